Background: an optimization exercise with open tools, aiming at a short achievable clock period and few clock cycles. Do not read the settings as production practice. Only simulation tests tie the RTL to the original design; equivalence was not proved. Order is by start time. A run may have started before the one above it ended, and the first run may already hold edits. Not every run is shown, and edits may drop behaviour that the tests do not exercise. No activity file was given, so power comes from the tool's default toggle rates.

--- flow/config.mk ---
export PLATFORM = sky130hd
export DESIGN_NAME = tcf
export DESIGN_NICKNAME = tcf
export VERILOG_FILES = /design/flow/design.v
export SDC_FILE = /design/flow/constraint.sdc
export NUM_CORES = 4
export LEC_CHECK = 0
export CAP_MARGIN = 20
export CORE_MARGIN = 2
export CORE_UTILIZATION = 40
export PLACE_DENSITY = 0.6
export SLEW_MARGIN = 20
--- flow/constraint.sdc ---
create_clock -name core_clock -period 10.0 [get_ports {clk}]
set_input_delay 2.0000 -clock core_clock [delete_from_list [all_inputs] [get_ports {clk}]]
set_output_delay 2.0000 -clock core_clock [all_outputs]
set_load 0.01 [all_outputs]
--- flow/design.v ---
module tcf (
    input  wire        clk,
    input  wire        rst,         
    input  wire        req_valid,
    input  wire        req_write,
    input  wire [7:0]  req_addr,
    input  wire [31:0] req_wdata,
    output wire        req_ready,
    output reg         resp_valid,
    output reg  [31:0] resp_rdata
);
    localparam integer MAX_SEG = 64;
    localparam [15:0] P_ETHERTYPE = 16'h0800;
    localparam [15:0] P_IP_ID     = 16'h0000;
    localparam [7:0]  P_IP_TTL    = 8'd64;
    localparam [7:0]  P_TCP_DOFF  = 8'd5;
    localparam [15:0] P_TCP_WIN   = 16'hFFFF;
    localparam [7:0] A_CAP       = 8'h00, A_CTRL      = 8'h04, A_STATUS   = 8'h08,
                     A_CMD       = 8'h0C, A_LMAC_HI   = 8'h10, A_LMAC_LO  = 8'h14,
                     A_LIP       = 8'h18, A_ENC_VAL   = 8'h1C, A_EDST_HI  = 8'h20,
                     A_EDST_LO   = 8'h24, A_ESRC_HI   = 8'h28, A_ESRC_LO  = 8'h2C,
                     A_ETYPE     = 8'h30, A_EFCS      = 8'h34, A_IP_VER   = 8'h40,
                     A_IP_TOTLEN = 8'h44, A_IP_ID     = 8'h48, A_IP_TTL   = 8'h4C,
                     A_IP_CSUM   = 8'h50, A_IP_SRC    = 8'h54, A_IP_DST   = 8'h58,
                     A_TCP_SPORT = 8'h60, A_TCP_DPORT = 8'h64, A_TCP_SEQ  = 8'h68,
                     A_TCP_ACK   = 8'h6C, A_TCP_DOFF  = 8'h70, A_TCP_RSVD = 8'h74,
                     A_TCP_FLAGS = 8'h78, A_TCP_WIN   = 8'h7C, A_TCP_CSUM = 8'h80,
                     A_TCP_URG   = 8'h84, A_PLEN      = 8'h90, A_PDATA    = 8'h94,
                     A_OUT_LEN   = 8'h98, A_OUT_DATA  = 8'h9C, A_CRC_STATE = 8'hA0,
                     A_CRC_DATA  = 8'hA4, A_CRC_RES   = 8'hA8, A_CK_STATE = 8'hB0,
                     A_CK_DATA   = 8'hB4, A_CK_RES    = 8'hB8;
    localparam [7:0] OP_NOP = 8'h00, OP_CLR_ERR = 8'h01, OP_SRST = 8'h02,
                     OP_PCLR = 8'h10, OP_ENC = 8'h11,
                     OP_CRC_INIT = 8'h20, OP_CRC_FEED = 8'h21,
                     OP_CK_INIT = 8'h30, OP_CK_FEED = 8'h31,
                     OP_BUILD_ETH = 8'h40, OP_BUILD_IP = 8'h41, OP_BUILD_TCP = 8'h42,
                     OP_BUILD_ALL = 8'h43, OP_VALIDATE = 8'h44, OP_EMIT = 8'h50;
    localparam [2:0] J_ENC = 3'd0, J_CRC = 3'd1, J_CK = 3'd2, J_EMIT = 3'd3,
                     J_BETH = 3'd4, J_BIP = 3'd5, J_BTCP = 3'd6, J_VAL = 3'd7;
    localparam [1:0] S_IDLE = 2'd0, S_SETUP = 2'd1, S_RUN = 2'd2, S_FIN = 2'd3;
    reg        local_valid;
    reg        st_valid, e_illcmd, e_plovf, e_outunf, e_addr;
    reg [47:0] local_mac;
    reg [31:0] local_ip;
    reg [31:0] enc_val;
    reg [47:0] eth_dst, eth_src;
    reg [31:0] eth_type, eth_fcs;
    reg [31:0] ip_ver, ip_totlen, ip_id, ip_ttl, ip_csum, ip_src, ip_dst;
    reg [31:0] tcp_sport, tcp_dport, tcp_seq, tcp_ack, tcp_doff, tcp_rsvd;
    reg [31:0] tcp_flags, tcp_win, tcp_csum, tcp_urg;
    reg [6:0]  plen;
    reg [7:0]  pbuf [0:MAX_SEG-1];
    reg [7:0]  outq [0:MAX_SEG+46];
    reg [6:0]  out_head, out_len;
    reg [31:0] crc_state;
    reg [15:0] ck_sum;
    reg [7:0]  ck_hold;
    reg        ck_odd;
    reg [1:0]  state;
    reg [2:0]  job;
    reg        build_all;
    reg [2:0]  sel_r;
    reg [6:0]  pos;        
    reg [6:0]  cnt;        
    reg        zero_ipcsum;
    reg [3:0]  enc_k;      
    assign req_ready = (state == S_IDLE);
    function [31:0] crc_step;
        input [31:0] c;
        input [7:0]  b;
        integer i;
        reg [31:0] x;
        begin
            x = c ^ {24'd0, b};
            for (i = 0; i < 8; i = i + 1)
                x = x[0] ? ((x >> 1) ^ 32'hEDB88320) : (x >> 1);
            crc_step = x;
        end
    endfunction
    function [15:0] add1c;
        input [15:0] a;
        input [15:0] b;
        reg [16:0] t;
        begin
            t = {1'b0, a} + {1'b0, b};
            add1c = t[15:0] + {15'd0, t[16]};
        end
    endfunction
    function [15:0] ck_final;
        input [15:0] sum;
        input [7:0]  hold;
        input        odd;
        begin
            ck_final = ~(odd ? add1c(sum, {hold, 8'd0}) : sum);
        end
    endfunction
    function is_mapped;
        input [7:0] a;
        begin
            case (a)
                A_CAP, A_CTRL, A_STATUS, A_CMD, A_LMAC_HI, A_LMAC_LO, A_LIP, A_ENC_VAL,
                A_EDST_HI, A_EDST_LO, A_ESRC_HI, A_ESRC_LO, A_ETYPE, A_EFCS,
                A_IP_VER, A_IP_TOTLEN, A_IP_ID, A_IP_TTL, A_IP_CSUM, A_IP_SRC, A_IP_DST,
                A_TCP_SPORT, A_TCP_DPORT, A_TCP_SEQ, A_TCP_ACK, A_TCP_DOFF, A_TCP_RSVD,
                A_TCP_FLAGS, A_TCP_WIN, A_TCP_CSUM, A_TCP_URG,
                A_PLEN, A_PDATA, A_OUT_LEN, A_OUT_DATA,
                A_CRC_STATE, A_CRC_DATA, A_CRC_RES, A_CK_STATE, A_CK_DATA, A_CK_RES:
                    is_mapped = 1'b1;
                default: is_mapped = 1'b0;
            endcase
        end
    endfunction
    reg [7:0] img_byte;
    reg [6:0] rel;
    always @(*) begin
        rel = pos - 7'd43;
        img_byte = 8'h00;
        case (pos)
            7'd0:  img_byte = tcp_sport[15:8];
            7'd1:  img_byte = tcp_sport[7:0];
            7'd2:  img_byte = tcp_dport[15:8];
            7'd3:  img_byte = tcp_dport[7:0];
            7'd4:  img_byte = tcp_seq[7:0];
            7'd5:  img_byte = tcp_ack[7:0];
            7'd6:  img_byte = tcp_doff[7:0];
            7'd7:  img_byte = tcp_rsvd[7:0];
            7'd8:  img_byte = tcp_flags[7:0];
            7'd9:  img_byte = tcp_win[15:8];
            7'd10: img_byte = tcp_win[7:0];
            7'd11: img_byte = 8'h00;
            7'd12: img_byte = tcp_urg[7:0];
            7'd13: img_byte = ip_ver[7:0];
            7'd14: img_byte = ip_totlen[15:8];
            7'd15: img_byte = ip_totlen[7:0];
            7'd16: img_byte = ip_id[15:8];
            7'd17: img_byte = ip_id[7:0];
            7'd18: img_byte = ip_ttl[7:0];
            7'd19: img_byte = zero_ipcsum ? 8'h00 : ip_csum[15:8];
            7'd20: img_byte = zero_ipcsum ? 8'h00 : ip_csum[7:0];
            7'd21: img_byte = ip_src[31:24];
            7'd22: img_byte = ip_src[23:16];
            7'd23: img_byte = ip_src[15:8];
            7'd24: img_byte = ip_src[7:0];
            7'd25: img_byte = ip_dst[31:24];
            7'd26: img_byte = ip_dst[23:16];
            7'd27: img_byte = ip_dst[15:8];
            7'd28: img_byte = ip_dst[7:0];
            7'd29: img_byte = eth_dst[47:40];
            7'd30: img_byte = eth_dst[39:32];
            7'd31: img_byte = eth_dst[31:24];
            7'd32: img_byte = eth_dst[23:16];
            7'd33: img_byte = eth_dst[15:8];
            7'd34: img_byte = eth_dst[7:0];
            7'd35: img_byte = eth_src[47:40];
            7'd36: img_byte = eth_src[39:32];
            7'd37: img_byte = eth_src[31:24];
            7'd38: img_byte = eth_src[23:16];
            7'd39: img_byte = eth_src[15:8];
            7'd40: img_byte = eth_src[7:0];
            7'd41: img_byte = eth_type[15:8];
            7'd42: img_byte = eth_type[7:0];
            default: begin
                if (rel < plen)
                    img_byte = pbuf[rel[5:0]];
                else
                    case (rel - plen)
                        7'd0:    img_byte = eth_fcs[31:24];
                        7'd1:    img_byte = eth_fcs[23:16];
                        7'd2:    img_byte = eth_fcs[15:8];
                        default: img_byte = eth_fcs[7:0];
                    endcase
            end
        endcase
    end
    reg [6:0] img_start, img_len;
    always @(*) begin
        case (sel_r)
            3'd0: begin img_start = 7'd43; img_len = plen;          end  
            3'd1: begin img_start = 7'd29; img_len = plen + 7'd14;  end  
            3'd2: begin img_start = 7'd29; img_len = plen + 7'd18;  end  
            3'd3: begin img_start = 7'd13; img_len = 7'd16;         end  
            3'd4: begin img_start = 7'd13; img_len = 7'd16;         end  
            3'd5: begin img_start = 7'd13; img_len = plen + 7'd34;  end  
            3'd6: begin img_start = 7'd0;  img_len = 7'd13;         end  
            default: begin img_start = 7'd0; img_len = plen + 7'd47; end  
        endcase
    end
    reg [7:0] enc_byte;
    always @(*) begin
        case (enc_k)
            4'd0:    enc_byte = enc_val[7:0];
            4'd1:    enc_byte = enc_val[15:8];
            4'd2:    enc_byte = enc_val[23:16];
            4'd3:    enc_byte = enc_val[31:24];
            default: enc_byte = 8'h00;
        endcase
    end
    wire        acc      = req_valid && req_ready;
    wire        bad_addr = (req_addr[1:0] != 2'b00) || !is_mapped(req_addr);
    wire        do_wr    = acc && req_write && !bad_addr;
    wire        do_rd    = acc && !req_write && !bad_addr;
    wire [7:0]  c_op     = req_wdata[31:24];
    wire [7:0]  c_arg    = req_wdata[7:0];
    wire        c_zero   = (req_wdata[23:8] == 16'd0);
    wire        is_cmd   = do_wr && (req_addr == A_CMD);
    reg c_legal;
    always @(*) begin
        case (c_op)
            OP_NOP, OP_CLR_ERR, OP_SRST, OP_PCLR, OP_CRC_INIT, OP_CK_INIT,
            OP_BUILD_ETH, OP_BUILD_IP, OP_BUILD_TCP, OP_BUILD_ALL, OP_VALIDATE:
                c_legal = c_zero && (c_arg == 8'd0);
            OP_CRC_FEED, OP_CK_FEED, OP_EMIT:
                c_legal = c_zero && (c_arg <= 8'd7);
            OP_ENC:
                c_legal = c_zero && (c_arg <= 8'd8);
            default:
                c_legal = 1'b0;
        endcase
    end
    wire cmd_ok = is_cmd && c_legal;
    reg [31:0] rd_data;
    always @(*) begin
        rd_data = 32'd0;
        case (req_addr)
            A_CAP:       rd_data = {MAX_SEG[15:0], 16'd0};
            A_CTRL:      rd_data = {30'd0, local_valid, 1'b0};
            A_STATUS:    rd_data = {20'd0, e_addr, e_outunf, e_plovf, e_illcmd, 7'd0, st_valid};
            A_LMAC_HI:   rd_data = {16'd0, local_mac[47:32]};
            A_LMAC_LO:   rd_data = local_mac[31:0];
            A_LIP:       rd_data = local_ip;
            A_ENC_VAL:   rd_data = enc_val;
            A_EDST_HI:   rd_data = {16'd0, eth_dst[47:32]};
            A_EDST_LO:   rd_data = eth_dst[31:0];
            A_ESRC_HI:   rd_data = {16'd0, eth_src[47:32]};
            A_ESRC_LO:   rd_data = eth_src[31:0];
            A_ETYPE:     rd_data = eth_type;
            A_EFCS:      rd_data = eth_fcs;
            A_IP_VER:    rd_data = ip_ver;
            A_IP_TOTLEN: rd_data = ip_totlen;
            A_IP_ID:     rd_data = ip_id;
            A_IP_TTL:    rd_data = ip_ttl;
            A_IP_CSUM:   rd_data = ip_csum;
            A_IP_SRC:    rd_data = ip_src;
            A_IP_DST:    rd_data = ip_dst;
            A_TCP_SPORT: rd_data = tcp_sport;
            A_TCP_DPORT: rd_data = tcp_dport;
            A_TCP_SEQ:   rd_data = tcp_seq;
            A_TCP_ACK:   rd_data = tcp_ack;
            A_TCP_DOFF:  rd_data = tcp_doff;
            A_TCP_RSVD:  rd_data = tcp_rsvd;
            A_TCP_FLAGS: rd_data = tcp_flags;
            A_TCP_WIN:   rd_data = tcp_win;
            A_TCP_CSUM:  rd_data = tcp_csum;
            A_TCP_URG:   rd_data = tcp_urg;
            A_PLEN:      rd_data = {25'd0, plen};
            A_OUT_LEN:   rd_data = {25'd0, out_len};
            A_OUT_DATA:  rd_data = (out_len != 7'd0) ? {24'd0, outq[out_head]} : 32'd0;
            A_CRC_STATE: rd_data = crc_state;
            A_CRC_RES:   rd_data = ~crc_state;
            A_CK_STATE:  rd_data = {7'd0, ck_odd, ck_hold, ck_sum};
            A_CK_RES:    rd_data = {16'd0, ck_final(ck_sum, ck_hold, ck_odd)};
            default:     rd_data = 32'd0;
        endcase
        if (bad_addr)
            rd_data = 32'd0;
    end
    wire        running  = (state == S_RUN);
    wire [7:0]  eng_byte = running ? img_byte : req_wdata[7:0];
    wire [31:0] crc_next = crc_step(crc_state, eng_byte);
    wire [15:0] ck_sum_next = ck_odd ? add1c(ck_sum, {ck_hold, eng_byte}) : ck_sum;
    integer i;
    always @(posedge clk) begin
        resp_valid <= 1'b0;
        if (rst || (cmd_ok && c_op == OP_SRST)) begin
            local_valid <= 1'b0;
            st_valid <= 1'b0; e_illcmd <= 1'b0; e_plovf <= 1'b0;
            e_outunf <= 1'b0; e_addr <= 1'b0;
            local_mac <= 48'd0; local_ip <= 32'd0; enc_val <= 32'd0;
            eth_dst <= 48'd0; eth_src <= 48'd0; eth_type <= 32'd0; eth_fcs <= 32'd0;
            ip_ver <= 32'd0; ip_totlen <= 32'd0; ip_id <= 32'd0; ip_ttl <= 32'd0;
            ip_csum <= 32'd0; ip_src <= 32'd0; ip_dst <= 32'd0;
            tcp_sport <= 32'd0; tcp_dport <= 32'd0; tcp_seq <= 32'd0; tcp_ack <= 32'd0;
            tcp_doff <= 32'd0; tcp_rsvd <= 32'd0; tcp_flags <= 32'd0; tcp_win <= 32'd0;
            tcp_csum <= 32'd0; tcp_urg <= 32'd0;
            plen <= 7'd0;
            out_head <= 7'd0; out_len <= 7'd0;
            crc_state <= 32'hFFFFFFFF;
            ck_sum <= 16'd0; ck_hold <= 8'd0; ck_odd <= 1'b0;
            state <= S_IDLE;
            job <= J_ENC; build_all <= 1'b0; sel_r <= 3'd0;
            pos <= 7'd0; cnt <= 7'd0; zero_ipcsum <= 1'b0; enc_k <= 4'd0;
            resp_valid <= !rst;
            resp_rdata <= 32'd0;
        end else begin
            case (state)
            S_IDLE: if (acc) begin
                resp_rdata <= rd_data;
                resp_valid <= 1'b1;
                if (bad_addr)
                    e_addr <= 1'b1;
                else if (req_write) begin
                    case (req_addr)
                        A_CTRL:      local_valid <= req_wdata[1];
                        A_LMAC_HI:   local_mac[47:32] <= req_wdata[15:0];
                        A_LMAC_LO:   local_mac[31:0] <= req_wdata;
                        A_LIP:       local_ip <= req_wdata;
                        A_ENC_VAL:   enc_val <= req_wdata;
                        A_EDST_HI:   eth_dst[47:32] <= req_wdata[15:0];
                        A_EDST_LO:   eth_dst[31:0] <= req_wdata;
                        A_ESRC_HI:   eth_src[47:32] <= req_wdata[15:0];
                        A_ESRC_LO:   eth_src[31:0] <= req_wdata;
                        A_ETYPE:     eth_type <= req_wdata;
                        A_EFCS:      eth_fcs <= req_wdata;
                        A_IP_VER:    ip_ver <= req_wdata;
                        A_IP_TOTLEN: ip_totlen <= req_wdata;
                        A_IP_ID:     ip_id <= req_wdata;
                        A_IP_TTL:    ip_ttl <= req_wdata;
                        A_IP_CSUM:   ip_csum <= req_wdata;
                        A_IP_SRC:    ip_src <= req_wdata;
                        A_IP_DST:    ip_dst <= req_wdata;
                        A_TCP_SPORT: tcp_sport <= req_wdata;
                        A_TCP_DPORT: tcp_dport <= req_wdata;
                        A_TCP_SEQ:   tcp_seq <= req_wdata;
                        A_TCP_ACK:   tcp_ack <= req_wdata;
                        A_TCP_DOFF:  tcp_doff <= req_wdata;
                        A_TCP_RSVD:  tcp_rsvd <= req_wdata;
                        A_TCP_FLAGS: tcp_flags <= req_wdata;
                        A_TCP_WIN:   tcp_win <= req_wdata;
                        A_TCP_CSUM:  tcp_csum <= req_wdata;
                        A_TCP_URG:   tcp_urg <= req_wdata;
                        A_PDATA: begin
                            if (plen == MAX_SEG[6:0])
                                e_plovf <= 1'b1;
                            else begin
                                pbuf[plen[5:0]] <= req_wdata[7:0];
                                plen <= plen + 7'd1;
                            end
                        end
                        A_CRC_STATE: crc_state <= req_wdata;
                        A_CRC_DATA:  crc_state <= crc_next;
                        A_CK_STATE: begin
                            ck_sum  <= req_wdata[15:0];
                            ck_hold <= req_wdata[23:16];
                            ck_odd  <= req_wdata[24];
                        end
                        A_CK_DATA: begin
                            ck_sum  <= ck_sum_next;
                            ck_hold <= ck_odd ? 8'd0 : req_wdata[7:0];
                            ck_odd  <= ~ck_odd;
                        end
                        A_CMD: begin
                            if (!c_legal)
                                e_illcmd <= 1'b1;
                            else begin
                                case (c_op)
                                    OP_CLR_ERR: begin
                                        e_illcmd <= 1'b0; e_plovf <= 1'b0;
                                        e_outunf <= 1'b0; e_addr <= 1'b0;
                                    end
                                    OP_PCLR:     plen <= 7'd0;
                                    OP_CRC_INIT: crc_state <= 32'hFFFFFFFF;
                                    OP_CK_INIT: begin
                                        ck_sum <= 16'd0; ck_hold <= 8'd0; ck_odd <= 1'b0;
                                    end
                                    OP_ENC: begin
                                        if ({1'b0, plen} + {1'b0, c_arg[6:0]} > MAX_SEG)
                                            e_plovf <= 1'b1;
                                        else if (c_arg != 8'd0) begin
                                            job <= J_ENC;
                                            enc_k <= c_arg[3:0] - 4'd1;
                                            cnt <= c_arg[6:0];
                                            state <= S_RUN;
                                            resp_valid <= 1'b0;
                                        end
                                    end
                                    OP_CRC_FEED, OP_CK_FEED, OP_EMIT,
                                    OP_BUILD_ETH, OP_BUILD_IP, OP_BUILD_TCP,
                                    OP_BUILD_ALL, OP_VALIDATE: begin
                                        sel_r <= c_arg[2:0];
                                        build_all <= (c_op == OP_BUILD_ALL);
                                        case (c_op)
                                            OP_CRC_FEED: job <= J_CRC;
                                            OP_CK_FEED:  job <= J_CK;
                                            OP_EMIT:     job <= J_EMIT;
                                            OP_BUILD_IP: job <= J_BIP;
                                            OP_BUILD_TCP: job <= J_BTCP;
                                            OP_VALIDATE: job <= J_VAL;
                                            default:     job <= J_BETH;  
                                        endcase
                                        state <= S_SETUP;
                                        resp_valid <= 1'b0;
                                    end
                                    default: ;  
                                endcase
                            end
                        end
                        default: ;  
                    endcase
                end else begin
                    if (req_addr == A_OUT_DATA) begin
                        if (out_len == 7'd0)
                            e_outunf <= 1'b1;
                        else begin
                            out_head <= out_head + 7'd1;
                            out_len <= out_len - 7'd1;
                        end
                    end
                end
            end
            S_SETUP: begin
                zero_ipcsum <= 1'b0;
                case (job)
                    J_BETH: begin
                        eth_dst  <= local_valid ? local_mac : 48'd0;
                        eth_src  <= local_valid ? local_mac : 48'd0;
                        eth_type <= {16'd0, P_ETHERTYPE};
                        crc_state <= 32'hFFFFFFFF;
                        pos <= 7'd29;
                        cnt <= plen + 7'd14;
                    end
                    J_BIP: begin
                        ip_ver    <= 32'd4;
                        ip_totlen <= {25'd0, plen} + 32'd34;
                        ip_id     <= {16'd0, P_IP_ID};
                        ip_ttl    <= {24'd0, P_IP_TTL};
                        ip_src    <= local_valid ? local_ip : 32'd0;
                        ip_dst    <= local_valid ? local_ip : 32'd0;
                        ck_sum <= 16'd0; ck_hold <= 8'd0; ck_odd <= 1'b0;
                        zero_ipcsum <= 1'b1;
                        pos <= 7'd13;
                        cnt <= 7'd16;
                    end
                    J_BTCP: begin
                        tcp_ack  <= 32'd0;
                        tcp_doff <= {24'd0, P_TCP_DOFF};
                        tcp_rsvd <= 32'd0;
                        tcp_win  <= {16'd0, P_TCP_WIN};
                        tcp_urg  <= 32'd0;
                        ck_sum <= 16'd0; ck_hold <= 8'd0; ck_odd <= 1'b0;
                        pos <= 7'd0;
                        cnt <= plen + 7'd47;
                    end
                    J_VAL: begin
                        ck_sum <= 16'd0; ck_hold <= 8'd0; ck_odd <= 1'b0;
                        pos <= 7'd0;
                        cnt <= plen + 7'd47;
                    end
                    default: begin  
                        zero_ipcsum <= (sel_r == 3'd3);
                        pos <= img_start;
                        cnt <= img_len;
                        if (job == J_EMIT) begin
                            out_head <= 7'd0;
                            out_len <= 7'd0;
                        end
                    end
                endcase
                if (job == J_CRC || job == J_CK || job == J_EMIT)
                    state <= (img_len == 7'd0) ? S_FIN : S_RUN;
                else
                    state <= S_RUN;
            end
            S_RUN: begin
                case (job)
                    J_ENC: begin
                        pbuf[plen[5:0]] <= enc_byte;
                        plen <= plen + 7'd1;
                        enc_k <= enc_k - 4'd1;
                    end
                    J_CRC, J_BETH: crc_state <= crc_next;
                    J_EMIT: begin
                        outq[out_len] <= img_byte;
                        out_len <= out_len + 7'd1;
                    end
                    default: begin  
                        ck_sum  <= ck_sum_next;
                        ck_hold <= ck_odd ? 8'd0 : img_byte;
                        ck_odd  <= ~ck_odd;
                    end
                endcase
                pos <= pos + 7'd1;
                cnt <= cnt - 7'd1;
                if (cnt == 7'd1)
                    state <= (job == J_ENC) ? S_IDLE : S_FIN;
                if (cnt == 7'd1 && job == J_ENC)
                    resp_valid <= 1'b1;
            end
            default: begin  
                state <= S_IDLE;
                resp_valid <= 1'b1;
                case (job)
                    J_BETH: begin
                        eth_fcs <= ~crc_state;
                        if (build_all) begin
                            job <= J_BIP;
                            state <= S_SETUP;
                            resp_valid <= 1'b0;
                        end
                    end
                    J_BIP: begin
                        ip_csum <= {16'd0, ck_final(ck_sum, ck_hold, ck_odd)};
                        if (build_all) begin
                            job <= J_BTCP;
                            state <= S_SETUP;
                            resp_valid <= 1'b0;
                        end
                    end
                    J_BTCP: tcp_csum <= {16'd0, ck_final(ck_sum, ck_hold, ck_odd)};
                    J_VAL:  st_valid <= ({16'd0, ck_final(ck_sum, ck_hold, ck_odd)} == tcp_csum);
                    default: ;
                endcase
            end
            endcase
        end
    end
endmodule
--- flow/run.sh ---
#!/bin/bash
# synth_recipe.tcl (not shown) runs the flow's synth.tcl, then flattens the netlist and writes it again
# the make line also repeats each setting of config.mk as NAME=value (left out here)
make -C /OpenROAD-flow-scripts/flow DESIGN_CONFIG=/design/flow/config.mk WORK_HOME=/design/flow/orfs CLKGATE_MAP_FILE= SYNTH_SCRIPT=/design/flow/synth_recipe.tcl finish
==> results of run 1 <==
-- final cells by class --
cell class,instances,area [um^2]
inverter,69,268
timing repair buffer,339,2950
clock buffer,347,7400
tap,3515,4400
fill,23800,143000
clock inverter,124,1300
antenna,30,75.1
multi-input combinational,6109,41400
sequential,2368,61400
-- routing by layer --
metal / wire, um / GRT usage / share of wire / up-vias
li1: - / - / - / 34700
met2: 182000 / 0.452 / 0.41 / 6336
met3: 59200 / 0.108 / 0.13 / 1742
met4: 35900 / 0.213 / 0.081 / 38
met1: 163000 / 0.411 / 0.37 / 41900
met5: 467 / 0.00658 / 0.0011 / -
-- cells by family (layout without fill, tap and decap cells) --
kind of cell    after synthesis  count (layout)  share of synthesized area
flops                      2368            2368                      0.581
mux                         484             484                     0.0939
fa+ha+maj                    72              72                    0.00888
other cells                   0              30                          0
simple gates               3319            3319                      0.141
buf+inv                     849             879                     0.0336
compound gates             2065            2065                      0.126
xor+xnor                    169             169                     0.0157
-- cells in the mapped netlist, drive strengths merged, types with 67 or more instances --
| master | n |
|---|---|
| a21oi | 861 |
| nor2 | 1209 |
| edfxtp | 1400 |
| a22oi | 194 |
| ha | 67 |
| a211oi | 247 |
| mux2i | 74 |
| a221oi | 124 |
| o21ai | 245 |
| a22o | 72 |
| mux4 | 405 |
| xnor2 | 117 |
| nand4 | 182 |
| nor2b | 68 |
| buf | 186 |
| nand3 | 674 |
| dfxtp | 968 |
| nand2 | 868 |
| nor3 | 98 |
| clkbuf | 594 |
-- worst max-delay path, delay by kind of cell (launching register included) --
kind / cells / cell delay [ps]
simple gates: 9 / 2290
mux: 2 / 450
compound gates: 14 / 2700
fa+ha+maj: 5 / 1410
buf+inv: 3 / 440
flops: 1 / 500
xor+xnor: 1 / 690
-- worst min-delay path by stage --
stage	endpoint	depth (start not counted)	startpoint	slack, ps
2_1_floorplan	ip_totlen[26]	2	ip_totlen[26]	430
3_3_place_gp	resp_rdata[21]	2	resp_rdata[21]	440
3_5_place_dp	resp_rdata[29]	2	resp_rdata[29]	450
4_1_cts	resp_rdata[29]	2	resp_rdata[29]	450
5_1_grt	tcp_flags[28]	2	tcp_flags[28]	470
6_report	resp_rdata[29]	2	resp_rdata[29]	450
-- registers in the layout (all words and copies together) (netlist names), 48 cells and up, named ones only --
| register | cells |
|---|---|
| eth_src | 48 |
| pbuf | 512 |
| eth_dst | 48 |
| local_mac | 48 |
| outq | 888 |
-- through the flow --
stage                     cell area [um^2]  hold WS (ps)
after global routing                119000           471
after detailed placement            110000           445
after CTS                           119000           452
final                               119000           449
after floorplan                     106000           433
after global placement              110000           439
-- power by group through the flow --
stage	Combinational (mW)	Sequential, mW	Clock (mW)
final	0.489	10.2	9.93
after global routing	0.493	10.2	10.4
after CTS	0.461	10.2	9.99
after detailed placement	0.460	10.5	0
after global placement	0.457	10.5	0
after floorplan	0.252	10.5	0
==> out/metrics.yaml, run 1 <==
outcome:
  outcome: "complete, no violations"
placement:
  place.port_buffers: 77
  placedCellCount: 12400
  dpl.hpwl_mm: 279
  globalplace.congestion: 1.09
  post-place-ws_ps: 1430
grt:
  antenna_found_initial: 48
  grt_pass1_vias: 78800
  maximum_number_of_pins_on_one_net_before_global_route_repair: 211
  globalRouteTotalUtil: 0.318
  grt_pass1_wl_mm: 614
  globalRouteOverflowTotal: 0
timing:
  final-setup-viol-count: 0
  timing.final.hold_violations: 0
  max_slew_margin: 0.0527
  grt_setup_unrepaired: "no"
  drv_slew: 0
  clock_skew_ps: 85.7
  finalSetupTns_ps: 0
  timing.final.crit_share: 0.865
  worstMarginPinSlew_ps: 1380
  period_needed_ps: 8650
  clock.fmax_ghz: 0.116
  minimum_setup_slack_in_the_final_design_ps: 1350
worst_setup_path:
  crit-reg2reg-launch: "pos[1]"
  crit_path_top_delay_cell: "xnor2_1"
  critical_path_required_ps: 10730
  ff2ff_setup_slack_ps: 1350
  reg2reg_depth: 34
  critical_path_class: "reg2reg"
  worstSetupEndpoint: "ck_sum[15]"
  worst_r2r_endpoint: "ck_sum[15]"
  cp_slowest_stage_delay_ps: 690
  startpoint_type_of_the_worst_setup_path: "register"
  critPathLaunch: "pos[1]"
  critical_path_peak_fanout: 19
  critPathCaptureType: "register"
  crit_arrival_ps: 9370
logic_synthesis:
  yosys_most_used_dff: "edfxtp_1"
  syn_nets: 9442
  synthesis.yosys.warnings: 1
  sequential_cell_area_fraction_in_the_yosys_report: 0.581
  synthCells: 9326
  synth-seq-cells: 2368
  synth-edff-count: 1400
  synthDominantAreaCellType: "edfxtp_1"
  post_synth_num_cell_types: 104
  syn-mean-instance-area_um2: 11.3
  area_share_of_the_largest_cell_type_after_synthesis: 0.398
  synth.cell_area_um2: 106000
  synthArstFlopShare: 0
  ys_top_cells_by_area: "edfxtp_1 40%, dfxtp_1 18%, mux4_2 8.6%"
clock_network:
  cts-buffers-inserted: 270
  h-tree-depth: 5
  number_of_buffers_on_the_longest_clock_path: 4
  tritoncts_clock_tree: "done"
  ctsHoldBuffers: 0
  clkLatencyLatePin_ps: 900
  clock_sink_count: 2368
  post_cts_resize_count: 0
  cts_setup_buffers: 0
  path_clk_slew_ps: 60
  root_buffer: "clkbuf_16"
final_layout:
  post_route_cells_drive_above_1_share: 0.131
  mostFrequentLayoutCell: "edfxtp_1"
  non_filler_instance_count_after_layout: 12900
  final_util: 0.454
  most-common-layout-cells: "1400 x edfxtp_1, 1181 x nor2_1, 961 x dfxtp_1, 854 x a21oi_1, 852 x nand2_1"
  area.growth.synth_to_final_pct: 12.8
  nNetsFinal: 9273
power_and_ir_drop:
  ir_drop_mv: 0.163
  sequentialPowerShare: 0.496
  p_leak_nw: 38.5
  clock_power_share: 0.480
  total_power_mw: 20.7
  power.density_cell_area_nw_per_um2: 173
  swShare: 0.218
  p_comb_frac: 0.024
  netSwitchingPower_mw: 4.50
  internal_power_mw: 16.2
drt:
  avgViaCountPerCell: 6.57
  first_pass_iters: 8
  num_vias: 84700
  wl_per_cell_um: 34.2
  post-route-drc-count: 0
  initialDrtViolationCount: 15100
  postRouteAntennaNets: 0
  route.final.wire_length_mm: 441
die:
  floorplan.die.width_um: 518
  io_pins: 78
  floorplan_die_area_um2: 268000
  start_util: 0.403
  chip_height_um: 518
  design.core.area_um2: 263000
  row_count: 188
run:
  timing.max_cap.violations: 0
min_path:
  min_path_type: "reg2reg"
Testbench counts, summed over its fixed seeds: cycles 49,382.
--- run 2: outline of the changes from run 1 ---
flow/design.v: 516 -> 1354 lines; modules unchanged: 0
  tcf: edited, 516 -> 1354 lines, shown in part
==> module tcf as of run 2, first 34 of 1354 lines <==
module tcf (
    input  wire        clk,
    input  wire        rst,         
    input  wire        req_valid,
    input  wire        req_write,
    input  wire [7:0]  req_addr,
    input  wire [31:0] req_wdata,
    output wire        req_ready,
    output reg         resp_valid,
    output reg  [31:0] resp_rdata
);
    localparam integer MAX_SEG = 64;
    localparam integer NQ = 111;
    localparam integer R_CAP = 0, R_CTRL = 1, R_STATUS = 2, R_CMD = 3,
                       R_LMAC_HI = 4, R_LMAC_LO = 5, R_LIP = 6, R_ENC_VAL = 7,
                       R_EDST_HI = 8, R_EDST_LO = 9, R_ESRC_HI = 10, R_ESRC_LO = 11,
                       R_ETYPE = 12, R_EFCS = 13,
                       R_IP_VER = 16, R_IP_TOTLEN = 17, R_IP_ID = 18, R_IP_TTL = 19,
                       R_IP_CSUM = 20, R_IP_SRC = 21, R_IP_DST = 22,
                       R_TCP_SPORT = 24, R_TCP_DPORT = 25, R_TCP_SEQ = 26, R_TCP_ACK = 27,
                       R_TCP_DOFF = 28, R_TCP_RSVD = 29, R_TCP_FLAGS = 30, R_TCP_WIN = 31,
                       R_TCP_CSUM = 32, R_TCP_URG = 33,
                       R_PLEN = 36, R_PDATA = 37, R_OUT_LEN = 38, R_OUT_DATA = 39,
                       R_CRC_STATE = 40, R_CRC_DATA = 41, R_CRC_RES = 42,
                       R_CK_STATE = 44, R_CK_DATA = 45, R_CK_RES = 46;
    localparam [46:0] MAPPED = 47'h77f3ff7f3fff;
    localparam integer O_NOP = 0, O_CLR = 1, O_SRST = 2, O_PCLR = 3, O_ENC = 4,
                       O_CRCI = 5, O_CRCF = 6, O_CKI = 7, O_CKF = 8, O_BETH = 9,
                       O_BIP = 10, O_BTCP = 11, O_BALL = 12, O_VAL = 13, O_EMIT = 14;
    localparam [1:0] K_FEED = 2'd0, K_IP = 2'd1, K_TCP = 2'd2, K_VAL = 2'd3;
    function [31:0] crcx_tcph;
        input [31:0] c;
        input [103:0] d;
        begin
--- a/flow/config.mk
+++ b/flow/config.mk
@@ -5,6 +5,7 @@
 export SDC_FILE = /design/flow/constraint.sdc
 export NUM_CORES = 4
 export LEC_CHECK = 0
+export ABC_CLOCK_PERIOD_IN_PS = 3000
 export CAP_MARGIN = 20
 export CORE_MARGIN = 2
 export CORE_UTILIZATION = 40
==> run 2 against run 1 <==
Effect of this change:
- the run now fails in global routing
- synthesized area rose to 2.7 times the previous value
- synthesized cell count rose to 3.9 times the previous value
==> out/metrics.yaml, run 2 <==
die:
  start_util: 0.401  # -0.00167
  chip_height_um: 846  # +63%
  io_pins: 78  # unchanged
  floorplan.die.width_um: 846  # +63%
  row_count: 309  # +64%
clock_network:
  root_buffer: "clkbuf_16"
  cts-buffers-inserted: 419  # +55%
  h-tree-depth: 5  # unchanged
  ctsHoldBuffers: 0  # unchanged
  post_cts_resize_count: 0  # unchanged
  number_of_buffers_on_the_longest_clock_path: 4  # unchanged
  clock_sink_count: 3416  # +44%
  cts_setup_buffers: 0  # unchanged
logic_synthesis:
  post_synth_xor_area_fraction: 0.175  # +0.160
  synthCells: 36800  # +290%
  synth.mux.area_fraction: 0.0176  # -0.0763
  yosys_most_used_dff: "edfxtp_1"
  synth_compound_gate_area_share: 0.200  # +0.0743
  post_synth_and_or_nand_nor_area_fraction: 0.199  # +0.0581
  yosys.area_share.adder: 0.0392  # +0.0303
  post_synth_num_cell_types: 94  # -9.6%
  synth-seq-cells: 3416  # +44%
  synth_comb_area_leader: "compound AO/OA/AOI/OAI gates"
  synth-edff-count: 2020  # +44%
  synthDominantAreaCellType: "edfxtp_1"
  synth_common_cells: "6371 x nand2_1, 4361 x xnor2_1, 3660 x nor2_1, 3497 x a21oi_1, 3189 x clkbuf_1"
  syn_nets: 37500  # +300%
  synthMostInstantiatedCell: "nand2_1"
  ys_top_cells_by_area: "edfxtp_1 21%, xnor2_1 13%, dfxtp_1 9.9%"
  synthArstFlopShare: 0  # unchanged
  sequential_cell_area_fraction_in_the_yosys_report: 0.313  # -0.268
  area_share_of_the_largest_cell_type_after_synthesis: 0.214  # -0.184
  syn-mean-instance-area_um2: 7.70  # -32%
  synthesis.yosys.warnings: 7  # +6
  synth.cell_area_um2: 283000  # +170%
outcome:
  stop_error: "[ERROR GRT-0116] Global routing finished with congestion. Check the congestion regions in the DRC Viewer."
  last-stage-reached: "global routing"
  outcome: "stopped before the end"
grt:
  maximum_number_of_pins_on_one_net_before_global_route_repair: 237
placement:
  place.port_buffers: 77  # unchanged
  globalplace.congestion: 1.47  # +35%
  dpl.hpwl_mm: 1980  # +610%
run 2: how the worst max path moves through the flow:
stage	start	end	slack, ps
after floorplan	rst	outq[0]	-6040
after global placement	h_d[1]	lo_e[10]	1370
after CTS	h_d[1]	lo_e[10]	2130
after detailed placement	h_d[1]	lo_e[10]	2220
run 2: metrics by stage:
| stage | setup WS, ps | hold slack [ps] | total power [mW] | instances | area, um^2 |
|---|---|---|---|---|---|
| after floorplan | -6040 | 400 | 30.6 | 36800 | 283000 |
| after CTS | 2130 | 403 | 60.2 | 45600 | 319000 |
| after detailed placement | 2220 | 405 | 44.2 | 44800 | 305000 |
| after global placement | 1370 | 401 | 44.3 | 44700 | 304000 |
run 2: power groups by stage:
stage | sequential (mW) | clock (mW) | combinational, mW
after floorplan | 15.7 | 0 | 14.8
after global placement | 16.1 | 0 | 28.2
after detailed placement | 16.1 | 0 | 28.0
after CTS | 15.9 | 16.2 | 28.1
run 2: cell families after synthesis:
group	count (synthesis)
and+or+nand+nor	13200
AOI/OAI and AO/OA	9236
xor gates and xnor gates	5584
buffers and inverters	4229
DFF	3416
adders and majority gates	639
muxes	489
Testbench counts for the RTL of run 2, summed over its fixed seeds: cycles 16,079.
==> inputs of run 3 (changes only) <==
--- a/flow/design.v
+++ b/flow/design.v
@@ -359,7 +359,7 @@
             fold24 = x0[16] ? x1 : x0[15:0];
         end
     endfunction
-    localparam integer DW = 1 + 47 + 1 + 15;    
+    localparam integer DW = 1 + 47 + 1 + 15 + 9;    
     function [DW-1:0] decode;
         input [7:0]  a;
         input [31:0] d;
@@ -367,7 +367,11 @@
         reg        ok;
         reg [14:0] op;
         reg        zero_mid, arg0, arg7, arg8;
+        reg [8:0]  noh;
         begin
+            noh = 9'd0;
+            if (d[7:4] == 4'd0 && d[3:0] <= 4'd8)
+                noh[d[3:0]] = 1'b1;
             oh = 47'd0;
             if (a[1:0] == 2'b00 && a[7:2] < 6'd47)
                 oh[a[7:2]] = 1'b1;
@@ -398,7 +402,7 @@
             endcase
             ok = ok && zero_mid;
             if (!ok) op = 15'd0;
-            decode = {(oh == 47'd0), oh, ok, op};
+            decode = {(oh == 47'd0), oh, ok, op, noh};
         end
     endfunction
     reg        local_valid;
@@ -426,40 +430,52 @@
     reg [31:0] pcrc;
     reg [12:0] lo_e, lo_o;
     reg [7:0]  plast;
-    reg        h_v, s_v;
-    reg        h_w, s_w;
-    reg [31:0] h_d, s_d;
-    reg [DW-1:0] h_dec, s_dec;
+    reg        s_v, i_v, h_v;
+    reg        s_w, i_w, h_w;
+    reg [7:0]  s_a, i_a;
+    reg [31:0] s_d, i_d, h_d;
+    reg [DW-1:0] h_dec;
     reg        busy;
     assign req_ready = !s_v;
-    wire acc  = req_valid && !s_v;
-    wire take = h_v && !busy;
-    wire [DW-1:0] req_dec = decode(req_addr, req_wdata);
+    wire acc    = req_valid && !s_v;
+    wire take   = h_v && !busy;
+    wire h_free = !h_v || take;
+    wire i_free = !i_v || h_free;
+    wire [DW-1:0] i_dec = decode(i_a, i_d);
     always @(posedge clk) begin
+        if (h_free) begin
+            h_v <= i_v; h_w <= i_w; h_d <= i_d; h_dec <= i_dec;
+        end
+        if (i_free) begin
+            if (s_v) begin
+                i_v <= 1'b1; i_w <= s_w; i_a <= s_a; i_d <= s_d;
+                s_v <= 1'b0;
+            end else begin
+                i_v <= acc; i_w <= req_write; i_a <= req_addr; i_d <= req_wdata;
+            end
+        end else if (!s_v) begin
+            s_v <= req_valid; s_w <= req_write; s_a <= req_addr; s_d <= req_wdata;
+        end
         if (rst) begin
             h_v <= 1'b0;
+            i_v <= 1'b0;
             s_v <= 1'b0;
-        end else if (s_v) begin
-            if (take) begin
-                h_v <= 1'b1; h_w <= s_w; h_d <= s_d; h_dec <= s_dec;
-                s_v <= 1'b0;
-            end
-        end else if (take || !h_v) begin
-            h_v <= acc; h_w <= req_write; h_d <= req_wdata; h_dec <= req_dec;
-        end else if (acc) begin
-            s_v <= 1'b1; s_w <= req_write; s_d <= req_wdata; s_dec <= req_dec;
         end
     end
     wire        h_bad = h_dec[DW-1];
     wire [46:0] h_oh  = h_dec[DW-2 -: 47];
-    wire        h_cok = h_dec[15];
-    wire [14:0] h_op  = h_dec[14:0];
+    wire        h_cok = h_dec[24];
+    wire [14:0] h_op  = h_dec[23:9];
+    wire [8:0]  h_noh = h_dec[8:0];      
     wire [7:0]  c_arg = h_d[7:0];
     wire t_wr  = take && h_w;
     wire t_rd  = take && !h_w;
     wire t_cmd = t_wr && h_oh[R_CMD];
     wire t_op_ok = t_cmd && h_cok;
     wire do_srst = t_op_ok && h_op[O_SRST];
+    wire pclr    = t_op_ok && h_op[O_PCLR];
+    reg  rst_r, srst_r;
+    wire big_rst = rst_r || srst_r;
     wire [8*43-1:0] hdr;    
     assign hdr[8*0  +: 8] = tcp_sport[15:8];
     assign hdr[8*1  +: 8] = tcp_sport[7:0];
@@ -565,8 +581,9 @@
     end
     reg        enc2;        
     wire [3:0] enc_n   = c_arg[3:0];
-    wire [7:0] enc_sum = {1'b0, plen} + {4'd0, enc_n};
-    wire       enc_ovf = enc_sum > 8'd64;
+    wire       enc_ovf = |(h_noh[8:1] & {pth[56], pth[57], pth[58], pth[59],
+                                         pth[60], pth[61], pth[62], pth[63]});
+    wire       enc_big = |h_noh[8:5];
     wire       t_pdata = t_wr && h_oh[R_PDATA];
     wire       t_enc   = t_op_ok && h_op[O_ENC];
     reg [2:0]  app_k;
@@ -583,7 +600,7 @@
             app_k = 3'd1;
             app_b = {h_d[7:0], 24'd0};
         end else if (t_enc && !enc_ovf) begin
-            if (enc_n > 4'd4) begin
+            if (enc_big) begin
                 app_k = enc_n[2:0] - 3'd4;        
                 app_b = 32'd0;
             end else begin
@@ -598,27 +615,42 @@
         end
     end
     wire [7:0] ab0 = app_b[31:24], ab1 = app_b[23:16], ab2 = app_b[15:8], ab3 = app_b[7:0];
-    wire [31:0] pc1 = crcx_1(pcrc, ab0);
-    wire [31:0] pc2 = crcx_2(pcrc, app_b[31:16]);
-    wire [31:0] pc3 = crcx_3(pcrc, app_b[31:8]);
-    wire [31:0] pc4 = crcx_4(pcrc, app_b);
-    reg  [31:0] app_crc;
     reg  [7:0]  app_last;
     reg  [7:0]  x_a, x_b, x_c, x_d;    
     always @(*) begin
         case (app_k)
-            3'd1: begin app_crc = pc1; app_last = ab0; end
-            3'd2: begin app_crc = pc2; app_last = ab1; end
-            3'd3: begin app_crc = pc3; app_last = ab2; end
-            default: begin app_crc = pc4; app_last = ab3; end
+            3'd1: app_last = ab0;
+            3'd2: app_last = ab1;
+            3'd3: app_last = ab2;
+            default: app_last = ab3;
         endcase
         x_a = ploh[0] ? 8'd0 : plast;
         x_b = (app_k >= 3'd2) ? ab0 : 8'd0;
         x_c = (app_k >= 3'd3) ? ab1 : 8'd0;
         x_d = (app_k >= 3'd4) ? ab2 : 8'd0;
     end
-    wire [12:0] app_lo_e = lo_e + (plen[0] ? {5'd0, x_a} + {5'd0, x_c} : {5'd0, x_b} + {5'd0, x_d});
-    wire [12:0] app_lo_o = lo_o + (plen[0] ? {5'd0, x_b} + {5'd0, x_d} : {5'd0, x_a} + {5'd0, x_c});
+    reg        ap_v;
+    reg [2:0]  ap_k;
+    reg [31:0] ap_b;
+    reg        ap_par;
+    reg [7:0]  ap_xa, ap_xb, ap_xc, ap_xd;
+    wire [31:0] pc1 = crcx_1(pcrc, ap_b[31:24]);
+    wire [31:0] pc2 = crcx_2(pcrc, ap_b[31:16]);
+    wire [31:0] pc3 = crcx_3(pcrc, ap_b[31:8]);
+    wire [31:0] pc4 = crcx_4(pcrc, ap_b);
+    reg  [31:0] app_crc;
+    always @(*) begin
+        case (ap_k)
+            3'd1: app_crc = pc1;
+            3'd2: app_crc = pc2;
+            3'd3: app_crc = pc3;
+            default: app_crc = pc4;
+        endcase
+    end
+    wire [8:0] ap_sac = {1'b0, ap_xa} + {1'b0, ap_xc};
+    wire [8:0] ap_sbd = {1'b0, ap_xb} + {1'b0, ap_xd};
+    wire [12:0] app_lo_e = lo_e + {4'd0, ap_par ? ap_sac : ap_sbd};
+    wire [12:0] app_lo_o = lo_o + {4'd0, ap_par ? ap_sbd : ap_sac};
     reg [8*MAX_SEG-1:0] app_pbuf;
     integer j;
     always @(*) begin
@@ -741,77 +773,84 @@
         else                  crc_blk = cb_fcs;
     end
     reg        kv1, kv2, kv3, kv4;
-    reg [2:0]  k_sel;
-    reg        k_fz, k_noiph, k_wcrc;
+    reg        k_wcrc;
     reg [1:0]  k_dest;
     reg        tcp_after;
-    reg        kodd0, klenz, knodd, kexcl, kph;
-    reg [7:0]  kh0;
-    reg [15:0] ks0;
-    reg [6:0]  klen;
-    reg        in_tcph, in_iph, in_eth, in_pay, in_fcs, last_pay;
-    reg [42:0] kmask;
-    reg [12:0] k_pay_e, k_pay_o;
-    reg [7:0]  k_x_e, k_x_o, k_f1_e, k_f1_o, k_f2_e, k_f2_o, k_h_e, k_h_o;
-    reg [7:0]  klast;
-    always @(*) begin
-        kodd0 = k_fz ? 1'b0 : ck_odd;
-        kh0   = k_fz ? 8'd0 : ck_hold;
-        ks0   = k_fz ? 16'd0 : ck_sum;
-        case (k_sel)
-            3'd0: klen = plen;
-            3'd1: klen = plen + 7'd14;
-            3'd2: klen = plen + 7'd18;
-            3'd3: klen = 7'd16;
-            3'd4: klen = 7'd16;
-            3'd5: klen = plen + 7'd34;
-            3'd6: klen = 7'd13;
-            default: klen = plen + 7'd47;
-        endcase
-        klenz = (k_sel == 3'd0) && ploh[0];
-        knodd = kodd0 ^ klen[0];
-        kexcl = knodd && !klenz;
-        kph   = (k_sel[2:1] != 2'b11) ^ kodd0;    
-        in_tcph = (k_sel == 3'd6) || (k_sel == 3'd7);
-        in_iph  = ((k_sel == 3'd3) || (k_sel == 3'd4) || (k_sel == 3'd5) || (k_sel == 3'd7)) && !k_noiph;
-        in_eth  = (k_sel == 3'd1) || (k_sel == 3'd2) || (k_sel == 3'd5) || (k_sel == 3'd7);
-        in_pay  = (k_sel == 3'd0) || (k_sel == 3'd1) || (k_sel == 3'd2) || (k_sel == 3'd5) || (k_sel == 3'd7);
-        in_fcs  = (k_sel == 3'd2) || (k_sel == 3'd5) || (k_sel == 3'd7);
-        last_pay = (k_sel == 3'd0) || (k_sel == 3'd1);
-        kmask = {{14{in_eth}}, {16{in_iph}}, {13{in_tcph}}};
-        if (k_sel == 3'd3) begin kmask[19] = 1'b0; kmask[20] = 1'b0; end
-        if (kexcl && (k_sel == 3'd3 || k_sel == 3'd4)) kmask[28] = 1'b0;
-        if (kexcl && k_sel == 3'd6) kmask[12] = 1'b0;
-        if (kexcl && k_sel == 3'd1 && ploh[0]) kmask[42] = 1'b0;
-        k_pay_e = in_pay ? lo_o : 13'd0;
-        k_pay_o = in_pay ? lo_e : 13'd0;
-        k_x_e = 8'd0; k_x_o = 8'd0;
-        if (in_pay && !ploh[0] && !(kexcl && last_pay)) begin
-            if (plen[0]) k_x_o = plast; else k_x_e = plast;
-        end
-        k_f1_e = 8'd0; k_f1_o = 8'd0; k_f2_e = 8'd0; k_f2_o = 8'd0;
-        if (in_fcs) begin
-            if (plen[0]) begin
-                k_f1_e = eth_fcs[31:24]; k_f2_e = eth_fcs[15:8];
-                k_f1_o = eth_fcs[23:16]; k_f2_o = kexcl ? 8'd0 : eth_fcs[7:0];
-            end else begin
-                k_f1_o = eth_fcs[31:24]; k_f2_o = eth_fcs[15:8];
-                k_f1_e = eth_fcs[23:16]; k_f2_e = kexcl ? 8'd0 : eth_fcs[7:0];
+    localparam integer KW = 43 + 17;
+    function [KW-1:0] kctl;
+        input [2:0] sel;
+        input       fz, noiph, p0, pz, codd;
+        reg kodd0, lpar, klenz, knodd, kexcl, kph;
+        reg in_tcph, in_iph, in_eth, in_pay, in_fcs, last_pay;
+        reg [42:0] m;
+        reg x_e, x_o, h_e, h_o;
+        reg [5:0] lsel;    
+        begin
+            kodd0 = fz ? 1'b0 : codd;
+            case (sel)
+                3'd3, 3'd4: lpar = 1'b0;
+                3'd6:       lpar = 1'b1;
+                3'd7:       lpar = !p0;
+                default:    lpar = p0;
+            endcase
+            klenz = (sel == 3'd0) && pz;
+            knodd = kodd0 ^ lpar;
+            kexcl = knodd && !klenz;
+            kph   = (sel[2:1] != 2'b11) ^ kodd0;    
+            in_tcph = (sel == 3'd6) || (sel == 3'd7);
+            in_iph  = ((sel == 3'd3) || (sel == 3'd4) || (sel == 3'd5) || (sel == 3'd7)) && !noiph;
+            in_eth  = (sel == 3'd1) || (sel == 3'd2) || (sel == 3'd5) || (sel == 3'd7);
+            in_pay  = (sel == 3'd0) || (sel == 3'd1) || (sel == 3'd2) || (sel == 3'd5) || (sel == 3'd7);
+            in_fcs  = (sel == 3'd2) || (sel == 3'd5) || (sel == 3'd7);
+            last_pay = (sel == 3'd0) || (sel == 3'd1);
+            m = {{14{in_eth}}, {16{in_iph}}, {13{in_tcph}}};
+            if (sel == 3'd3) begin m[19] = 1'b0; m[20] = 1'b0; end
+            if (kexcl && (sel == 3'd3 || sel == 3'd4)) m[28] = 1'b0;
+            if (kexcl && sel == 3'd6) m[12] = 1'b0;
+            if (kexcl && sel == 3'd1 && pz) m[42] = 1'b0;
+            x_e = 1'b0; x_o = 1'b0;
+            if (in_pay && !pz && !(kexcl && last_pay)) begin
+                if (p0) x_o = 1'b1; else x_e = 1'b1;
             end
+            h_e = 1'b0; h_o = 1'b0;
+            if (kodd0 && !klenz) begin
+                if (kph) h_o = 1'b1; else h_e = 1'b1;
+            end
+            lsel = 6'd0;
+            if (klenz) lsel[5] = 1'b1;
+            else case (sel)
+                3'd0: lsel[4] = 1'b1;
+                3'd1: if (pz) lsel[3] = 1'b1; else lsel[4] = 1'b1;
+                3'd3, 3'd4: lsel[2] = 1'b1;
+                3'd6: lsel[1] = 1'b1;
+                default: lsel[0] = 1'b1;
+            endcase
+            if (!knodd) lsel = 6'd0;    
+            kctl = {m, in_pay, x_e, x_o, in_fcs, p0, kexcl, h_e, h_o, knodd, kph, lsel, fz};
         end
-        k_h_e = 8'd0; k_h_o = 8'd0;
-        if (kodd0 && !klenz) begin
-            if (kph) k_h_o = kh0; else k_h_e = kh0;
-        end
-        if (klenz) klast = kh0;
-        else case (k_sel)
-            3'd0: klast = plast;
-            3'd1: klast = ploh[0] ? eth_type[7:0] : plast;
-            3'd3, 3'd4: klast = ip_dst[7:0];
-            3'd6: klast = tcp_urg[7:0];
-            default: klast = eth_fcs[7:0];
-        endcase
-    end
+    endfunction
+    reg [KW-1:0] kc;
+    wire [42:0] kmask   = kc[KW-1 -: 43];
+    wire        kc_pay  = kc[16], kc_xe = kc[15], kc_xo = kc[14];
+    wire        kc_fcs  = kc[13], kc_fp = kc[12], kc_fx = kc[11];
+    wire        kc_he   = kc[10], kc_ho = kc[9];
+    wire        knodd   = kc[8],  kph   = kc[7];
+    wire [5:0]  kc_last = kc[6:1];
+    wire        kc_fz   = kc[0];
+    wire [15:0] ks0     = kc_fz ? 16'd0 : ck_sum;
+    wire [12:0] k_pay_e = kc_pay ? lo_o : 13'd0;
+    wire [12:0] k_pay_o = kc_pay ? lo_e : 13'd0;
+    wire [7:0]  k_x_e   = kc_xe ? plast : 8'd0;
+    wire [7:0]  k_x_o   = kc_xo ? plast : 8'd0;
+    wire [7:0]  k_f1_e  = !kc_fcs ? 8'd0 : kc_fp ? eth_fcs[31:24] : eth_fcs[23:16];
+    wire [7:0]  k_f2_e  = !kc_fcs ? 8'd0 : kc_fp ? eth_fcs[15:8] : (kc_fx ? 8'd0 : eth_fcs[7:0]);
+    wire [7:0]  k_f1_o  = !kc_fcs ? 8'd0 : kc_fp ? eth_fcs[23:16] : eth_fcs[31:24];
+    wire [7:0]  k_f2_o  = !kc_fcs ? 8'd0 : kc_fp ? (kc_fx ? 8'd0 : eth_fcs[7:0]) : eth_fcs[15:8];
+    wire [7:0]  k_h_e   = kc_he ? ck_hold : 8'd0;
+    wire [7:0]  k_h_o   = kc_ho ? ck_hold : 8'd0;
+    wire [7:0]  klast   = ({8{kc_last[5]}} & ck_hold) | ({8{kc_last[4]}} & plast) |
+                          ({8{kc_last[3]}} & eth_type[7:0]) | ({8{kc_last[2]}} & ip_dst[7:0]) |
+                          ({8{kc_last[1]}} & tcp_urg[7:0]) | ({8{kc_last[0]}} & eth_fcs[7:0]);
     wire [14:0] ke_i0 = {7'd0, {8{kmask[0]}} & hdr[0 +: 8]};
     wire [14:0] ke_i1 = {7'd0, {8{kmask[2]}} & hdr[16 +: 8]};
     wire [14:0] ke_i2 = {7'd0, {8{kmask[4]}} & hdr[32 +: 8]};
@@ -1095,7 +1134,9 @@
     always @(posedge clk) begin
         zm <= zm_next;
         resp_valid <= 1'b0;
-        if (rst || do_srst) begin
+        rst_r <= rst;
+        srst_r <= do_srst && !rst;
+        if (big_rst) begin
             local_valid <= 1'b0;
             st_valid <= 1'b0; e_illcmd <= 1'b0; e_plovf <= 1'b0;
             e_outunf <= 1'b0; e_addr <= 1'b0;
@@ -1106,17 +1147,15 @@
             tcp_sport <= 32'd0; tcp_dport <= 32'd0; tcp_seq <= 32'd0; tcp_ack <= 32'd0;
             tcp_doff <= 32'd0; tcp_rsvd <= 32'd0; tcp_flags <= 32'd0; tcp_win <= 32'd0;
             tcp_csum <= 32'd0; tcp_urg <= 32'd0;
-            plen <= 7'd0; ploh <= 65'd1; pth <= 64'd0;
-            pcrc <= 32'd0; lo_e <= 13'd0; lo_o <= 13'd0; plast <= 8'd0;
             out_len <= 7'd0; out_nz <= 1'b0;
             crc_state <= 32'hFFFFFFFF;
             ck_sum <= 16'd0; ck_hold <= 8'd0; ck_odd <= 1'b0; ck_res <= 16'hFFFF;
             busy <= 1'b0;
             crc_todo <= 5'd0; c_zero_ip <= 1'b0; c_fcsout <= 1'b0;
             kv1 <= 1'b0; kv2 <= 1'b0; kv3 <= 1'b0; kv4 <= 1'b0;
-            k_sel <= 3'd0; k_fz <= 1'b0; k_noiph <= 1'b0; k_wcrc <= 1'b0; k_dest <= K_FEED;
+            k_wcrc <= 1'b0; k_dest <= K_FEED;
             tcp_after <= 1'b0; enc2 <= 1'b0; ckd <= 1'b0; ckr <= 1'b0;
-            resp_valid <= !rst;
+            resp_valid <= srst_r;
             resp_rdata <= 32'd0;
         end else if (busy) begin
             ncrc_todo = crc_todo;
@@ -1136,7 +1175,7 @@
                 ka_e0 <= ke_r0; ka_e1 <= ke_r1; ka_e2 <= ke_r2; ka_e3 <= ke_r3;
                 ka_o0 <= ko_r0; ka_o1 <= ko_r1; ka_o2 <= ko_r2; ka_o3 <= ko_r3;
                 ka_s0 <= ks0;
-                ka_hold <= knodd ? klast : 8'd0;
+                ka_hold <= klast;
                 ka_odd <= knodd;
                 ka_ph <= kph;
                 ka_dest <= k_dest;
@@ -1144,7 +1183,8 @@
                 if (tcp_after) begin
                     ntcp_after = 1'b0;
                     nkv1 = 1'b1;
-                    k_sel <= 3'd7; k_fz <= 1'b1; k_noiph <= 1'b1; k_wcrc <= 1'b1;
+                    kc <= kctl(3'd7, 1'b1, 1'b1, plen[0], ploh[0], 1'b0);
+                    k_wcrc <= 1'b1;
                     k_dest <= K_TCP;
                 end
             end
@@ -1243,14 +1283,14 @@
                     e_illcmd <= 1'b1;
             end
             if (t_op_ok) begin
+                if (h_op[O_SRST]) begin
+                    busy <= 1'b1;
+                    resp_valid <= 1'b0;
+                end
                 if (h_op[O_CLR]) begin
                     e_illcmd <= 1'b0; e_plovf <= 1'b0;
                     e_outunf <= 1'b0; e_addr <= 1'b0;
                 end
-                if (h_op[O_PCLR]) begin
-                    plen <= 7'd0; ploh <= 65'd1; pth <= 64'd0;
-                    pcrc <= 32'd0; lo_e <= 13'd0; lo_o <= 13'd0; plast <= 8'd0;
-                end
                 if (h_op[O_CRCI]) crc_state <= 32'hFFFFFFFF;
                 if (h_op[O_CKI]) begin
                     ck_sum <= 16'd0; ck_hold <= 8'd0; ck_odd <= 1'b0; ck_res <= 16'hFFFF;
@@ -1258,7 +1298,7 @@
                 if (h_op[O_ENC]) begin
                     if (enc_ovf)
                         e_plovf <= 1'b1;
-                    else if (enc_n > 4'd4) begin
+                    else if (enc_big) begin
                         enc2 <= 1'b1;
                         busy <= 1'b1;
                         resp_valid <= 1'b0;
@@ -1281,8 +1321,8 @@
                     resp_valid <= 1'b0;
                 end
                 if (h_op[O_CKF]) begin
-                    kv1 <= 1'b1; k_sel <= c_arg[2:0]; k_fz <= 1'b0;
-                    k_noiph <= 1'b0; k_wcrc <= 1'b0; k_dest <= K_FEED;
+                    kv1 <= 1'b1; kc <= kctl(c_arg[2:0], 1'b0, 1'b0, plen[0], ploh[0], ck_odd);
+                    k_wcrc <= 1'b0; k_dest <= K_FEED;
                     busy <= 1'b1;
                     resp_valid <= 1'b0;
                 end
@@ -1304,8 +1344,8 @@
                     ip_ttl    <= 32'd64;
                     ip_src    <= local_valid ? local_ip : 32'd0;
                     ip_dst    <= local_valid ? local_ip : 32'd0;
-                    kv1 <= 1'b1; k_sel <= 3'd3; k_fz <= 1'b1;
-                    k_noiph <= 1'b0; k_wcrc <= 1'b0; k_dest <= K_IP;
+                    kv1 <= 1'b1; kc <= kctl(3'd3, 1'b1, 1'b0, plen[0], ploh[0], 1'b0);
+                    k_wcrc <= 1'b0; k_dest <= K_IP;
                     busy <= 1'b1;
                     resp_valid <= 1'b0;
                 end
@@ -1317,8 +1357,8 @@
                     tcp_urg  <= 32'd0;
                 end
                 if (h_op[O_BTCP] || h_op[O_VAL]) begin
-                    kv1 <= 1'b1; k_sel <= 3'd7; k_fz <= 1'b1;
-                    k_noiph <= 1'b0; k_wcrc <= 1'b0;
+                    kv1 <= 1'b1; kc <= kctl(3'd7, 1'b1, 1'b0, plen[0], ploh[0], 1'b0);
+                    k_wcrc <= 1'b0;
                     k_dest <= h_op[O_VAL] ? K_VAL : K_TCP;
                     busy <= 1'b1;
                     resp_valid <= 1'b0;
@@ -1340,15 +1380,35 @@
                 end
             end
         end
-        if (!rst && !do_srst && app_k != 3'd0) begin
+        ap_v <= 1'b0;
+        if (ap_v) begin
+            pcrc <= app_crc;
+            lo_e <= app_lo_e;
+            lo_o <= app_lo_o;
+        end
+        if (app_k != 3'd0) begin
             pbuf  <= app_pbuf;
             plen  <= plen + {4'd0, app_k};
             ploh  <= ploh << app_k;
             pth   <= (pth << app_k) | ((64'd1 << app_k) - 64'd1);
-            pcrc  <= app_crc;
-            lo_e  <= app_lo_e;
-            lo_o  <= app_lo_o;
             plast <= app_last;
+            ap_v  <= 1'b1;
+            ap_k  <= app_k;
+            ap_b  <= app_b;
+            ap_par <= plen[0];
+            ap_xa <= x_a; ap_xb <= x_b; ap_xc <= x_c; ap_xd <= x_d;
+        end
+        if (big_rst || pclr) begin
+            plen <= 7'd0; ploh <= 65'd1; pth <= 64'd0;
+            pcrc <= 32'd0; lo_e <= 13'd0; lo_o <= 13'd0; plast <= 8'd0;
+            ap_v <= 1'b0;
+        end
+        if (rst) begin
+            busy <= 1'b0;
+            crc_todo <= 5'd0;
+            kv1 <= 1'b0; kv2 <= 1'b0; kv3 <= 1'b0; kv4 <= 1'b0;
+            tcp_after <= 1'b0; enc2 <= 1'b0; ckd <= 1'b0; ckr <= 1'b0;
+            resp_valid <= 1'b0;
         end
     end
 endmodule
--- a/flow/config.mk
+++ b/flow/config.mk
@@ -10,4 +10,5 @@
 export CORE_MARGIN = 2
 export CORE_UTILIZATION = 40
 export PLACE_DENSITY = 0.6
+export SETUP_SLACK_MARGIN = 5
 export SLEW_MARGIN = 20
==> run 3 against run 2 <==
Effect of this change:
- the flow again stops in global routing
- synthesized cell count is 4.5% lower
- synthesized area fell by 0.40%
==> out/metrics.yaml, run 3 <==
logic_synthesis:
  synthMostInstantiatedCell: "nand2_1"
  syn-mean-instance-area_um2: 8.04  # +4.4%
  sequential_cell_area_fraction_in_the_yosys_report: 0.317  # +0.00387
  yosys.area_share.adder: 0.0391  # -0.0000392
  synth.mux.area_fraction: 0.0371  # +0.0195
  synth.cell_area_um2: 282000  # -0.40%
  synth-edff-count: 1910  # -5.4%
  synthesis.yosys.warnings: 7  # unchanged
  synthArstFlopShare: 0  # unchanged
  post_synth_num_cell_types: 97  # +3.2%
  syn_nets: 35800  # -4.5%
  synth_comb_area_leader: "simple AND/OR/NAND/NOR gates"
  post_synth_xor_area_fraction: 0.182  # +0.00684
  synthDominantAreaCellType: "edfxtp_1"
  ys_top_cells_by_area: "edfxtp_1 20%, xnor2_1 13%, dfxtp_1 11%"
  yosys_most_used_dff: "edfxtp_1"
  synth-seq-cells: 3508  # +2.7%
  synthCells: 35100  # -4.5%
  area_share_of_the_largest_cell_type_after_synthesis: 0.203  # -0.0109
  synth_common_cells: "5525 x nand2_1, 4171 x xnor2_1, 3575 x nor2_1, 3170 x a21oi_1, 2774 x clkbuf_1"
  synth_compound_gate_area_share: 0.181  # -0.0190
  post_synth_and_or_nand_nor_area_fraction: 0.189  # -0.0100
die:
  chip_height_um: 844  # -0.20%
  io_pins: 78  # unchanged
  start_util: 0.401  # about the same
  floorplan.die.width_um: 844  # -0.20%
  row_count: 308  # -0.32%
placement:
  dpl.hpwl_mm: 2000  # +1.4%
  place.port_buffers: 77  # unchanged
  post-place-ws_ps: 3940  # +1720 ps
  globalplace.congestion: 1.42  # -3.7%
clock_network:
  ctsHoldBuffers: 0  # unchanged
  h-tree-depth: 5  # unchanged
  cts-buffers-inserted: 430  # +2.6%
  number_of_buffers_on_the_longest_clock_path: 4  # unchanged
  clock_sink_count: 3508  # +2.7%
  root_buffer: "clkbuf_16"
outcome:
  last-stage-reached: "global routing"
  stop_error: "[ERROR GRT-0116] Global routing finished with congestion. Check the congestion regions in the DRC Viewer."
  outcome: "stopped before the end"
grt:
  maximum_number_of_pins_on_one_net_before_global_route_repair: 197
run 3: worst max-delay path by stage:
stage                          endpoint  cells after the start
after global placement    crc_state[29]                     12
after CTS                  crc_state[4]                     11
after floorplan                 outq[0]                      5
after detailed placement       ap_b[11]                     12
run 3: power by group through the flow:
| stage | logic [mW] | registers, mW | clock network (mW) |
|---|---|---|---|
| after detailed placement | 2.27 | 15.5 | 0 |
| after floorplan | 1.12 | 15.5 | 0 |
| after global placement | 2.27 | 15.5 | 0 |
| after CTS | 2.31 | 15.2 | 17.3 |
run 3: timing repair:
item,4_1_cts
setup buffers,24
pin swaps,10
endpoints found under the setup margin,1447
cloned,3
resized for setup,122
run 3: stage by stage:
step | utilization | cells | setup TNS (ps) | cell area [um^2]
4_1_cts | 0.455 | 44000 | 0 | 320000
3_5_place_dp | 0.432 | 43200 | 0 | 304000
3_3_place_gp | 0.431 | 43200 | 0 | 303000
2_1_floorplan | - | 35100 | -4124370 | 282000
run 3: kinds of logic after synthesis:
group,count (synthesis)
xor gates and xnor gates,5536
muxes,1037
buffers and inverters,4002
DFF,3508
AOI/OAI and AO/OA,8094
and+or+nand+nor,12300
adders and majority gates,635
Testbench counts for the RTL of run 3, summed over its fixed seeds: cycles 16,087.
--- run 4: outline of the changes from run 3 ---
flow/design.v: 1414 -> 1705 lines; modules unchanged: 0
  tcf: edited, 1414 -> 1705 lines, shown in part
==> module tcf as of run 4, first 34 of 1705 lines <==
module tcf (
    input  wire        clk,
    input  wire        rst,         
    input  wire        req_valid,
    input  wire        req_write,
    input  wire [7:0]  req_addr,
    input  wire [31:0] req_wdata,
    output wire        req_ready,
    output reg         resp_valid,
    output reg  [31:0] resp_rdata
);
    localparam integer MAX_SEG = 64;
    localparam integer NQ = 111;
    localparam integer R_CAP = 0, R_CTRL = 1, R_STATUS = 2, R_CMD = 3,
                       R_LMAC_HI = 4, R_LMAC_LO = 5, R_LIP = 6, R_ENC_VAL = 7,
                       R_EDST_HI = 8, R_EDST_LO = 9, R_ESRC_HI = 10, R_ESRC_LO = 11,
                       R_ETYPE = 12, R_EFCS = 13,
                       R_IP_VER = 16, R_IP_TOTLEN = 17, R_IP_ID = 18, R_IP_TTL = 19,
                       R_IP_CSUM = 20, R_IP_SRC = 21, R_IP_DST = 22,
                       R_TCP_SPORT = 24, R_TCP_DPORT = 25, R_TCP_SEQ = 26, R_TCP_ACK = 27,
                       R_TCP_DOFF = 28, R_TCP_RSVD = 29, R_TCP_FLAGS = 30, R_TCP_WIN = 31,
                       R_TCP_CSUM = 32, R_TCP_URG = 33,
                       R_PLEN = 36, R_PDATA = 37, R_OUT_LEN = 38, R_OUT_DATA = 39,
                       R_CRC_STATE = 40, R_CRC_DATA = 41, R_CRC_RES = 42,
                       R_CK_STATE = 44, R_CK_DATA = 45, R_CK_RES = 46;
    localparam [46:0] MAPPED = 47'h77f3ff7f3fff;
    localparam integer O_NOP = 0, O_CLR = 1, O_SRST = 2, O_PCLR = 3, O_ENC = 4,
                       O_CRCI = 5, O_CRCF = 6, O_CKI = 7, O_CKF = 8, O_BETH = 9,
                       O_BIP = 10, O_BTCP = 11, O_BALL = 12, O_VAL = 13, O_EMIT = 14;
    localparam [1:0] K_FEED = 2'd0, K_IP = 2'd1, K_TCP = 2'd2, K_VAL = 2'd3;
    function [31:0] crcx_1;
        input [31:0] c;
        input [7:0] d;
        begin
removed: flow/run.sh
==> flow/flow/run.sh (new file) <==
#!/bin/bash
set -euo pipefail
bash standard.sh SETUP_SLACK_MARGIN=6.5 finish > flow_make.log 2>&1
==> flow/standard.sh (new file) <==
#!/bin/bash
# synth_recipe.tcl (not shown) runs the flow's synth.tcl, then flattens the netlist and writes it again
# the make line also repeats each setting of config.mk as NAME=value (left out here)
make -C /OpenROAD-flow-scripts/flow DESIGN_CONFIG=/design/flow/config.mk WORK_HOME=/design/flow/orfs CLKGATE_MAP_FILE= SYNTH_SCRIPT=/design/flow/synth_recipe.tcl "${@:-finish}"
--- a/flow/config.mk
+++ b/flow/config.mk
@@ -8,7 +8,7 @@
 export ABC_CLOCK_PERIOD_IN_PS = 3000
 export CAP_MARGIN = 20
 export CORE_MARGIN = 2
-export CORE_UTILIZATION = 40
-export PLACE_DENSITY = 0.6
-export SETUP_SLACK_MARGIN = 5
+export CORE_UTILIZATION = 30
+export PLACE_DENSITY = 0.5
 export SLEW_MARGIN = 20
+export TNS_END_PERCENT = 30
==> run 4 against run 3 <==
Effect of this change:
- the run again fails in global routing
- synthesized cell count grew 3.7%
- synthesized area grew 2.4%
==> out/metrics.yaml, run 4 <==
logic_synthesis:
  synth.cell_area_um2: 289000  # +2.4%
  synthCells: 36400  # +3.7%
  synth_common_cells: "6172 x nand2_1, 4306 x xnor2_1, 3410 x a21oi_1, 2990 x clkbuf_1, 2986 x nor2_1"
  syn-mean-instance-area_um2: 7.94  # -1.3%
  synthArstFlopShare: 0  # unchanged
  area_share_of_the_largest_cell_type_after_synthesis: 0.214  # +0.0111
  synth-seq-cells: 3660  # +4.3%
  yosys_most_used_dff: "edfxtp_1"
  ys_top_cells_by_area: "edfxtp_1 21%, xnor2_1 13%, dfxtp_1 11%"
  post_synth_num_cell_types: 94  # -3.1%
  synthMostInstantiatedCell: "nand2_1"
  synthesis.yosys.warnings: 7  # unchanged
  synth-edff-count: 2062  # +8.0%
  sequential_cell_area_fraction_in_the_yosys_report: 0.325  # +0.00850
  syn_nets: 37100  # +3.7%
  synthDominantAreaCellType: "edfxtp_1"
outcome:
  stop_error: "[ERROR GRT-0116] Global routing finished with congestion. Check the congestion regions in the DRC Viewer."
  last-stage-reached: "global routing"
  outcome: "stopped before the end"
die:
  row_count: 360  # +17%
  chip_height_um: 985  # +17%
  start_util: 0.301  # -0.100
  io_pins: 78  # unchanged
  floorplan.die.width_um: 985  # +17%
clock_network:
  number_of_buffers_on_the_longest_clock_path: 5  # +1
  root_buffer: "clkbuf_16"
  clock_sink_count: 3660  # +4.3%
  h-tree-depth: 5  # unchanged
  ctsHoldBuffers: 0  # unchanged
  cts-buffers-inserted: 487  # +13%
placement:
  globalplace.congestion: 1.41  # -0.72%
  dpl.hpwl_mm: 2450  # +22%
  place.port_buffers: 77  # unchanged
  placedInstanceArea_um2: 318000  # +4.7%
  placedCellCount: 48200  # +12%
grt:
  maximum_number_of_pins_on_one_net_before_global_route_repair: 158
[run 4: cell count changes after synthesis, moves of 152 or more]
cell | before | now
a21oi_1 | 3170 | 3410
clkbuf_1 | 2774 | 2990
edfxtp_1 | 1910 | 2062
mux2_2 | 67 | 248
mux2i_1 | 970 | 500
nand2_1 | 5525 | 6172
nand3_1 | 448 | 908
nor2_1 | 3575 | 2986
o21ai_0 | 1414 | 1916
[run 4: what timing repair did]
item,CTS
resized for setup,3958
gates cloned,176
pin swaps,632
setup buffers,1020
setup endpoints to repair,3721
[run 4: how the worst max path moves through the flow]
| stage | from | end | slack, ps |
|---|---|---|---|
| 4_1_cts | kb_l0[8] | kc_tf[23] | 5350 |
| 3_5_place_dp | h_d[1] | outq[306] | 4070 |
| 3_3_place_gp | h_emit | ip_csum[0] | 3570 |
| 2_1_floorplan | busy | outq[0] | -4760 |
[run 4: through the flow]
step / TNS [ps] / utilization / setup slack, ps
after CTS: 0 / 0.386 / 5350
after detailed placement: 0 / 0.331 / 4070
after global placement: 0 / 0.330 / 3570
after floorplan: -4227050 / - / -4760
[run 4: cell families after synthesis]
kind of cell | count (synthesis) | synth area share
compound gates | 8773 | 0.186
xor+xnor | 5490 | 0.172
fa+ha+maj | 686 | 0.0411
buf+inv | 4335 | 0.0585
flops | 3660 | 0.325
mux | 748 | 0.0270
simple gates | 12700 | 0.191
[run 4: power groups by stage]
stage                     combinational [mW]  clock [mW]  sequential [mW]
after floorplan                         5.69           0             16.6
after global placement                  12.2           0             16.8
after detailed placement                11.8           0             16.8
after CTS                               14.5        18.8             16.4
Testbench counts for the RTL of run 4, summed over its fixed seeds: cycles 16,087.
==> inputs of run 5 (changes only) <==
--- a/flow/design.v
+++ b/flow/design.v
@@ -611,6 +611,19 @@
             fold24 = x0[16] ? x1 : x0[15:0];
         end
     endfunction
+    function [15:0] eac16;
+        input [15:0] p;
+        input [15:0] q;
+        input        nz;
+        reg [16:0] x0;
+        reg [15:0] x1, r;
+        begin
+            x0 = {1'b0, p} + {1'b0, q};
+            x1 = p + q + 16'd1;
+            r = x0[16] ? x1 : x0[15:0];
+            eac16 = (r == 16'd0 && nz) ? 16'hFFFF : r;
+        end
+    endfunction
     localparam integer DW = 1 + 47 + 1 + 15 + 9;    
     function [DW-1:0] decode;
         input [7:0]  a;
@@ -995,6 +1008,7 @@
             zm_next[992 + zi] = |(ploh & ZM31[65*zi +: 65]);
         end
     end
+    wire        c_zip = busy ? c_zero_ip : (c_arg[2:0] == 3'd3);
     wire [31:0] cb_tcph = crcs_13(crc_state) ^ crcd_13(
         {hdr[8*0 +: 8], hdr[8*1 +: 8], hdr[8*2 +: 8], hdr[8*3 +: 8],
          hdr[8*4 +: 8], hdr[8*5 +: 8], hdr[8*6 +: 8], hdr[8*7 +: 8],
@@ -1003,7 +1017,7 @@
     wire [31:0] cb_iph = crcs_16(crc_state) ^ crcd_16(
         {hdr[8*13 +: 8], hdr[8*14 +: 8], hdr[8*15 +: 8], hdr[8*16 +: 8],
          hdr[8*17 +: 8], hdr[8*18 +: 8],
-         c_zero_ip ? 16'd0 : {hdr[8*19 +: 8], hdr[8*20 +: 8]},
+         c_zip ? 16'd0 : {hdr[8*19 +: 8], hdr[8*20 +: 8]},
          hdr[8*21 +: 8], hdr[8*22 +: 8], hdr[8*23 +: 8], hdr[8*24 +: 8],
          hdr[8*25 +: 8], hdr[8*26 +: 8], hdr[8*27 +: 8], hdr[8*28 +: 8]});
     wire [31:0] cb_eth = crcs_14(crc_state) ^ crcd_14(
@@ -1011,6 +1025,8 @@
          hdr[8*33 +: 8], hdr[8*34 +: 8], hdr[8*35 +: 8], hdr[8*36 +: 8],
          hdr[8*37 +: 8], hdr[8*38 +: 8], hdr[8*39 +: 8], hdr[8*40 +: 8],
          hdr[8*41 +: 8], hdr[8*42 +: 8]});
+    wire [47:0] b_mac   = local_valid ? local_mac : 48'd0;
+    wire [31:0] cb_beth = crcs_14(32'hFFFFFFFF) ^ crcd_14({b_mac, b_mac, 16'h0800});
     wire [31:0] cb_fcs = crcs_4(crc_state) ^ crcd_4(eth_fcs);
     reg  [31:0] zmul;
     integer r1;
@@ -1298,7 +1314,8 @@
     reg [7:0]  kb_hold;
     reg        kb_odd;
     reg [1:0]  kb_dest;
-    reg [23:0] kc_t, kc_tf;
+    reg [15:0] kc_p, kc_q, kc_pf, kc_qf;    
+    reg        kc_nz, kc_nzf;                
     reg [7:0]  kc_hold;
     reg        kc_odd;
     reg [1:0]  kc_dest;
@@ -1358,46 +1375,46 @@
     wire [14:0] kbo_l3c0 = {kbo_l3c0_f[13:0], 1'b0};
     wire [14:0] kbo_r0 = kbo_l3s0;
     wire [14:0] kbo_r1 = kbo_l3c0;
-    wire [23:0] kct_i0 = {8'd0, kb_s0};
-    wire [23:0] kct_i1 = {1'b0, kb_h0, 8'd0};
-    wire [23:0] kct_i2 = {1'b0, kb_h1, 8'd0};
-    wire [23:0] kct_i3 = {9'd0, kb_l0};
-    wire [23:0] kct_i4 = {9'd0, kb_l1};
-    wire [23:0] kct_l0s0 = kct_i0 ^ kct_i1 ^ kct_i2;
-    wire [23:0] kct_l0c0_f = (kct_i0 & kct_i1) | (kct_i0 & kct_i2) | (kct_i1 & kct_i2);
-    wire [23:0] kct_l0c0 = {kct_l0c0_f[22:0], 1'b0};
-    wire [23:0] kct_l1s0 = kct_l0s0 ^ kct_l0c0 ^ kct_i3;
-    wire [23:0] kct_l1c0_f = (kct_l0s0 & kct_l0c0) | (kct_l0s0 & kct_i3) | (kct_l0c0 & kct_i3);
-    wire [23:0] kct_l1c0 = {kct_l1c0_f[22:0], 1'b0};
-    wire [23:0] kct_l2s0 = kct_l1s0 ^ kct_l1c0 ^ kct_i4;
-    wire [23:0] kct_l2c0_f = (kct_l1s0 & kct_l1c0) | (kct_l1s0 & kct_i4) | (kct_l1c0 & kct_i4);
-    wire [23:0] kct_l2c0 = {kct_l2c0_f[22:0], 1'b0};
-    wire [23:0] kct_r0 = kct_l2s0;
-    wire [23:0] kct_r1 = kct_l2c0;
-    wire [23:0] kcf_i0 = {8'd0, kb_s0};
-    wire [23:0] kcf_i1 = {1'b0, kb_h0, 8'd0};
-    wire [23:0] kcf_i2 = {1'b0, kb_h1, 8'd0};
-    wire [23:0] kcf_i3 = {9'd0, kb_l0};
-    wire [23:0] kcf_i4 = {9'd0, kb_l1};
-    wire [23:0] kcf_i5 = {8'd0, kb_hold, 8'd0};
-    wire [23:0] kcf_l0s0 = kcf_i0 ^ kcf_i1 ^ kcf_i2;
-    wire [23:0] kcf_l0c0_f = (kcf_i0 & kcf_i1) | (kcf_i0 & kcf_i2) | (kcf_i1 & kcf_i2);
-    wire [23:0] kcf_l0c0 = {kcf_l0c0_f[22:0], 1'b0};
-    wire [23:0] kcf_l0s1 = kcf_i3 ^ kcf_i4 ^ kcf_i5;
-    wire [23:0] kcf_l0c1_f = (kcf_i3 & kcf_i4) | (kcf_i3 & kcf_i5) | (kcf_i4 & kcf_i5);
-    wire [23:0] kcf_l0c1 = {kcf_l0c1_f[22:0], 1'b0};
-    wire [23:0] kcf_l1s0 = kcf_l0s0 ^ kcf_l0c0 ^ kcf_l0s1;
-    wire [23:0] kcf_l1c0_f = (kcf_l0s0 & kcf_l0c0) | (kcf_l0s0 & kcf_l0s1) | (kcf_l0c0 & kcf_l0s1);
-    wire [23:0] kcf_l1c0 = {kcf_l1c0_f[22:0], 1'b0};
-    wire [23:0] kcf_l2s0 = kcf_l1s0 ^ kcf_l1c0 ^ kcf_l0c1;
-    wire [23:0] kcf_l2c0_f = (kcf_l1s0 & kcf_l1c0) | (kcf_l1s0 & kcf_l0c1) | (kcf_l1c0 & kcf_l0c1);
-    wire [23:0] kcf_l2c0 = {kcf_l2c0_f[22:0], 1'b0};
-    wire [23:0] kcf_r0 = kcf_l2s0;
-    wire [23:0] kcf_r1 = kcf_l2c0;
-    wire [23:0] kc_t_n  = kct_r0 + kct_r1;
-    wire [23:0] kc_tf_n = kcf_r0 + kcf_r1;
-    wire [15:0] kd_sum = fold24(kc_t);
-    wire [15:0] kd_fin = ~fold24(kc_tf);
+    wire [15:0] kct_i0 = kb_s0;
+    wire [15:0] kct_i1 = {kb_h0[7:0], 1'b0, kb_h0[14:8]};
+    wire [15:0] kct_i2 = {kb_h1[7:0], 1'b0, kb_h1[14:8]};
+    wire [15:0] kct_i3 = {1'b0, kb_l0};
+    wire [15:0] kct_i4 = {1'b0, kb_l1};
+    wire [15:0] kct_l0s0 = kct_i0 ^ kct_i1 ^ kct_i2;
+    wire [15:0] kct_l0c0_f = (kct_i0 & kct_i1) | (kct_i0 & kct_i2) | (kct_i1 & kct_i2);
+    wire [15:0] kct_l0c0 = {kct_l0c0_f[14:0], kct_l0c0_f[15]};
+    wire [15:0] kct_l1s0 = kct_l0s0 ^ kct_l0c0 ^ kct_i3;
+    wire [15:0] kct_l1c0_f = (kct_l0s0 & kct_l0c0) | (kct_l0s0 & kct_i3) | (kct_l0c0 & kct_i3);
+    wire [15:0] kct_l1c0 = {kct_l1c0_f[14:0], kct_l1c0_f[15]};
+    wire [15:0] kct_l2s0 = kct_l1s0 ^ kct_l1c0 ^ kct_i4;
+    wire [15:0] kct_l2c0_f = (kct_l1s0 & kct_l1c0) | (kct_l1s0 & kct_i4) | (kct_l1c0 & kct_i4);
+    wire [15:0] kct_l2c0 = {kct_l2c0_f[14:0], kct_l2c0_f[15]};
+    wire [15:0] kct_r0 = kct_l2s0;
+    wire [15:0] kct_r1 = kct_l2c0;
+    wire [15:0] kcf_i0 = kb_s0;
+    wire [15:0] kcf_i1 = {kb_h0[7:0], 1'b0, kb_h0[14:8]};
+    wire [15:0] kcf_i2 = {kb_h1[7:0], 1'b0, kb_h1[14:8]};
+    wire [15:0] kcf_i3 = {1'b0, kb_l0};
+    wire [15:0] kcf_i4 = {1'b0, kb_l1};
+    wire [15:0] kcf_i5 = {kb_hold, 8'd0};
+    wire [15:0] kcf_l0s0 = kcf_i0 ^ kcf_i1 ^ kcf_i2;
+    wire [15:0] kcf_l0c0_f = (kcf_i0 & kcf_i1) | (kcf_i0 & kcf_i2) | (kcf_i1 & kcf_i2);
+    wire [15:0] kcf_l0c0 = {kcf_l0c0_f[14:0], kcf_l0c0_f[15]};
+    wire [15:0] kcf_l0s1 = kcf_i3 ^ kcf_i4 ^ kcf_i5;
+    wire [15:0] kcf_l0c1_f = (kcf_i3 & kcf_i4) | (kcf_i3 & kcf_i5) | (kcf_i4 & kcf_i5);
+    wire [15:0] kcf_l0c1 = {kcf_l0c1_f[14:0], kcf_l0c1_f[15]};
+    wire [15:0] kcf_l1s0 = kcf_l0s0 ^ kcf_l0c0 ^ kcf_l0s1;
+    wire [15:0] kcf_l1c0_f = (kcf_l0s0 & kcf_l0c0) | (kcf_l0s0 & kcf_l0s1) | (kcf_l0c0 & kcf_l0s1);
+    wire [15:0] kcf_l1c0 = {kcf_l1c0_f[14:0], kcf_l1c0_f[15]};
+    wire [15:0] kcf_l2s0 = kcf_l1s0 ^ kcf_l1c0 ^ kcf_l0c1;
+    wire [15:0] kcf_l2c0_f = (kcf_l1s0 & kcf_l1c0) | (kcf_l1s0 & kcf_l0c1) | (kcf_l1c0 & kcf_l0c1);
+    wire [15:0] kcf_l2c0 = {kcf_l2c0_f[14:0], kcf_l2c0_f[15]};
+    wire [15:0] kcf_r0 = kcf_l2s0;
+    wire [15:0] kcf_r1 = kcf_l2c0;
+    wire        kc_nz_n  = (kb_s0 != 16'd0) || (kb_h0 != 15'd0) || (kb_h1 != 15'd0) ||
+                           (kb_l0 != 15'd0) || (kb_l1 != 15'd0);
+    wire [15:0] kd_sum = eac16(kc_p, kc_q, kc_nz);
+    wire [15:0] kd_fin = ~eac16(kc_pf, kc_qf, kc_nzf);
     reg [8*NQ-1:0] emit_q;
     reg [6:0] emit_len;
     always @(*) begin
@@ -1485,7 +1502,8 @@
                 nkv3 = 1'b1;
             end
             if (kv3) begin
-                kc_t <= kc_t_n; kc_tf <= kc_tf_n;
+                kc_p <= kct_r0; kc_q <= kct_r1; kc_pf <= kcf_r0; kc_qf <= kcf_r1;
+                kc_nz <= kc_nz_n; kc_nzf <= kc_nz_n || (kb_hold != 8'd0);
                 kc_hold <= kb_hold; kc_odd <= kb_odd; kc_dest <= kb_dest;
                 nkv4 = 1'b1;
             end
@@ -1597,18 +1615,20 @@
                 if (h_op[O_CRCF]) begin
                     case (c_arg[2:0])
                         3'd0: crc_todo <= 5'b01000;
-                        3'd1: crc_todo <= 5'b01100;
-                        3'd2: crc_todo <= 5'b11100;
-                        3'd3: crc_todo <= 5'b00010;
-                        3'd4: crc_todo <= 5'b00010;
-                        3'd5: crc_todo <= 5'b11110;
-                        3'd6: crc_todo <= 5'b00001;
-                        default: crc_todo <= 5'b11111;
+                        3'd1: begin crc_todo <= 5'b01000; crc_state <= cb_eth; end
+                        3'd2: begin crc_todo <= 5'b11000; crc_state <= cb_eth; end
+                        3'd3: begin crc_todo <= 5'b00000; crc_state <= cb_iph; end
+                        3'd4: begin crc_todo <= 5'b00000; crc_state <= cb_iph; end
+                        3'd5: begin crc_todo <= 5'b11100; crc_state <= cb_iph; end
+                        3'd6: begin crc_todo <= 5'b00000; crc_state <= cb_tcph; end
+                        default: begin crc_todo <= 5'b11110; crc_state <= cb_tcph; end
                     endcase
-                    c_zero_ip <= (c_arg[2:0] == 3'd3);
+                    c_zero_ip <= 1'b0;
                     c_fcsout <= 1'b0;
-                    busy <= 1'b1;
-                    resp_valid <= 1'b0;
+                    if (c_arg[2:0] != 3'd3 && c_arg[2:0] != 3'd4 && c_arg[2:0] != 3'd6) begin
+                        busy <= 1'b1;
+                        resp_valid <= 1'b0;
+                    end
                 end
                 if (h_op[O_CKF]) begin
                     kv1 <= 1'b1; kc <= kctl(c_arg[2:0], 1'b0, 1'b0, plen[0], ploh[0], ck_odd);
@@ -1620,8 +1640,8 @@
                     eth_dst  <= local_valid ? local_mac : 48'd0;
                     eth_src  <= local_valid ? local_mac : 48'd0;
                     eth_type <= 32'h0000_0800;
-                    crc_state <= 32'hFFFFFFFF;
-                    crc_todo <= 5'b01100;
+                    crc_state <= cb_beth;
+                    crc_todo <= 5'b01000;
                     c_zero_ip <= 1'b0;
                     c_fcsout <= 1'b1;
                     busy <= 1'b1;
==> flow/flow/run.sh (replaced) <==
#!/bin/bash
set -euo pipefail
bash standard.sh SETUP_SLACK_MARGIN=6.5 \
    "BUFFER_PORTS_ARGS=-buffer_cell sky130_fd_sc_hd__buf_4" finish > flow_make.log 2>&1
--- a/flow/config.mk
+++ b/flow/config.mk
@@ -11,4 +11,3 @@
 export CORE_UTILIZATION = 30
 export PLACE_DENSITY = 0.5
 export SLEW_MARGIN = 20
-export TNS_END_PERCENT = 30
==> run 5 against run 4 <==
Effect of this change:
- synthesized area grew 2.8%
- synthesized cell count is 3.0% higher
- the flow again stops in global routing
==> out/metrics.yaml, run 5 <==
die:
  row_count: 365  # +1.4%
  start_util: 0.301  # about the same
  io_pins: 78  # unchanged
  floorplan.die.width_um: 999  # +1.4%
  chip_height_um: 999  # +1.4%
outcome:
  stop_error: "[ERROR GRT-0232] Routing congestion too high. Check the congestion heatmap in the GUI."
  outcome: "stopped before the end"
  last-stage-reached: "global routing"
logic_synthesis:
  post_synth_xor_area_fraction: 0.184  # +0.0122
  synth_common_cells: "6226 x nand2_1, 4650 x xnor2_1, 3419 x a21oi_1, 3240 x clkbuf_1, 3078 x nor2_1"
  ys_top_cells_by_area: "edfxtp_1 21%, xnor2_1 14%, dfxtp_1 11%"
  synthMostInstantiatedCell: "nand2_1"
  syn_nets: 38200  # +2.8%
  synth_comb_area_leader: "simple AND/OR/NAND/NOR gates"
  area_share_of_the_largest_cell_type_after_synthesis: 0.210  # -0.00403
  synthArstFlopShare: 0  # unchanged
  synth-seq-cells: 3677  # +0.46%
  yosys_most_used_dff: "edfxtp_1"
  synthDominantAreaCellType: "edfxtp_1"
  synthCells: 37500  # +3.0%
  synthesis.yosys.warnings: 7  # unchanged
  syn-mean-instance-area_um2: 7.92  # -0.16%
  post_synth_num_cell_types: 112  # +19%
  synth-edff-count: 2080  # +0.87%
  yosys.area_share.adder: 0.0388  # -0.00224
  synth.cell_area_um2: 297000  # +2.8%
  post_synth_and_or_nand_nor_area_fraction: 0.193  # +0.00204
  synth_compound_gate_area_share: 0.190  # +0.00480
  synth.mux.area_fraction: 0.0176  # -0.00940
  sequential_cell_area_fraction_in_the_yosys_report: 0.318  # -0.00713
clock_network:
  cts-buffers-inserted: 485  # -0.41%
  h-tree-depth: 5  # unchanged
  root_buffer: "clkbuf_16"
  number_of_buffers_on_the_longest_clock_path: 5  # unchanged
  clock_sink_count: 3677  # +0.46%
placement:
  place.port_buffers: 77  # unchanged
  globalplace.congestion: 1.38  # -1.6%
  placedInstanceArea_um2: 324000  # +1.9%
  dpl.hpwl_mm: 2310  # -5.6%
grt:
  maximum_number_of_pins_on_one_net_before_global_route_repair: 150
run 5: worst max-delay path by stage:
stage | start | endpoint | depth (start not counted)
2_1_floorplan | srst_r | outq[0] | 5
3_3_place_gp | h_d[0] | crc_state[3] | 18
3_5_place_dp | h_d[0] | crc_state[3] | 18
4_1_cts | ip_ttl[6] | crc_state[3] | 14
run 5: per-stage QoR:
step,cells,setup slack (ps),power (mW),util,TNS [ps]
2_1_floorplan,37500,-4480,24.7,-,-3978430
3_3_place_gp,49300,3860,33.5,0.327,0
3_5_place_dp,49400,3910,33.4,0.328,0
4_1_cts,51900,5890,55.2,0.390,0
run 5: logic make-up after synthesis:
| group | after synthesis |
|---|---|
| buffers and inverters | 4493 |
| AND/OR/NAND/NOR | 13100 |
| multiplexers | 507 |
| XOR/XNOR | 6025 |
| flip-flops | 3677 |
| AO/OA/AOI/OAI | 9054 |
| adder cells (fa/ha/maj) | 651 |
run 5: repair_timing:
item	CTS
setup buffers	1282
resized for setup	5288
gates cloned	315
hold buffers	0
pin swaps	1193
endpoints found under the setup margin	4567
run 5: power groups by stage:
stage / Clock [mW] / Combinational (mW) / Sequential [mW]
CTS: 18.1 / 20.5 / 16.6
floorplan: 0 / 8.00 / 16.7
global placement: 0 / 16.5 / 17.1
detailed placement: 0 / 16.3 / 17.1
Testbench counts for the RTL of run 5, summed over its fixed seeds: cycles 15,927.
==> run 6: too many edits to list; what changed since run 5 <==
flow/design.v: 1725 -> 2021 lines; modules unchanged: 0
  tcf: edited, 1725 -> 2021 lines, shown in part
==> module tcf as of run 6, first 34 of 2021 lines <==
module tcf (
    input  wire        clk,
    input  wire        rst,         
    input  wire        req_valid,
    input  wire        req_write,
    input  wire [7:0]  req_addr,
    input  wire [31:0] req_wdata,
    output wire        req_ready,
    output reg         resp_valid,
    output reg  [31:0] resp_rdata
);
    localparam integer MAX_SEG = 64;
    localparam integer NQ = 111;
    localparam integer R_CAP = 0, R_CTRL = 1, R_STATUS = 2, R_CMD = 3,
                       R_LMAC_HI = 4, R_LMAC_LO = 5, R_LIP = 6, R_ENC_VAL = 7,
                       R_EDST_HI = 8, R_EDST_LO = 9, R_ESRC_HI = 10, R_ESRC_LO = 11,
                       R_ETYPE = 12, R_EFCS = 13,
                       R_IP_VER = 16, R_IP_TOTLEN = 17, R_IP_ID = 18, R_IP_TTL = 19,
                       R_IP_CSUM = 20, R_IP_SRC = 21, R_IP_DST = 22,
                       R_TCP_SPORT = 24, R_TCP_DPORT = 25, R_TCP_SEQ = 26, R_TCP_ACK = 27,
                       R_TCP_DOFF = 28, R_TCP_RSVD = 29, R_TCP_FLAGS = 30, R_TCP_WIN = 31,
                       R_TCP_CSUM = 32, R_TCP_URG = 33,
                       R_PLEN = 36, R_PDATA = 37, R_OUT_LEN = 38, R_OUT_DATA = 39,
                       R_CRC_STATE = 40, R_CRC_DATA = 41, R_CRC_RES = 42,
                       R_CK_STATE = 44, R_CK_DATA = 45, R_CK_RES = 46;
    localparam [46:0] MAPPED = 47'h77f3ff7f3fff;
    localparam integer O_NOP = 0, O_CLR = 1, O_SRST = 2, O_PCLR = 3, O_ENC = 4,
                       O_CRCI = 5, O_CRCF = 6, O_CKI = 7, O_CKF = 8, O_BETH = 9,
                       O_BIP = 10, O_BTCP = 11, O_BALL = 12, O_VAL = 13, O_EMIT = 14;
    localparam [1:0] K_FEED = 2'd0, K_IP = 2'd1, K_TCP = 2'd2, K_VAL = 2'd3;
    function [31:0] crcx_1;
        input [31:0] c;
        input [7:0] d;
        begin
--- a/flow/config.mk
+++ b/flow/config.mk
@@ -8,6 +8,6 @@
 export ABC_CLOCK_PERIOD_IN_PS = 3000
 export CAP_MARGIN = 20
 export CORE_MARGIN = 2
-export CORE_UTILIZATION = 30
-export PLACE_DENSITY = 0.5
+export CORE_UTILIZATION = 25
+export PLACE_DENSITY = 0.4
 export SLEW_MARGIN = 20
==> run 6 against run 5 <==
Effect of this change:
- now clean on timing, DRC and antenna
- synthesized area shrank 16%
- synthesized cell count decreased by 16%
==> out/metrics.yaml, run 6 <==
logic_synthesis:
  syn-mean-instance-area_um2: 7.92  # about the same
  ys_top_cells_by_area: "edfxtp_1 24%, xnor2_1 13%, dfxtp_1 10%"
  yosys_most_used_dff: "edfxtp_1"
  synth.cell_area_um2: 249000  # -16%
  synthArstFlopShare: 0  # unchanged
  synth-edff-count: 2019  # -2.9%
  synth-seq-cells: 3290  # -11%
  synthCells: 31400  # -16%
  synth_common_cells: "5288 x nand2_1, 3728 x a21oi_1, 3692 x xnor2_1, 3059 x nor2_1, 2574 x clkbuf_1"
  synthMostInstantiatedCell: "nand2_1"
  area_share_of_the_largest_cell_type_after_synthesis: 0.244  # +0.0333
  synthesis.yosys.warnings: 7  # unchanged
  syn_nets: 32100  # -16%
  synthDominantAreaCellType: "edfxtp_1"
  sequential_cell_area_fraction_in_the_yosys_report: 0.346  # +0.0280
  post_synth_num_cell_types: 109  # -2.7%
grt:
  globalRouteTotalUtil: 0.337
  globalRouteOverflowTotal: 0
  grt_pass1_vias: 233000
  maximum_number_of_pins_on_one_net_before_global_route_repair: 167
  antenna_found_initial: 287
  grt_pass1_wl_mm: 2300
timing:
  max_slew_margin: 0.0247
  drv_slew: 0
  timing.final.crit_share: 0.446
  hold_ws_ps: 318
  timing.final.hold_violations: 0
  clock_skew_ps: 171
  worstMarginPinSlew_ps: 1460
  clock.fmax_ghz: 0.224
  minimum_setup_slack_in_the_final_design_ps: 5540
  grt_setup_unrepaired: "yes"
  final-setup-viol-count: 0
  finalSetupTns_ps: 0
  period_needed_ps: 4460
power_and_ir_drop:
  power.density_cell_area_nw_per_um2: 108
  sequentialPowerShare: 0.447
  ir_drop_mv: 0.151
  internal_power_mw: 24.2
  p_comb_frac: 0.043
  swShare: 0.257
  clock_power_share: 0.510
  netSwitchingPower_mw: 8.36
  total_power_mw: 32.5
  p_leak_nw: 110
run:
  timing.max_cap.violations: 0
placement:
  placedInstanceArea_um2: 267000  # -17%
  place.port_buffers: 77  # unchanged
  placedCellCount: 43000  # -13%
  dpl.hpwl_mm: 1200  # -48%
  globalplace.congestion: 1.06  # -23%
  post-place-ws_ps: 3330  # -584 ps
final_layout:
  final_cell_area_um2: 302000
  most-common-layout-cells: "5241 x nand2_1, 3662 x a21oi_1, 3287 x xnor2_1, 2981 x nor2_1, 2019 x edfxtp_1"
  non_filler_instance_count_after_layout: 44800
  nNetsFinal: 31700
  post_route_cells_drive_above_1_share: 0.146
  final_util: 0.304
  mostFrequentLayoutCell: "nand2_1"
  largest-register: "outq"
  layout.area.seq_um2: 86600
  multiInputGateArea_um2: 160000
  area.growth.synth_to_final_pct: 21.4
  largest_register_ffs: 888
  fillCellCount: 106000
clock_network:
  clock_sink_count: 3290  # -11%
  ctsHoldBuffers: 0  # unchanged
  h-tree-depth: 5  # unchanged
  root_buffer: "clkbuf_16"
  number_of_buffers_on_the_longest_clock_path: 5  # unchanged
  tritoncts_clock_tree: "done"
  clkLatencyLatePin_ps: 1170
  cts-buffers-inserted: 447  # -7.8%
  path_clk_slew_ps: 60
worst_setup_path:
  worst_r2r_endpoint: "crc_state[27]"
  critical_path_class: "reg2reg"
  crit_arrival_ps: 5460
  critical_path_required_ps: 11000
  startpoint_type_of_the_worst_setup_path: "register"
  critPathLaunch: "local_mac[38]"
  ff2ff_setup_slack_ps: 5540
  critical_path_peak_fanout: 8
  critPathCaptureType: "register"
  reg2reg_depth: 10
  worstSetupEndpoint: "crc_state[27]"
  crit-reg2reg-launch: "local_mac[38]"
drt:
  initialDrtViolationCount: 43000
  wl_per_cell_um: 39.7
  avgViaCountPerCell: 5.81
  first_pass_iters: 11
  postRouteAntennaNets: 0
  route.final.wire_length_mm: 1780
  num_vias: 260000
  post-route-drc-count: 0
min_path:
  worst_hold_startpoint: "i_d[21]"
  min_path_type: "reg2reg"
die:
  design.core.area_um2: 992000
  row_count: 366  # +0.27%
  chip_height_mm: 1.00  # +0.27%
  io_pins: 78  # unchanged
  floorplan_die_area_um2: 1000000
  floorplan.die.width_mm: 1.00  # +0.27%
  start_util: 0.251  # -0.0500
outcome:
  outcome: "complete, no violations"
run 6: changes by cell type after synthesis, moves of 326 or more:
cell / delta
a22oi_1: -580
a221oi_1: -559
nand4_1: -494
nand2_1: -938
xnor2_1: -958
a31oi_1: +546
dfxtp_1: -326
clkbuf_1: -666
nor3_1: -332
run 6: cells by family (layout without fill, tap and decap cells):
logic type      after synthesis  after routing  share of synthesized area
xor+xnor                   4746           4746                      0.169
buf+inv                    3699           3626                     0.0562
fa+ha+maj                   697            697                     0.0487
flops                      3290           3290                      0.346
simple gates              10300          10300                      0.172
mux                         425            425                     0.0176
other cells                   0            195                          0
compound gates             8251           8254                      0.191
run 6: worst min-delay path by stage:
stage / end / slack [ps] / depth (start not counted)
after detailed placement: h_d[21] / 360 / 0
after global routing: h_d[22] / 390 / 0
after CTS: h_d[21] / 370 / 0
after global placement: h_d[21] / 360 / 0
after floorplan: h_d[25] / 350 / 0
final: h_d[21] / 320 / 0
run 6: layout make-up:
| cell class | instances | share of cell area |
|---|---|---|
| inverter | 649 | 0.00837 |
| timing repair inverter | 4 | 0.000124 |
| tap | 13200 | 0.0549 |
| multi-input combinational | 24400 | 0.530 |
| sequential | 3290 | 0.287 |
| clock buffer | 616 | 0.0417 |
| antenna | 195 | 0.00162 |
| clock inverter | 189 | 0.00598 |
| timing repair buffer | 2168 | 0.0709 |
run 6: critical path, cell delays in order (launching register included):
cell      delay (ps)
dfxtp_1         1220
xnor2_1          370
xnor2_1          240
xnor2_1          160
xnor2_1          210
xnor2_1          140
nand2_1          160
xnor2_1          960
o22ai_1          400
nor2_1           310
o221ai_1         160
run 6: metal layers:
layer,GRT usage,vias up,part of all wire
li1,-,106000,-
met5,0,-,0.00026
met1,0.441,130000,0.40
met4,0.228,70,0.083
met2,0.475,19000,0.40
met3,0.101,4797,0.12
run 6: timing repair:
item,CTS,global route
hold endpoints to repair,0,0
gates cloned,41,12
resized for setup,1583,664
setup endpoints to repair,4405,1329
pin swaps,195,218
setup buffers,356,343
run 6: power by group through the flow:
stage / combinational (mW) / sequential (mW) / clock (mW)
after detailed placement: 1.20 / 14.8 / 0
after CTS: 1.28 / 14.6 / 16.7
final: 1.39 / 14.6 / 16.6
after global placement: 1.20 / 14.8 / 0
after floorplan: 0.583 / 14.8 / 0
after global routing: 1.38 / 14.6 / 17.2
Testbench counts for the RTL of run 6, summed over its fixed seeds: cycles 16,087.
==> inputs of run 7 (changes only) <==
==> flow/run.sh (new file) <==
#!/bin/bash
# synth_recipe.tcl (not shown) runs the flow's synth.tcl, then flattens the netlist and writes it again
# the make line also repeats each setting of config.mk as NAME=value (left out here)
make -C /OpenROAD-flow-scripts/flow DESIGN_CONFIG=/design/flow/config.mk WORK_HOME=/design/flow/orfs CLKGATE_MAP_FILE= SYNTH_SCRIPT=/design/flow/synth_recipe.tcl finish
--- a/flow/config.mk
+++ b/flow/config.mk
@@ -10,4 +10,5 @@
 export CORE_MARGIN = 2
 export CORE_UTILIZATION = 25
 export PLACE_DENSITY = 0.4
+export SETUP_SLACK_MARGIN = 4
 export SLEW_MARGIN = 20
removed: flow/flow/run.sh
removed: flow/standard.sh
==> run 7 against run 6 <==
Effect of this change:
- sequential power is essentially flat
- synthesized cell count is the same
- the layout now fails its checks (max-slew violations)
- global-route usage shrank 0.64 points
- cell count shrank 1.6%
- setup slack lost 1700 ps
==> out/metrics.yaml, run 7 <==
outcome:
  outcome: "complete, but fails checks"
  failed_layout_checks: "max-slew violations"
logic_synthesis:
  synthArstFlopShare: 0  # unchanged
  synth-edff-count: 2019  # unchanged
  area_share_of_the_largest_cell_type_after_synthesis: 0.244  # unchanged
  synth-seq-cells: 3290  # unchanged
  ys_top_cells_by_area: "edfxtp_1 24%, xnor2_1 13%, dfxtp_1 10%"
  yosys_most_used_dff: "edfxtp_1"
  syn_nets: 32100  # unchanged
  synth_common_cells: "5288 x nand2_1, 3728 x a21oi_1, 3692 x xnor2_1, 3059 x nor2_1, 2574 x clkbuf_1"
  synthMostInstantiatedCell: "nand2_1"
  post_synth_num_cell_types: 109  # unchanged
  synthCells: 31400  # unchanged
  synthDominantAreaCellType: "edfxtp_1"
  sequential_cell_area_fraction_in_the_yosys_report: 0.346  # unchanged
  synth.cell_area_um2: 249000  # unchanged
  syn-mean-instance-area_um2: 7.92  # unchanged
  synthesis.yosys.warnings: 7  # unchanged
placement:
  globalplace.congestion: 1.08  # +1.9%
  placedInstanceArea_um2: 268000  # about the same
  dpl.hpwl_mm: 1210  # +1.1%
  placedCellCount: 43000  # +0.033%
  post-place-ws_ps: 3170  # -156 ps
  place.port_buffers: 77  # unchanged
drt:
  first_pass_iters: 12  # +1
  initialDrtViolationCount: 40100  # -6.6%
  post-route-drc-count: 0  # unchanged
  route.final.wire_length_mm: 1740  # -2.1%
  postRouteAntennaNets: 0  # unchanged
  avgViaCountPerCell: 5.77  # -0.76%
  wl_per_cell_um: 39.5  # -0.41%
  num_vias: 254000  # -2.4%
final_layout:
  nNetsFinal: 31000  # -2.3%
  largest-register: "outq"
  final_cell_area_um2: 283000  # -6.2%
  most-common-layout-cells: "5266 x nand2_1, 3721 x a21oi_1, 3565 x xnor2_1, 3030 x nor2_1, 2019 x edfxtp_1"
  mostFrequentLayoutCell: "nand2_1"
  non_filler_instance_count_after_layout: 44000  # -1.6%
  final_util: 0.285  # -0.0190
  post_route_cells_drive_above_1_share: 0.0902  # -0.0558
  largest_register_ffs: 888  # unchanged
  area.growth.synth_to_final_pct: 13.8
timing:
  timing.final.hold_violations: 0  # unchanged
  worstMarginPinSlew_ps: 1580  # +122 ps
  finalSetupTns_ps: 0  # unchanged
  period_needed_ps: 6160  # +1690 ps
  minimum_setup_slack_in_the_final_design_ps: 3840  # -1690 ps
  timing.final.crit_share: 0.616  # +0.169
  grt_setup_unrepaired: "no"
  max_slew_margin: -0.0549  # -0.0796
  final-setup-viol-count: 0  # unchanged
  hold_ws_ps: 362  # +44.1 ps
  clock_skew_ps: 200  # +29.4 ps
  clock.fmax_ghz: 0.162  # -28%
  drv_slew: 1  # +1
power_and_ir_drop:
  ir_drop_mv: 0.172  # +14%
  total_power_mw: 32.6  # about the same
  power.density_cell_area_nw_per_um2: 115  # +6.7%
  p_leak_nw: 102  # -7.4%
grt:
  maximum_number_of_pins_on_one_net_before_global_route_repair: 192  # +15%
  globalRouteOverflowTotal: 0  # unchanged
  grt_pass1_wl_mm: 2250  # -2.0%
  globalRouteTotalUtil: 0.330  # -0.00638
  antenna_found_initial: 293  # +2.1%
  grt_pass1_vias: 229000  # -2.0%
worst_setup_path:
  cp_slowest_stage_delay_ps: 750  # -470 ps
  crit_arrival_ps: 7150  # +1690 ps
  crit_path_top_delay_cell: "or4_1"
  critical_path_class: "reg2reg"
  crit_chain: "inv_1 > ha_2 > buf_4 > and3b_1 > nand2_1 > o21ai_0 > o211ai_1 > or4_1 > a311oi_4 > buf_4 > o21a_2 > nor2_4 > xnor2_2 > xnor3_1 > a2111o_1"
  critPathMostFrequentCell: "buf_4"
  critPathCaptureType: "register"
  critical_path_required_ps: 11000  # about the same
  critical_path_peak_fanout: 17  # +9
  startpoint_type_of_the_worst_setup_path: "register"
min_path:
  min_path_type: "reg2reg"
clock_network:
  tritoncts_clock_tree: "done"
  h-tree-depth: 5  # unchanged
  root_buffer: "clkbuf_16"
  cts-buffers-inserted: 440  # -1.6%
  path_clk_slew_ps: 60  # about the same
  number_of_buffers_on_the_longest_clock_path: 5  # unchanged
  clock_sink_count: 3290  # unchanged
  clkLatencyLatePin_ps: 1170  # about the same
die:
  start_util: 0.251  # unchanged
  design.core.area_um2: 992000  # unchanged
  chip_height_mm: 1.00  # unchanged
  floorplan_die_area_um2: 1000000  # unchanged
  floorplan.die.width_mm: 1.00  # unchanged
  io_pins: 78  # unchanged
  row_count: 366  # unchanged
run:
  timing.max_cap.violations: 0  # unchanged
==> run 7: layout make-up <==
class,instances,area (um^2)
diodes,191,478
clock buffers,617,12600
clock inverters,184,1950
fillers,107000,709000
inverters,649,2450
multi-input cells,24400,151000
flip-flops and latches,3290,86500
well taps,13200,16600
repair buffers,1454,11700
==> run 7: path summary, 6_finish.rpt <==
path,from,endpoint,slack [ps],cells past startpoint
worst max-delay path,cpos[1],crc_state[19],3840,15
worst min-delay path,i_d[12],h_d[12],360,0
worst max register to register,cpos[1],crc_state[19],3840,15
worst min register to register,i_d[12],h_d[12],360,0
==> run 7: report_power, final <==
part	internal (mW)	switching [mW]
registers	14.4	0.129
logic	0.299	1.03
clock network	9.62	7.06
==> run 7: worst max-delay path, delay by kind of cell, from the launching register on <==
kind | cells | cell delay (ps)
AND/OR/NAND/NOR | 4 | 1770
XOR/XNOR | 2 | 860
AO/OA/AOI/OAI | 5 | 1740
buffers and inverters | 3 | 770
flip-flops | 1 | 470
adder cells (fa/ha/maj) | 1 | 380
==> run 7: routing by layer <==
metal / global-route usage / wire (um) / vias to the layer above
met5: 0.000945 / 535 / -
met4: 0.202 / 126000 / 72
met3: 0.103 / 193000 / 4362
met2: 0.470 / 703000 / 17800
met1: 0.434 / 718000 / 127000
li1: - / - / 105000
==> run 7: cells by family (layout without fill, tap and decap cells) <==
kind of cell,after synthesis,in the layout,synth area share
and+or+nand+nor,10300,10300,0.172
AOI/OAI and AO/OA,8251,8251,0.191
xor gates and xnor gates,4746,4746,0.169
buffers and inverters,3699,2904,0.0562
DFF,3290,3290,0.346
adders and majority gates,697,697,0.0487
muxes,425,425,0.0176
other,0,191,0
==> run 7: timing repair <==
action                                  CTS  global route
hold buffers                              0             0
endpoints found under the setup margin   23             3
setup buffers                             8             0
resized for setup                        16             4
pin swaps                                 3             0
cloned                                    1             0
==> inputs of run 8 (changes only) <==
--- a/flow/design.v
+++ b/flow/design.v
@@ -1264,7 +1264,9 @@
             default: ;
         endcase
     end
-    wire [31:0] cb_byte = crcx_1(crc_state, wbyte);
+    reg  [7:0]  c_wb;       
+    reg         c_ph;       
+    wire [31:0] cb_byte = crcx_1(crc_state, c_wb);
     wire [31:0] cb_eth = crcs_14(crc_state) ^ crcd_14(
         {hdr[8*29 +: 8], hdr[8*30 +: 8], hdr[8*31 +: 8], hdr[8*32 +: 8],
          hdr[8*33 +: 8], hdr[8*34 +: 8], hdr[8*35 +: 8], hdr[8*36 +: 8],
@@ -1272,31 +1274,29 @@
          hdr[8*41 +: 8], hdr[8*42 +: 8]});
     wire [47:0] b_mac   = local_valid ? local_mac : 48'd0;
     wire [31:0] cb_beth = crc_beth(b_mac);
-    reg [31:0] pay_a, cb_pay;
-    always @(*) begin
-        case (plen[6:3])
-            4'd1: pay_a = crcs_8(crc_state);
-            4'd2: pay_a = crcs_16(crc_state);
-            4'd3: pay_a = crcs_24(crc_state);
-            4'd4: pay_a = crcs_32(crc_state);
-            4'd5: pay_a = crcs_40(crc_state);
-            4'd6: pay_a = crcs_48(crc_state);
-            4'd7: pay_a = crcs_56(crc_state);
-            4'd8: pay_a = crcs_64(crc_state);
-            default: pay_a = crc_state;
-        endcase
-        case (plen[2:0])
-            3'd1: cb_pay = crcs_1(c_u);
-            3'd2: cb_pay = crcs_2(c_u);
-            3'd3: cb_pay = crcs_3(c_u);
-            3'd4: cb_pay = crcs_4(c_u);
-            3'd5: cb_pay = crcs_5(c_u);
-            3'd6: cb_pay = crcs_6(c_u);
-            3'd7: cb_pay = crcs_7(c_u);
-            default: cb_pay = c_u;
-        endcase
-        cb_pay = cb_pay ^ pcrc;
+    reg [8:0] pa_oh;
+    reg [7:0] pb_oh;
+    always @(posedge clk) begin
+        pa_oh <= 9'd1 << plen[6:3];
+        pb_oh <= 8'd1 << plen[2:0];
     end
+    wire [31:0] pay_a = ({32{pa_oh[0]}} & crc_state) |
+                        ({32{pa_oh[1]}} & crcs_8(crc_state)) |
+                        ({32{pa_oh[2]}} & crcs_16(crc_state)) |
+                        ({32{pa_oh[3]}} & crcs_24(crc_state)) |
+                        ({32{pa_oh[4]}} & crcs_32(crc_state)) |
+                        ({32{pa_oh[5]}} & crcs_40(crc_state)) |
+                        ({32{pa_oh[6]}} & crcs_48(crc_state)) |
+                        ({32{pa_oh[7]}} & crcs_56(crc_state)) |
+                        ({32{pa_oh[8]}} & crcs_64(crc_state));
+    wire [31:0] cb_pay = pcrc ^ (({32{pb_oh[0]}} & c_u) |
+                                 ({32{pb_oh[1]}} & crcs_1(c_u)) |
+                                 ({32{pb_oh[2]}} & crcs_2(c_u)) |
+                                 ({32{pb_oh[3]}} & crcs_3(c_u)) |
+                                 ({32{pb_oh[4]}} & crcs_4(c_u)) |
+                                 ({32{pb_oh[5]}} & crcs_5(c_u)) |
+                                 ({32{pb_oh[6]}} & crcs_6(c_u)) |
+                                 ({32{pb_oh[7]}} & crcs_7(c_u)));
     wire c_tcph = crc_todo[0];
     wire c_iph  = crc_todo[1:0] == 2'b10;
     wire c_eth  = crc_todo[2:0] == 3'b100;
@@ -1306,12 +1306,12 @@
     reg [5:0] crc_rest;
     always @(*) begin
         crc_rest = crc_todo;
-        if ((c_tcph && cpos == 6'd12) ) crc_rest[0] = 1'b0;
-        if (c_iph && cpos == 6'd28)     crc_rest[1] = 1'b0;
-        if (c_eth)                      crc_rest[2] = 1'b0;
-        if (c_paya)                     crc_rest[3] = 1'b0;
-        if (c_payb)                     crc_rest[4] = 1'b0;
-        if (c_fcs && cpos == 6'd46)     crc_rest[5] = 1'b0;
+        if (c_tcph && c_ph && cpos == 6'd12) crc_rest[0] = 1'b0;
+        if (c_iph && c_ph && cpos == 6'd28)  crc_rest[1] = 1'b0;
+        if (c_eth)                           crc_rest[2] = 1'b0;
+        if (c_paya)                          crc_rest[3] = 1'b0;
+        if (c_payb)                          crc_rest[4] = 1'b0;
+        if (c_fcs && c_ph && cpos == 6'd46)  crc_rest[5] = 1'b0;
     end
     reg        kv1, kv2, kv3, kv4;
     reg        k_wcrc;
@@ -1691,7 +1691,7 @@
     wire cs_data = t_wr && h_oh[R_CRC_DATA];
     wire cs_init = t_op_ok && h_op[O_CRCI];
     wire cs_beth = t_op_ok && (h_op[O_BETH] || h_op[O_BALL]);
-    wire cs_byte = busy && (c_tcph || c_iph || c_fcs);
+    wire cs_byte = busy && (c_tcph || c_iph || c_fcs) && c_ph;
     wire cs_eth  = busy ? c_eth : (t_crcf && (fsel == 3'd1 || fsel == 3'd2));
     wire cs_pay  = busy && c_payb;
     wire cs_any  = cs_wr || cs_data || cs_init || cs_beth || cs_byte || cs_eth || cs_pay;
@@ -1749,6 +1749,7 @@
             ck_sum <= 16'd0; ck_hold <= 8'd0; ck_odd <= 1'b0; ck_res <= 16'hFFFF;
             busy <= 1'b0;
             crc_todo <= 6'd0; c_zero_ip <= 1'b0; c_fcsout <= 1'b0; emit_skip <= 6'd0;
+            c_ph <= 1'b0;
             kv1 <= 1'b0; kv2 <= 1'b0; kv3 <= 1'b0; kv4 <= 1'b0;
             k_wcrc <= 1'b0; k_dest <= K_FEED;
             tcp_after <= 1'b0; enc2 <= 1'b0; ckd <= 1'b0; ckr <= 1'b0;
@@ -1758,8 +1759,12 @@
             ncrc_todo = crc_rest;
             nkv1 = kv1 && !k1_go; nkv2 = 1'b0; nkv3 = 1'b0; nkv4 = 1'b0;
             nenc2 = 1'b0; nckd = 1'b0; nckr = 1'b0; ntcp_after = tcp_after;
-            if (c_tcph || c_iph || c_fcs)
-                cpos <= (c_iph && cpos == 6'd28) ? 6'd43 : cpos + 6'd1;
+            if (c_tcph || c_iph || c_fcs) begin
+                c_ph <= !c_ph;
+                c_wb <= wbyte;
+                if (c_ph)
+                    cpos <= (c_iph && cpos == 6'd28) ? 6'd43 : cpos + 6'd1;
+            end
             if (c_paya)
                 c_u <= pay_a;
             if (c_payb && c_fcsout)
@@ -2010,6 +2015,7 @@
             busy <= 1'b0;
             crc_todo <= 6'd0;
             emit_skip <= 6'd0;
+            c_ph <= 1'b0;
             kv1 <= 1'b0; kv2 <= 1'b0; kv3 <= 1'b0; kv4 <= 1'b0;
             tcp_after <= 1'b0; enc2 <= 1'b0; ckd <= 1'b0; ckr <= 1'b0;
             resp_valid <= 1'b0;
==> flow/flow/run.sh (new file) <==
#!/bin/bash
set -euo pipefail
bash standard.sh SETUP_SLACK_MARGIN=6.5 \
    "BUFFER_PORTS_ARGS=-buffer_cell sky130_fd_sc_hd__buf_4" finish > flow_make.log 2>&1
==> flow/standard.sh (new file) <==
#!/bin/bash
# synth_recipe.tcl (not shown) runs the flow's synth.tcl, then flattens the netlist and writes it again
# the make line also repeats each setting of config.mk as NAME=value (left out here)
make -C /OpenROAD-flow-scripts/flow DESIGN_CONFIG=/design/flow/config.mk WORK_HOME=/design/flow/orfs CLKGATE_MAP_FILE= SYNTH_SCRIPT=/design/flow/synth_recipe.tcl "${@:-finish}"
--- a/flow/config.mk
+++ b/flow/config.mk
@@ -10,5 +10,4 @@
 export CORE_MARGIN = 2
 export CORE_UTILIZATION = 25
 export PLACE_DENSITY = 0.4
-export SETUP_SLACK_MARGIN = 4
 export SLEW_MARGIN = 20
removed: flow/run.sh
==> run 8 against run 7 <==
Effect of this change:
- now clean on timing, DRC and antenna
- combinational power rose by 6%
- routed wire length rose by 0.35%
- non-clock buffer count rose by 632
- critical endpoint is now eth_fcs[9]
- largest power group unchanged
==> out/metrics.yaml, run 8 <==
timing:
  clock.fmax_ghz: 0.248  # +53%
  timing.final.crit_share: 0.403  # -0.213
  finalSetupTns_ps: 0  # unchanged
  clock_skew_ps: 195  # -4.59 ps
  period_needed_ps: 4030  # -2130 ps
  worstMarginPinSlew_ps: 1330  # -253 ps
  drv_slew: 0  # -1
  minimum_setup_slack_in_the_final_design_ps: 5970  # +2130 ps
  timing.final.hold_violations: 0  # unchanged
  hold_ws_ps: 400  # +38.2 ps
  max_slew_margin: 0.105  # +0.160
  final-setup-viol-count: 0  # unchanged
  grt_setup_unrepaired: "yes"
worst_setup_path:
  critical_path_required_ps: 11020  # +20 ps
  crit_chain: "buf_12 > xor2_2 > xnor2_2 > xnor2_1 > a222oi_1 > nand4_1 > xnor2_2 > buf_6 > a21oi_2 > mux2_4 > nor2_2"
  critPathCaptureType: "register"
  ff2ff_setup_slack_ps: 5970  # +2130 ps
  critPathMostFrequentCell: "xnor2_2"
  crit-reg2reg-launch: "c_u[15]"
  worst_path_dominant_cell_family: "compound AO/OA/AOI/OAI gates"
  worst_r2r_endpoint: "eth_fcs[9]"
  critical_path_class: "reg2reg"
  reg2reg_depth: 11  # -4
  cp_slowest_stage_delay_ps: 1050  # +300 ps
  crit_buf_inv: 2  # -1
  crit_path_top_delay_cell: "a222oi_1"
  crit_arrival_ps: 5050  # -2100 ps
  critical_path_peak_fanout: 7  # -10
  startpoint_type_of_the_worst_setup_path: "register"
drt:
  avgViaCountPerCell: 5.77  # about the same
  num_vias: 258000  # +1.7%
  wl_per_cell_um: 39.0  # -1.3%
  initialDrtViolationCount: 41100  # +2.5%
  first_pass_iters: 13  # +1
  route.final.wire_length_mm: 1750  # +0.35%
  post-route-drc-count: 0  # unchanged
  postRouteAntennaNets: 0  # unchanged
grt:
  globalRouteTotalUtil: 0.330  # about the same
  global_route.usage.met2: 0.478  # +0.00796
  gr-max-usage-layer: "met2"
  grt_pass1_vias: 233000  # +2.1%
  antenna_found_initial: 309  # +5.5%
  globalRouteOverflowTotal: 0  # unchanged
  global_route.usage.met1: 0.437  # +0.00311
  met3_usage: 0.0880  # -0.0154
  maximum_number_of_pins_on_one_net_before_global_route_repair: 196  # +2.1%
  grt_pass1_wl_mm: 2270  # +0.79%
logic_synthesis:
  area_share_of_the_largest_cell_type_after_synthesis: 0.243  # about the same
  synthDominantAreaCellType: "edfxtp_1"
  synthCells: 31400  # +0.14%
  syn_nets: 32200  # +0.12%
  synth-edff-count: 2027  # +0.40%
  synth-seq-cells: 3316  # +0.79%
  yosys_most_used_dff: "edfxtp_1"
  syn-mean-instance-area_um2: 7.95  # +0.35%
  synthArstFlopShare: 0  # unchanged
  synthesis.yosys.warnings: 7  # unchanged
  ys_top_cells_by_area: "edfxtp_1 24%, xnor2_1 13%, dfxtp_1 10%"
  post_synth_num_cell_types: 97  # -11%
  synth_common_cells: "5371 x nand2_1, 3774 x xnor2_1, 3692 x a21oi_1, 3019 x nor2_1, 2571 x clkbuf_1"
  synthMostInstantiatedCell: "nand2_1"
  synth.cell_area_um2: 250000  # +0.48%
  sequential_cell_area_fraction_in_the_yosys_report: 0.347  # +0.000740
power_and_ir_drop:
  sequentialPowerShare: 0.447  # about the same
  internal_power_mw: 24.4  # +0.36%
  power.density_cell_area_nw_per_um2: 108  # -5.7%
  p_comb_frac: 0.043  # +0.002
  ir_drop_mv: 0.142  # -17%
  p_leak_nw: 108  # +6.1%
  total_power_mw: 32.8  # +0.71%
  netSwitchingPower_mw: 8.36  # +1.7%
  clock_power_share: 0.510  # -0.002
  swShare: 0.255  # +0.00255
placement:
  post-place-ws_ps: 3890  # +720 ps
  dpl.hpwl_mm: 1180  # -2.5%
  placedCellCount: 42900  # -0.26%
  globalplace.congestion: 1.03  # -5.2%
  place.port_buffers: 77  # unchanged
  placedInstanceArea_um2: 267000  # -0.14%
final_layout:
  largest_register_ffs: 888  # unchanged
  most-common-layout-cells: "5332 x nand2_1, 3622 x a21oi_1, 3296 x xnor2_1, 2974 x nor2_1, 2027 x edfxtp_1"
  fillCellCount: 106000  # -0.78%
  nNetsFinal: 31600  # +2.0%
  final_cell_area_um2: 302000  # +6.7%
  layout.area.seq_um2: 87300  # +0.93%
  post_route_cells_drive_above_1_share: 0.144  # +0.0538
  mostFrequentLayoutCell: "nand2_1"
  final_util: 0.303  # +0.0176
  non_filler_instance_count_after_layout: 44800  # +1.7%
  multiInputGateArea_um2: 160000  # +6.1%
  area.growth.synth_to_final_pct: 20.9
  largest-register: "outq"
clock_network:
  path_clk_slew_ps: 90  # +30 ps
  clock_sink_count: 3316  # +0.79%
  root_buffer: "clkbuf_16"
  h-tree-depth: 5  # unchanged
  clkLatencyLatePin_ps: 1180  # about the same
  number_of_buffers_on_the_longest_clock_path: 5  # unchanged
  cts-buffers-inserted: 446  # +1.4%
  tritoncts_clock_tree: "done"
die:
  floorplan.die.width_mm: 1.00  # +0.24%
  io_pins: 78  # unchanged
  start_util: 0.251  # about the same
  design.core.area_um2: 998000  # +0.55%
  row_count: 367  # +0.27%
  floorplan_die_area_um2: 1010000  # +0.48%
  chip_height_mm: 1.00  # +0.24%
min_path:
  worst_hold_startpoint: "i_d[17]"
  min_path_type: "reg2reg"
  hold-path-cell-count: 0  # unchanged
  min_delay_worst_endpoint: "h_d[17]"
run:
  timing.max_cap.violations: 0  # unchanged
outcome:
  outcome: "complete, no violations"
-- run 8: worst max path at each step --
stage / from / end / depth (start not counted)
after floorplan: busy / outq[0] / 4
after global placement: i_d[9] / s_d[0] / 10
after detailed placement: pth[57] / pth[10] / 13
after CTS: s_v / req_ready / 2
after global routing: s_v / req_ready / 2
final: c_u[15] / eth_fcs[9] / 11
-- run 8: power by group through the flow --
stage	sequential [mW]	combinational, mW	clock [mW]
after global routing	14.6	1.40	17.4
after global placement	14.9	1.23	0
after detailed placement	14.9	1.23	0
after floorplan	14.9	0.591	0
final	14.6	1.41	16.7
after CTS	14.6	1.31	16.9
-- run 8: cells by family (layout without fill, tap and decap cells) --
family,Yosys count,count (layout),share of synthesized area
adder cells (fa/ha/maj),693,693,0.0482
other,0,257,0
XOR/XNOR,4841,4841,0.173
flip-flops,3316,3316,0.347
AND/OR/NAND/NOR,10300,10300,0.169
multiplexers,431,431,0.0178
buffers and inverters,3779,3561,0.0578
AO/OA/AOI/OAI,8121,8123,0.187
-- run 8: area by class of cell --
cell class | count | share of cell area
antenna | 257 | 0.00213
clock buffer | 581 | 0.0405
clock inverter | 224 | 0.00746
inverter | 664 | 0.00864
multi-input combinational | 24400 | 0.530
sequential | 3316 | 0.289
tap | 13300 | 0.0550
timing repair buffer | 2086 | 0.0674
timing repair inverter | 6 | 0.000182
-- run 8: repair_timing --
item,in CTS,in global routing
setup endpoints to repair,3260,1560
hold buffers,0,0
setup buffers,438,310
resized for setup,1620,632
pin swaps,247,282
gates cloned,29,6
-- run 8: layer usage --
layer	vias to the layer above	share of wire
met2	18100	0.41
met5	-	0.00050
met3	4356	0.11
met4	123	0.073
li1	106000	-
met1	130000	0.41
Testbench counts for the RTL of run 8, summed over its fixed seeds: cycles 16,087.

==> what the ideal ports hide <==
No port has a modelled driver above. Below, the same layouts with a new extraction and two added sets of constraints.
Step 1, drivers: a clkbuf_16 drives clk and a buf_2 each remaining input, both assumed.
Step 2 moves the port delays by t, midway between the first and last clock arrival at a register: inputs arrive t later, outputs are due t later. That takes back most of the time a late clock gives input paths.
Three values: no drivers, after step 1, after step 2; two values: the first two.
| run | shift t [ns] | slack for setup (ns) | worst register clock-pin slew, ns | worst slew at a driven data input, ns |
|---|---|---|---|---|
| run 1 | 0.962 | 1.352 / 1.352 / 1.352 | 0.07 / 0.07 | 0.14 |
| run 6 | 1.264 | 5.537 / 5.537 / 5.537 | 0.09 / 0.09 | 0.19 |
| run 7 | 1.244 | 3.843 / 3.843 / 3.843 | 0.07 / 0.07 | 0.10 |
| run 8 | 1.248 | 5.973 / 5.973 / 5.973 | 0.09 / 0.09 | 0.26 |
